Background: an optimization exercise with open tools, aiming at small area, a short achievable clock period and few clock cycles per item. Do not read the settings as production practice.
In this exercise RTL edits were held to simulation tests only and were not proved equivalent to the original.
Runs are listed by start time; runs that overlapped did not see each other's results, and the first one shown may already differ from the original design.
The series may have gaps, and a smaller design here may also do less where the tests do not look.

$ cat constraint.sdc
create_clock -name core_clock -period 13.5 [get_ports {clk}]
set_input_delay 2.7000 -clock core_clock [delete_from_list [all_inputs] [get_ports {clk}]]
set_output_delay 2.7000 -clock core_clock [all_outputs]
set_load 0.01 [all_outputs]
$ cat design.v
module affine_perm_engine (
    input  wire        clk,
    input  wire        rst,
    input  wire        start,
    input  wire [1:0]  mode,       
    input  wire [15:0] width,
    input  wire [15:0] height,
    input  wire [15:0] key_a,
    input  wire [15:0] key_b,
    input  wire [15:0] key_c,
    input  wire [15:0] key_d,
    input  wire [15:0] key_tx,
    input  wire [15:0] key_ty,
    output wire        ready,
    output wire        out_valid,
    input  wire        out_ready,
    output wire [23:0] out_tgt,
    output wire        out_drop,
    output wire        done,
    output wire        key_err,
    output wire [15:0] detn,
    output wire [15:0] detinv,
    output wire [24:0] dropped
);
    localparam MODE_FWD = 2'b00;
    localparam MODE_REV = 2'b01;
    localparam S_IDLE   = 3'd0;
    localparam S_MAC    = 3'd1;
    localparam S_DIV    = 3'd2;
    localparam S_SEARCH = 3'd3;
    localparam S_OUT    = 3'd4;
    localparam S_DONE   = 3'd5;
    localparam OP_DET  = 4'd0;    
    localparam OP_INV0 = 4'd1;    
    localparam OP_INV1 = 4'd2;    
    localparam OP_INV2 = 4'd3;    
    localparam OP_INV3 = 4'd4;    
    localparam OP_FX   = 4'd5;    
    localparam OP_FY   = 4'd6;    
    localparam OP_RAX  = 4'd7;    
    localparam OP_RAY  = 4'd8;    
    localparam OP_RX   = 4'd9;    
    localparam OP_RY   = 4'd10;   
    localparam OP_TGT  = 4'd11;   
    reg [2:0]  state;
    reg [3:0]  op;
    reg [1:0]  mode_r;
    reg [15:0] x, y;              
    reg signed [17:0] px, py;     
    reg signed [17:0] ax, ay;     
    reg [15:0] inv0, inv1, inv2, inv3;
    reg [15:0] detn_r, detinv_r;
    reg        key_err_r;
    reg [24:0] dropped_r;
    reg signed [25:0] tgt;
    reg [15:0] srch_i;
    reg [16:0] srch_acc;
    reg [35:0] dv_q;              
    reg [16:0] dv_rem;
    reg        dv_neg;
    reg [5:0]  dv_cnt;
    wire signed [17:0] sa  = {{2{key_a[15]}},  key_a};
    wire signed [17:0] sb  = {{2{key_b[15]}},  key_b};
    wire signed [17:0] sc  = {{2{key_c[15]}},  key_c};
    wire signed [17:0] sd  = {{2{key_d[15]}},  key_d};
    wire signed [17:0] stx = {{2{key_tx[15]}}, key_tx};
    wire signed [17:0] sty = {{2{key_ty[15]}}, key_ty};
    wire signed [17:0] sx  = {2'b00, x};
    wire signed [17:0] sy  = {2'b00, y};
    wire signed [17:0] sw  = {2'b00, width};
    wire signed [17:0] sv  = {2'b00, detinv_r};
    reg signed [17:0] mA, mB, mC, mD, mE;
    always @(*) begin
        mA = 18'sd0; mB = 18'sd0; mC = 18'sd0; mD = 18'sd0; mE = 18'sd0;
        case (op)
            OP_DET:  begin mA = sa; mB = sd; mC = -sb; mD = sc; end
            OP_INV0: begin mA = sv; mB = sd; end
            OP_INV1: begin mA = sv; mB = -sb; end
            OP_INV2: begin mA = sv; mB = -sc; end
            OP_INV3: begin mA = sv; mB = sa; end
            OP_FX:   begin mA = sa; mB = sx; mC = sb; mD = sy; mE = stx; end
            OP_FY:   begin mA = sc; mB = sx; mC = sd; mD = sy; mE = sty; end
            OP_RAX:  begin mE = sx - stx; end
            OP_RAY:  begin mE = sy - sty; end
            OP_RX:   begin mA = {2'b00, inv0}; mB = ax; mC = {2'b00, inv1}; mD = ay; end
            OP_RY:   begin mA = {2'b00, inv2}; mB = ax; mC = {2'b00, inv3}; mD = ay; end
            OP_TGT:  begin mE = px; mC = py; mD = sw; end
            default: ;
        endcase
    end
    wire signed [36:0] mac = mA * mB + mC * mD + mE;
    wire        div_by_h = (op == OP_FY) || (op == OP_RAY) || (op == OP_RY);
    wire        use_emod = (op <= OP_INV3) || (op == OP_RX) || (op == OP_RY);
    wire [15:0] divisor  = div_by_h ? height : width;
    wire [16:0] dv_sh   = {dv_rem[15:0], dv_q[35]};
    wire        dv_ge   = dv_sh >= {1'b0, divisor};
    wire [16:0] dv_next = dv_ge ? dv_sh - {1'b0, divisor} : dv_sh;
    wire signed [17:0] rem_s  = {1'b0, dv_rem};
    wire signed [17:0] tmod_r = dv_neg ? -rem_s : rem_s;
    wire signed [17:0] emod_r = (dv_neg && dv_rem != 17'd0) ? ({2'b00, divisor} - rem_s) : rem_s;
    wire signed [17:0] div_res = use_emod ? emod_r : tmod_r;
    wire last_index = (x == width - 16'd1) && (y == height - 16'd1);
    wire tgt_drop   = (mode_r == MODE_FWD) && tgt[25];
    always @(posedge clk) begin
        if (rst) begin
            state     <= S_IDLE;
            op        <= OP_DET;
            mode_r    <= 2'b00;
            key_err_r <= 1'b0;
            dropped_r <= 25'd0;
            detn_r    <= 16'd0;
            detinv_r  <= 16'd0;
        end else begin
            case (state)
                S_IDLE: begin
                    if (start) begin
                        mode_r    <= mode;
                        key_err_r <= 1'b0;
                        dropped_r <= 25'd0;
                        x         <= 16'd0;
                        y         <= 16'd0;
                        if (mode == MODE_FWD) begin
                            op <= OP_FX;
                        end else begin
                            op <= OP_DET;
                        end
                        state <= S_MAC;
                    end
                end
                S_MAC: begin
                    if (op == OP_TGT) begin
                        tgt   <= mac[25:0];
                        state <= S_OUT;
                    end else begin
                        dv_q   <= mac[36] ? -mac[35:0] : mac[35:0];
                        dv_neg <= mac[36];
                        dv_rem <= 17'd0;
                        dv_cnt <= 6'd36;
                        state  <= S_DIV;
                    end
                end
                S_DIV: begin
                    if (dv_cnt != 6'd0) begin
                        dv_rem <= dv_next;
                        dv_q   <= {dv_q[34:0], 1'b0};
                        dv_cnt <= dv_cnt - 6'd1;
                    end else begin
                        state <= S_MAC;
                        case (op)
                            OP_DET: begin
                                detn_r   <= div_res[15:0];
                                srch_i   <= 16'd1;
                                srch_acc <= {1'b0, div_res[15:0]};
                                state    <= S_SEARCH;
                            end
                            OP_INV0: begin inv0 <= div_res[15:0]; op <= OP_INV1; end
                            OP_INV1: begin inv1 <= div_res[15:0]; op <= OP_INV2; end
                            OP_INV2: begin inv2 <= div_res[15:0]; op <= OP_INV3; end
                            OP_INV3: begin inv3 <= div_res[15:0]; op <= OP_RAX;  end
                            OP_FX:   begin px <= div_res; op <= OP_FY;  end
                            OP_FY:   begin py <= div_res; op <= OP_TGT; end
                            OP_RAX:  begin ax <= div_res; op <= OP_RAY; end
                            OP_RAY:  begin ay <= div_res; op <= OP_RX;  end
                            OP_RX:   begin px <= div_res; op <= OP_RY;  end
                            OP_RY:   begin py <= div_res; op <= OP_TGT; end
                            default: state <= S_IDLE;
                        endcase
                    end
                end
                S_SEARCH: begin
                    if (srch_i >= width) begin
                        key_err_r <= 1'b1;
                        detinv_r  <= 16'd0;
                        state     <= S_DONE;
                    end else if (srch_acc == 17'd1) begin
                        detinv_r <= srch_i;
                        if (mode_r == MODE_REV) begin
                            op    <= OP_INV0;
                            state <= S_MAC;
                        end else begin
                            state <= S_DONE;
                        end
                    end else begin
                        srch_i <= srch_i + 16'd1;
                        if (srch_acc + {1'b0, detn_r} >= {1'b0, width})
                            srch_acc <= srch_acc + {1'b0, detn_r} - {1'b0, width};
                        else
                            srch_acc <= srch_acc + {1'b0, detn_r};
                    end
                end
                S_OUT: begin
                    if (out_ready) begin
                        if (tgt_drop)
                            dropped_r <= dropped_r + 25'd1;
                        if (last_index) begin
                            state <= S_DONE;
                        end else begin
                            if (x == width - 16'd1) begin
                                x <= 16'd0;
                                y <= y + 16'd1;
                            end else begin
                                x <= x + 16'd1;
                            end
                            op    <= (mode_r == MODE_FWD) ? OP_FX : OP_RAX;
                            state <= S_MAC;
                        end
                    end
                end
                S_DONE: begin
                    state <= S_IDLE;
                end
                default: state <= S_IDLE;
            endcase
        end
    end
    assign ready     = (state == S_IDLE);
    assign out_valid = (state == S_OUT);
    assign out_tgt   = tgt[23:0];
    assign out_drop  = tgt_drop;
    assign done      = (state == S_DONE);
    assign key_err   = key_err_r;
    assign detn      = detn_r;
    assign detinv    = detinv_r;
    assign dropped   = dropped_r;
endmodule
$ cat config.mk
export PLATFORM = sky130hd
export DESIGN_NAME = affine_perm_engine
export DESIGN_NICKNAME = affine_perm_engine
export VERILOG_FILES = /design/flow/design.v
export SDC_FILE = /design/flow/constraint.sdc
export NUM_CORES = 4
export LEC_CHECK = 0
export CAP_MARGIN = 20
export CORE_MARGIN = 2
export CORE_UTILIZATION = 40
export PLACE_DENSITY = 0.6
export SLEW_MARGIN = 20
$ cat run.sh
#!/bin/bash
# synth_recipe.tcl (not shown) runs the flow's synth.tcl, then flattens the netlist and writes it again
# the make line also repeats each setting of config.mk as NAME=value (left out here)
make -C /OpenROAD-flow-scripts/flow DESIGN_CONFIG=/design/flow/config.mk WORK_HOME=/design/flow/orfs CLKGATE_MAP_FILE= SYNTH_SCRIPT=/design/flow/synth_recipe.tcl finish
==> results of run 1 <==
path summary, 6_finish.rpt:
path,start,endpoint,slack [ps],cells past startpoint
max,key_c[6],dv_q[35]$_DFFE_PP_,720,30
max reg2reg,op[2]$_SDFFE_PP0P_,dv_q[35]$_DFFE_PP_,1870,29
min,detn_r[14]$_SDFFE_PP0P_,detn_r[14]$_SDFFE_PP0P_,480,2
min reg2reg,detn_r[14]$_SDFFE_PP0P_,detn_r[14]$_SDFFE_PP0P_,480,2
critical path, delay by kind of cell:
family | cells | cell delay [ps]
adders and majority gates | 9 | 4370
and+or+nand+nor | 11 | 3020
AOI/OAI and AO/OA | 5 | 2000
buffers and inverters | 4 | 780
xor gates and xnor gates | 1 | 220
state kept, by name, summed over array words and instances, names as in the netlist, 17 cells and up:
register	cells
tgt	25
ay	18
ax	18
dropped_r	25
px	18
srch_acc	17
py	18
dv_rem	17
dv_q	36
per-layer routing:
metal / vias up / routed length, um
li1: 17600 / -
met1: 20000 / 70600
met2: 2013 / 78000
met3: 441 / 16700
met4: 8 / 11200
met5: - / 55
layout by cell type, fill, tap and decap left out, types with 44 or more instances in the layout:
| cell type | n |
|---|---|
| sky130_fd_sc_hd__o21ai_0 | 105 |
| sky130_fd_sc_hd__nand2_1 | 527 |
| sky130_fd_sc_hd__fa_1 | 749 |
| sky130_fd_sc_hd__nor2_1 | 566 |
| sky130_fd_sc_hd__dfxtp_1 | 67 |
| sky130_fd_sc_hd__xnor2_1 | 181 |
| sky130_fd_sc_hd__a21oi_1 | 186 |
| sky130_fd_sc_hd__nand2b_1 | 62 |
| sky130_fd_sc_hd__a22oi_1 | 73 |
| sky130_fd_sc_hd__nor3_1 | 74 |
| sky130_fd_sc_hd__inv_1 | 923 |
| sky130_fd_sc_hd__xor2_1 | 89 |
| sky130_fd_sc_hd__nand3_1 | 84 |
| sky130_fd_sc_hd__clkdlybuf4s50_1 | 218 |
| sky130_fd_sc_hd__a21o_1 | 63 |
| sky130_fd_sc_hd__buf_4 | 163 |
| sky130_fd_sc_hd__mux2i_1 | 53 |
| sky130_fd_sc_hd__ha_1 | 273 |
| sky130_fd_sc_hd__edfxtp_1 | 286 |
| sky130_fd_sc_hd__or3_1 | 45 |
| sky130_fd_sc_hd__clkbuf_16 | 44 |
synthesized netlist by cell type, types with 17 or more instances:
master,number
sky130_fd_sc_hd__a211oi_1,18
sky130_fd_sc_hd__a21o_1,63
sky130_fd_sc_hd__a21oi_1,190
sky130_fd_sc_hd__a221o_1,34
sky130_fd_sc_hd__a221oi_1,41
sky130_fd_sc_hd__a222oi_1,37
sky130_fd_sc_hd__a22oi_1,77
sky130_fd_sc_hd__a31oi_1,21
sky130_fd_sc_hd__and2_1,28
sky130_fd_sc_hd__and3_1,38
sky130_fd_sc_hd__buf_4,26
sky130_fd_sc_hd__clkbuf_1,180
sky130_fd_sc_hd__dfxtp_1,67
sky130_fd_sc_hd__edfxtp_1,286
sky130_fd_sc_hd__fa_1,749
sky130_fd_sc_hd__ha_1,273
sky130_fd_sc_hd__inv_1,923
sky130_fd_sc_hd__mux2i_1,53
sky130_fd_sc_hd__nand2_1,528
sky130_fd_sc_hd__nand2b_1,62
sky130_fd_sc_hd__nand3_1,84
sky130_fd_sc_hd__nand4_1,20
sky130_fd_sc_hd__nor2_1,577
sky130_fd_sc_hd__nor2b_1,26
sky130_fd_sc_hd__nor3_1,83
sky130_fd_sc_hd__nor4_1,30
sky130_fd_sc_hd__o211ai_1,18
sky130_fd_sc_hd__o21a_1,17
sky130_fd_sc_hd__o21ai_0,105
sky130_fd_sc_hd__or2_2,38
sky130_fd_sc_hd__or3_1,45
sky130_fd_sc_hd__xnor2_1,181
sky130_fd_sc_hd__xor2_1,89
cells by family after synthesis:
group                    Yosys count
AO/OA/AOI/OAI                    777
XOR/XNOR                         270
adder cells (fa/ha/maj)         1022
buffers and inverters           1160
flip-flops                       353
multiplexers                      66
AND/OR/NAND/NOR                 1622
stage by stage:
| stage | setup slack, ps | cell area (um2) | hold WS [ps] |
|---|---|---|---|
| finish | 718 | 54900 | 481 |
| global route | 286 | 54900 | 500 |
| CTS | 876 | 54900 | 484 |
| detailed placement | 249 | 53400 | 472 |
| global placement | 369 | 53400 | 476 |
| floorplan | 1360 | 48700 | 476 |
area by class of cell:
cell class / count / area, um2 / area share
multi-input cells: 3757 / 34500 / 0.629
flip-flops and latches: 353 / 9930 / 0.181
clock inverters: 25 / 358 / 0.00652
inverters: 926 / 3480 / 0.0633
clock buffers: 56 / 1160 / 0.0211
well taps: 1612 / 2020 / 0.0367
repair buffers: 385 / 3450 / 0.0629
diodes: 1 / 2.50 / 0.0000456
==> results.txt, run 1 <==
unrepaired setup endpoints after global routing false; Die Area 0.124 mm2; ANT nets after route 0; distinct cell type count of the synthesized netlist 92; multiplexer fraction of the synthesized cell area 0.0141; DRT Pass-1 Iters 8; share of post-route cells with drive strength above 1 0.0649; Remaining DRCs 0; met1 track demand over resource in global routing 0.368; Die Y 353 um; overall global routing resource usage 0.281; max-slew violation count 0; global route overflow 0; largest fanout on the critical path 8; filler cell count in the final layout 11,600; Period minus WS final 12,780 ps; width of the chip 353 um; number of antenna violations at the first check in global routing 6; Worst setup EP type flip-flop; number of hold buffers added after CTS 0; highest cell delay on the worst timing path 690 ps; global-route wire length before repair 262 mm; Max-cap violations 0; async set-reset flop share out of synthesis 0; largest net degree at the start of global routing 59; cell types with the largest area share after synthesis sky130_fd_sc_hd__fa_1, sky130_fd_sc_hd__edfxtp_1, sky130_fd_sc_hd__inv_1; detailed-route vias per instance 5.64; worst-case clock skew 63.7 ps; post-synthesis instance area 0.0487 mm2; achievable clock frequency 78.2 MHz; Longest Clk Path Bufs 3; Primary FF master, synth sky130_fd_sc_hd__edfxtp_1; average wire length per cell after detail routing 24.8 um; post-cts sizing count 0; largest family of logic cells by synthesized area adder cells; clk slew on worst S/H paths 60 ps; Inserted Clock Buffers 44; Gate Count Post-Synth 5,270; synthesis-to-finish area growth 12.8%; vias after detailed routing 40,100; most heavily used metal layer in global routing met2; FP Rows 127; grt met2 use 0.440; count of flip-flops with a built-in enable after synthesis 286; adder and majority gate portion of the synthesized area 0.378; final setup violation count 0; clock latency on the worst-skew pair 660 ps; CTS tree done; area of the core region 0.120 mm2; most used cell along the critical path sky130_fd_sc_hd__fa_1; number of DRC markers after the initial detailed-route iteration 3,682; Final Hold Fails 0; Max stage delay cell, worst path sky130_fd_sc_hd__or4_1; xor/xnor cell area share of the yosys netlist 0.0486; vias in the first global route 40,700; number of port buffers 219; Total Negative Setup Slacks 0 ps; portion of the clock cycle consumed by the worst path in the final layout 0.947; number of primary I/O pins 220; met3 Resource Use GR 0.0587; top-area cell type share of the netlist area 0.308; leading area contributor after synthesis sky130_fd_sc_hd__fa_1; CTS Sinks 353; simple-gate share of the synthesized area 0.151; result of the run timing/DRC/antenna clean; slew at the pin with the worst max-slew slack 1180 ps; fraction of the mapped netlist area in compound gates 0.112; synth warn 1; arrival time at the worst endpoint 13,130 ps; final core utilization 0.456; WP data required 13,850 ps; starting density of the core 0.405; sequential cell area fraction in the yosys report 0.204; Post-Syn Area per Cell 9.23 um2; tightest slew margin relative to the limit 0.210; # nets final 6,623; Post-CTS Setup Repair Bufs 0; Setup Crit Path Kind in -> reg; final standard cell count with taps included and fillers excluded 7,115; number of register bits inferred by synthesis 353; type of element launching the critical path primary input; # H-tree levels 2; syn nets 6,426; cell total after placement 7,033; Hold Path Class reg -> reg; detailed placer's ending HPWL 146 mm; master cell of the clock root buffer sky130_fd_sc_hd__clkbuf_16; total detailed-routing wirelength 177 mm; Final Wtd Congestion 0.987
Testbench counts, summed over its fixed seeds: cycles 2,274,748, indices 21,815.
Power of run 1 is left out: the tool's default activity adds up to more than one toggle a clock period on the data nets, which glitch-free logic cannot reach.
==> inputs of run 2 (changes only) <==
==> design.v (replaced) <==
module affine_perm_engine (
    input  wire        clk,
    input  wire        rst,
    input  wire        start,
    input  wire [1:0]  mode,       
    input  wire [15:0] width,
    input  wire [15:0] height,
    input  wire [15:0] key_a,
    input  wire [15:0] key_b,
    input  wire [15:0] key_c,
    input  wire [15:0] key_d,
    input  wire [15:0] key_tx,
    input  wire [15:0] key_ty,
    output wire        ready,
    output wire        out_valid,
    input  wire        out_ready,
    output wire [23:0] out_tgt,
    output wire        out_drop,
    output wire        done,
    output wire        key_err,
    output wire [15:0] detn,
    output wire [15:0] detinv,
    output wire [24:0] dropped
);
    localparam ST_IDLE = 2'd0;
    localparam ST_PRE  = 2'd1;
    localparam ST_STRM = 2'd2;
    localparam ST_DONE = 2'd3;
    reg [1:0]  state;
    reg [3:0]  st;                
    reg        fwd, rev;          
    reg [15:0] x, y;              
    reg [15:0] SX, KR;            
    reg [24:0] P, PR;             
    reg [15:0] CX, CY;            
    reg [23:0] GX, GY;            
    reg [32:0] S, SR, T, TR;      
    reg [24:0] N;                 
    reg        xwe, ywe;          
    reg        ov, pend;
    reg [23:0] tgt_r;
    reg        drop_r;
    reg [31:0] cnt;               
    reg        key_err_r;
    reg  [15:0] W, H, ka, kb, kc, kd;
    always @(posedge clk) begin
        W  <= width;
        H  <= height;
        ka <= key_a;
        kb <= key_b;
        kc <= key_c;
        kd <= key_d;
    end
    function [33:0] bk;
        input [33:0] a, b;
        input        ci;
        reg   [33:0] g, p, G, Pp;
        integer i, l;
        begin
            g = a & b; p = a ^ b;
            G = g; Pp = p;
            G[0] = g[0] | (p[0] & ci);
            for (l = 1; l < 34; l = l * 2)
                for (i = 2*l-1; i < 34; i = i + 2*l) begin
                    G[i]  = G[i] | (Pp[i] & G[i-l]);
                    Pp[i] = Pp[i] & Pp[i-l];
                end
            for (l = 16; l >= 1; l = l / 2)
                for (i = 3*l-1; i < 34; i = i + 2*l) begin
                    G[i]  = G[i] | (Pp[i] & G[i-l]);
                    Pp[i] = Pp[i] & Pp[i-l];
                end
            bk[0] = p[0] ^ ci;
            for (i = 1; i < 34; i = i + 1) bk[i] = p[i] ^ G[i-1];
        end
    endfunction
    function [24:0] madd;
        input [24:0] a, b, m;
        input        sub, nomod;
        reg   [33:0] s, t, cs, cc, za, zb, zm;
        begin
            za = {9'd0, a};
            zb = sub ? ~{9'd0, b} : {9'd0, b};
            zm = sub ? {9'd0, m} : ~{9'd0, m};
            cs = za ^ zb ^ zm;
            cc = ((za & zb) | (za & zm) | (zb & zm)) << 1;
            s  = bk(za, zb, sub);
            t  = bk(cs, cc, 1'b1);
            if (nomod)    madd = s[24:0];
            else if (sub) madd = s[33] ? t[24:0] : s[24:0];
            else          madd = t[33] ? s[24:0] : t[24:0];
        end
    endfunction
    wire sa = ka[15], sb = kb[15], sc = kc[15], sd = kd[15];
    wire stx = key_tx[15], sty = key_ty[15];
    wire        lfwd = fwd;    
    reg         e1_on, e1_neg, e1_acc, e1_none, e1_sg;
    reg  [1:0]  e1_ms;            
    reg  [24:0] e1_x;
    reg  [15:0] e1_y;             
    reg         e2_on, e2_neg, e2_acc, e2_srch, e2_sg;
    reg  [15:0] e2_x;
    reg  [15:0] e2_y;
    always @(*) begin
        e1_on = 1'b0; e1_neg = 1'b0; e1_acc = 1'b0; e1_none = 1'b0; e1_ms = 2'd0;
        e1_x = 25'd1; e1_y = 16'd0; e1_sg = 1'b0;
        e2_on = 1'b0; e2_neg = 1'b0; e2_acc = 1'b0; e2_srch = 1'b0;
        e2_x = 16'd1; e2_y = 16'd0; e2_sg = 1'b0;
        if (lfwd) begin
            case (st + 4'd1)
                4'd1: begin    
                    e1_on = 1'b1; e1_none = 1'b1; e1_x = {9'd0, width}; e1_y = height;
                    e2_on = 1'b1; e2_y = key_a; e2_sg = 1'b1; e2_neg = key_a[15];
                end
                4'd2: begin    
                    e1_on = 1'b1; e1_ms = 2'd1; e1_y = kb; e1_sg = 1'b1; e1_neg = sb;
                    e2_on = 1'b1; e2_y = key_tx; e2_sg = 1'b1; e2_neg = stx;
                end
                4'd3: begin    
                    e1_on = 1'b1; e1_x = {9'd0, W}; e1_y = kc; e1_sg = 1'b1; e1_neg = sc;
                end
                4'd4: begin    
                    e1_on = 1'b1; e1_x = {9'd0, W}; e1_y = kd; e1_sg = 1'b1; e1_neg = sd;
                end
                4'd5: begin    
                    e1_on = 1'b1; e1_x = {9'd0, W}; e1_y = key_ty; e1_sg = 1'b1; e1_neg = sty;
                end
                default: ;
            endcase
        end else begin
            case (st + 4'd1)
                4'd1: begin    
                    e1_on = 1'b1; e1_none = 1'b1; e1_x = {9'd0, width}; e1_y = height;
                    e2_on = 1'b1; e2_y = key_a; e2_sg = 1'b1; e2_neg = key_a[15];
                end
                4'd2: begin    
                    e1_on = 1'b1; e1_ms = 2'd1; e1_y = kc; e1_sg = 1'b1; e1_neg = sc;
                    e2_on = 1'b1; e2_x = SX; e2_y = kd; e2_sg = 1'b1; e2_neg = sd;
                end
                4'd3: begin    
                    e1_on = 1'b1; e1_ms = 2'd2; e1_y = key_ty; e1_sg = 1'b1; e1_neg = sty;
                    e2_on = 1'b1; e2_x = P[15:0]; e2_y = kb; e2_sg = 1'b1; e2_neg = ~sb; e2_acc = 1'b1;
                end
                4'd4: begin    
                    e1_on = 1'b1; e1_ms = 2'd2; e1_y = key_ty; e1_sg = 1'b1;
                    e2_srch = 1'b1;
                end
                4'd5: begin    
                    e1_on = 1'b1; e1_ms = 2'd1; e1_x = {9'd0, cnt[15:0]}; e1_y = kc; e1_sg = 1'b1; e1_neg = ~sc;
                    e2_on = 1'b1; e2_x = cnt[15:0]; e2_y = kd; e2_sg = 1'b1; e2_neg = sd;
                end
                4'd6: begin    
                    e1_on = 1'b1; e1_ms = 2'd1; e1_x = {9'd0, cnt[15:0]}; e1_y = ka; e1_sg = 1'b1; e1_neg = sa;
                    e2_on = 1'b1; e2_x = cnt[15:0]; e2_y = kb; e2_sg = 1'b1; e2_neg = ~sb;
                end
                4'd7: begin    
                    e1_on = 1'b1; e1_x = {9'd0, W}; e1_y = GX[15:0];
                    e2_on = 1'b1; e2_x = SX; e2_y = Hm1; e2_neg = 1'b1;
                end
                4'd8: begin    
                    e1_on = 1'b1; e1_x = {9'd0, W}; e1_y = GY[15:0];
                    e2_on = 1'b1; e2_y = key_tx; e2_sg = 1'b1; e2_neg = stx;
                end
                4'd9: begin    
                    e1_on = 1'b1; e1_x = {1'b0, GX}; e1_y = Wm1; e1_neg = 1'b1;
                    e2_on = 1'b1; e2_y = key_tx; e2_sg = 1'b1;
                end
                4'd10: begin   
                    e1_on = 1'b1; e1_x = {1'b0, GX}; e1_y = SX; e1_neg = ~stx;
                    e2_on = 1'b1; e2_x = CY; e2_y = TR[15:0]; e2_neg = ~sty;
                end
                4'd11: begin   
                    e1_on = 1'b1; e1_x = {1'b0, GY}; e1_y = key_ty; e1_sg = 1'b1; e1_neg = ~sty; e1_acc = 1'b1;
                    e2_on = 1'b1; e2_x = CX; e2_y = key_tx; e2_sg = 1'b1; e2_neg = ~stx; e2_acc = 1'b1;
                end
                default: ;
            endcase
        end
    end
    reg         y_ng, y_seen, x_ng, x_seen, cur_neg1, cur_neg2;
    wire        y_bit  = y[0] ^ (y_ng & y_seen);
    wire        x_bit  = x[0] ^ (x_ng & x_seen);
    wire        y_fin  = y_ng ? (y_seen && (y == 16'hFFFF)) : (y == 16'd0);
    wire        x_fin  = x_ng ? (x_seen && (x == 16'hFFFF)) : (x == 16'd0);
    wire [3:0] last_st = fwd ? 4'd5 : 4'd11;
    reg        cur_srch;
    reg  [1:0] cur_ms;            
    reg        cur_none;
    wire       in_strm = (state == ST_STRM);
    wire [24:0] M1 = (cur_ms == 2'd1) ? {9'd0, W} :
                     (cur_ms == 2'd2) ? {9'd0, H} : N;
    wire [33:0] x1w = bk({18'd0, x}, 34'd0, 1'b1);
    wire [33:0] y1w = bk({18'd0, y}, 34'd0, 1'b1);
    wire [15:0] x1 = x1w[15:0];
    wire [15:0] y1 = y1w[15:0];
    reg  lastx, lasty, wrapx, wrapy;
    wire [33:0] wm1w = bk({18'd0, W}, ~34'd0, 1'b0);
    wire [33:0] hm1w = bk({18'd0, H}, ~34'd0, 1'b0);
    wire [15:0] Wm1 = wm1w[15:0];
    wire [15:0] Hm1 = hm1w[15:0];
    wire [15:0] nx_x = lastx ? 16'd0 : x1;
    wire [15:0] nx_y = y1;
    wire [15:0] sx_add = madd({9'd0, SX}, {9'd0, in_strm ? CX : KR}, {9'd0, W}, cur_neg2 & ~in_strm, 1'b0);
    wire [15:0] kr_add = madd({9'd0, KR}, {9'd0, in_strm ? (wrapy ? S[15:0] : CY) : KR}, {9'd0, W}, 1'b0, 1'b0);
    wire [24:0] p_add  = madd(P, in_strm ? {1'b0, (wrapx ? TR[23:0] : GX)} : PR, M1, cur_neg1 & ~in_strm, cur_none & ~in_strm);
    wire [24:0] pr_add = madd(PR, in_strm ? {1'b0, GY} : PR, M1, 1'b0, cur_none & ~in_strm);
    wire sneg = fwd && S[32] && (SX != 16'd0);
    wire tneg = fwd && T[32] && (P[23:0] != 24'd0);
    wire [33:0] o_a = {18'd0, SX};
    wire [33:0] o_b = {9'd0, P};
    wire [33:0] o_c = sneg ? ~{18'd0, W} : 34'd0;
    wire [33:0] o_d = tneg ? ~{9'd0, N}  : 34'd0;
    wire [33:0] o_s1 = o_a ^ o_b ^ o_c;
    wire [33:0] o_c1 = ((o_a & o_b) | (o_a & o_c) | (o_b & o_c)) << 1;
    wire [33:0] o_s2 = o_s1 ^ o_c1 ^ o_d;
    wire [33:0] o_c2 = (((o_s1 & o_c1) | (o_s1 & o_d) | (o_c1 & o_d)) << 1) | {33'd0, sneg};
    wire [33:0] tgt_calc = bk(o_s2, o_c2, tneg);
    wire drop_calc = tgt_calc[33];
    wire v_end  = (cnt[15:0] == W);
    wire s_fin  = v_end || (SX == 16'd1);
    wire pre_fin = y_fin && (cur_srch ? s_fin : x_fin);
    wire [33:0] cnt1 = bk({2'd0, cnt}, 34'd0, 1'b1);
    wire adv = in_strm && pend && (!ov || out_ready);
    wire [33:0] xt_dec = bk({18'd0, SR[15:0]}, ~34'd0, 1'b0);
    wire [33:0] yt_dec = bk({18'd0, T[15:0]}, ~34'd0, 1'b0);
    wire do_load = (state == ST_IDLE && start) ||
                   (state == ST_PRE && pre_fin && st != last_st &&
                    !(cur_srch && (v_end || !rev)));
    always @(posedge clk) begin
        if (rst) begin
            state     <= ST_IDLE;
            ov        <= 1'b0;
            pend      <= 1'b0;
            key_err_r <= 1'b0;
            cnt       <= 32'd0;
            st        <= 4'd0;
            cur_srch  <= 1'b0;
            fwd       <= 1'b0;
            rev       <= 1'b0;
        end else begin
            if (do_load) begin
                st       <= st + 4'd1;
                cur_ms   <= e1_ms;
                cur_none <= e1_none;
                cur_srch <= e2_srch;
                cur_neg1 <= e1_neg;
                cur_neg2 <= e2_neg;
                if (e1_on) begin
                    PR     <= e1_x;
                    y      <= e1_y;
                    y_ng   <= e1_sg & e1_y[15];
                    y_seen <= 1'b0;
                    if (!e1_acc) P <= 25'd0;
                end
                if (e2_on) begin
                    KR     <= e2_x;
                    x      <= e2_y;
                    x_ng   <= e2_sg & e2_y[15];
                    x_seen <= 1'b0;
                    if (!e2_acc) SX <= 16'd0;
                end
                if (e2_srch) begin
                    KR   <= SX;
                    cnt  <= {SX, 16'd1};
                    x    <= 16'd0;
                    x_ng <= 1'b0;
                    cur_neg2 <= 1'b0;
                end
            end
            case (state)
                ST_IDLE: begin
                    if (start) begin
                        state     <= ST_PRE;
                        fwd       <= (mode == 2'b00);
                        rev       <= (mode == 2'b01);
                        key_err_r <= 1'b0;
                        cnt       <= 32'd0;
                        S  <= {{17{key_tx[15]}}, key_tx};
                        SR <= {{17{key_tx[15]}}, key_tx};
                        T  <= {{17{key_ty[15]}}, key_ty};
                        TR <= {{17{key_ty[15]}}, key_ty};
                    end
                end
                ST_PRE: begin
                    if (!pre_fin) begin
                        if (!y_fin) begin
                            if (y_bit) P <= p_add;
                            PR     <= pr_add;
                            y      <= {y_ng, y[15:1]};
                            y_seen <= y_seen | y[0];
                        end
                        if (cur_srch) begin
                            if (!s_fin) begin
                                cnt <= cnt1[31:0];
                                SX  <= sx_add;
                            end
                        end else if (!x_fin) begin
                            if (x_bit) SX <= sx_add;
                            KR     <= kr_add;
                            x      <= {x_ng, x[15:1]};
                            x_seen <= x_seen | x[0];
                        end
                    end else begin
                        if (fwd) begin
                            case (st)
                                4'd1: begin N <= P; CX <= SX; end
                                4'd2: CY <= P[15:0];
                                4'd3: GX <= P[23:0];
                                4'd4: GY <= P[23:0];
                                default: ;
                            endcase
                        end else begin
                            case (st)
                                4'd1: N  <= P;
                                4'd3: T  <= {16'd0, sty, P[15:0]};       
                                4'd4: TR <= {17'd0, P[15:0]};            
                                4'd5: begin GX <= P[23:0]; CX <= SX; end
                                4'd6: begin GY <= P[23:0]; CY <= SX; end
                                4'd7: begin GX <= P[23:0]; S  <= {17'd0, SX}; end
                                4'd8: begin GY <= P[23:0]; SR <= {16'd0, stx, SX}; end
                                4'd9: TR <= {9'd0, P[23:0]};             
                                default: ;
                            endcase
                        end
                        if (cur_srch) begin
                            if (v_end) begin
                                key_err_r <= 1'b1;
                                cnt[15:0] <= 16'd0;
                                state     <= ST_DONE;
                            end else if (!rev) begin
                                state <= ST_DONE;
                            end
                        end else if (st == last_st) begin
                            KR    <= SX;
                            PR    <= P;
                            x     <= 16'd0;
                            y     <= 16'd0;
                            pend  <= 1'b1;
                            xwe   <= rev & (stx | (SR[15:0] != key_tx));
                            ywe   <= rev & (sty | (T[15:0] != key_ty));
                            if (rev) begin
                                SR[15:0] <= stx ? xt_dec[15:0] : SR[15:0];
                                T[15:0]  <= sty ? yt_dec[15:0] : T[15:0];
                            end
                            lastx <= (W == 16'd1);
                            lasty <= (H == 16'd1);
                            wrapx <= rev & (stx | (SR[15:0] != key_tx)) & ((stx ? xt_dec[15:0] : SR[15:0]) == 16'd0);
                            wrapy <= rev & (sty | (T[15:0] != key_ty)) & ((sty ? yt_dec[15:0] : T[15:0]) == 16'd0);
                            state <= ST_STRM;
                        end
                    end
                end
                ST_STRM: begin
                    if (ov && out_ready && drop_r) cnt <= cnt1[31:0];
                    if (adv) begin
                        tgt_r  <= tgt_calc[23:0];
                        drop_r <= drop_calc;
                        ov     <= 1'b1;
                        lastx  <= (nx_x == Wm1);
                        wrapx  <= xwe && (nx_x == SR[15:0]);
                        if (lastx && lasty) begin
                            pend <= 1'b0;
                        end else if (lastx) begin
                            x  <= 16'd0;
                            y  <= y1;
                            lasty <= (nx_y == Hm1);
                            wrapy <= ywe && (nx_y == T[15:0]);
                            KR <= kr_add;
                            SX <= kr_add;
                            PR <= pr_add;
                            P  <= pr_add;
                            if (fwd) begin
                                SR <= bk({1'b0, SR}, {{18{kb[15]}}, kb}, 1'b0);
                                S  <= bk({1'b0, SR}, {{18{kb[15]}}, kb}, 1'b0);
                                TR <= bk({1'b0, TR}, {{18{kd[15]}}, kd}, 1'b0);
                                T  <= bk({1'b0, TR}, {{18{kd[15]}}, kd}, 1'b0);
                            end
                        end else begin
                            x  <= x1;
                            SX <= sx_add;
                            P  <= p_add;
                            if (fwd) begin
                                S <= bk({1'b0, S}, {{18{ka[15]}}, ka}, 1'b0);
                                T <= bk({1'b0, T}, {{18{kc[15]}}, kc}, 1'b0);
                            end
                        end
                    end else if (ov && out_ready) begin
                        ov <= 1'b0;
                    end
                    if (!pend && (!ov || out_ready)) begin
                        ov    <= 1'b0;
                        state <= ST_DONE;
                    end
                end
                ST_DONE: begin
                    state <= ST_IDLE;
                    st    <= 4'd0;
                end
                default: state <= ST_IDLE;
            endcase
        end
    end
    assign ready     = (state == ST_IDLE);
    assign out_valid = ov;
    assign out_tgt   = tgt_r;
    assign out_drop  = drop_r;
    assign done      = (state == ST_DONE);
    assign key_err   = key_err_r;
    assign detn      = cnt[31:16];
    assign detinv    = cnt[15:0];
    assign dropped   = fwd ? cnt[24:0] : 25'd0;
endmodule
==> run 2 against run 1 <==
Net effect:
- cell count is 0.25% higher
- worst setup slack better by 6200 ps
- still clean on timing, DRC and antenna
- clock-buffer cell count up 42
- first-iteration DRC count is 85% higher
- fmax increased by 95%
==> results.txt, run 2 <==
result of the run timing/DRC/antenna clean (unchanged); async set-reset flop share out of synthesis 0 (unchanged); # H-tree levels 3 (was 2); number of antenna violations at the first check in global routing 11 (was 6); Post-CTS Setup Repair Bufs 0 (unchanged); Primary FF master, synth sky130_fd_sc_hd__edfxtp_1 (unchanged); worst-case clock skew 46.5 ps (was 63.7 ps); Die Y 356 um (was 353 um); # nets final 6,233 (was 6,623); Longest Clk Path Bufs 3 (unchanged); Period minus WS final 6550 ps (was 12,780 ps); Die Area 0.127 mm2 (was 0.124 mm2); portion of the clock cycle consumed by the worst path in the final layout 0.485 (was 0.947); met3 Resource Use GR 0.0883 (was 0.0587); distinct cell type count of the synthesized netlist 94 (was 92); detailed-route vias per instance 6.51 (was 5.64); max-slew violation count 0 (unchanged); area of the core region 0.123 mm2 (was 0.120 mm2); CTS Sinks 531 (was 353); Final Hold Fails 0 (unchanged); Worst setup EP type flip-flop (unchanged); Post-Syn Area per Cell 9.32 um2 (was 9.23 um2); Hold Crit Depth 2 (unchanged); number of primary I/O pins 220 (unchanged); Max stage delay cell, worst path sky130_fd_sc_hd__o221ai_4 (was sky130_fd_sc_hd__or4_1); least setup slack across all paths after layout 6950 ps (was 718 ps); Remaining DRCs 0 (unchanged); global route overflow 0 (unchanged); most common library cell in the layout ignoring fill and taps sky130_fd_sc_hd__nand2_1 (was sky130_fd_sc_hd__inv_1); DRT Pass-1 Iters 10 (was 8); Total Negative Setup Slacks 0 ps (unchanged); WP data required 14,020 ps (was 13,850 ps); most used cell along the critical path sky130_fd_sc_hd__a211oi_1 (was sky130_fd_sc_hd__fa_1); arrival time at the worst endpoint 7070 ps (was 13,130 ps); met1 track demand over resource in global routing 0.459 (was 0.368); Max-cap violations 0 (unchanged); number of port buffers 219 (unchanged); most heavily used metal layer in global routing met2 (unchanged); largest fanout on the critical path 38 (was 8); grt met2 use 0.536 (was 0.440); final setup violation count 0 (unchanged); FP Rows 129 (was 127); achievable clock frequency 153 MHz (was 78.2 MHz); overall global routing resource usage 0.356 (was 0.281); count of flip-flops with a built-in enable after synthesis 391 (was 286); largest net degree at the start of global routing 62 (was 59); cell family contributing the most delay on the critical path compound AO/OA/AOI/OAI gates (was adder cells); cell types with the largest area share after synthesis sky130_fd_sc_hd__edfxtp_1, sky130_fd_sc_hd__fa_1, sky130_fd_sc_hd__ha_1 (was sky130_fd_sc_hd__fa_1, sky130_fd_sc_hd__edfxtp_1, sky130_fd_sc_hd__inv_1); post-cts sizing count 0 (unchanged); ANT nets after route 0 (unchanged); CTS tree done (unchanged); Hold Path Class reg -> reg (unchanged); sequential cell area fraction in the yosys report 0.294 (was 0.204); syn nets 6,112 (was 6,426); global-route wire length before repair 324 mm (was 262 mm); type of element launching the critical path flip-flop (was primary input); most instantiated library cell after synthesis sky130_fd_sc_hd__nand2_1 (was sky130_fd_sc_hd__inv_1); total buffers and inverters traversed by the critical path 4 (unchanged); register-to-register setup slack 6950 ps (was 1870 ps); Setup Crit Path Kind reg -> reg (was in -> reg); final instance area 0.0564 mm2 (was 0.0549 mm2); most frequent cells in the layout sky130_fd_sc_hd__nand2_1, sky130_fd_sc_hd__edfxtp_1, sky130_fd_sc_hd__ha_1, sky130_fd_sc_hd__inv_1, sky130_fd_sc_hd__a21oi_1 (was sky130_fd_sc_hd__inv_1, sky130_fd_sc_hd__fa_1, sky130_fd_sc_hd__nor2_1, sky130_fd_sc_hd__nand2_1, sky130_fd_sc_hd__edfxtp_1); vias in the first global route 44,400 (was 40,700); synthesis-to-finish area growth 13.9% (was 12.8%); tightest slew margin relative to the limit 0.153 (was 0.210); detailed placer's ending HPWL 175 mm (was 146 mm); clock latency on the worst-skew pair 690 ps (was 660 ps); ordered list of cells on the worst path inv_1, ha_4, clkinv_1, buf_8, nand2_1, o21ai_0, fa_1, a211oi_1, o21bai_1, o41ai_1, a21oi_1, a211oi_1, a211oi_1, o221ai_4, buf_4, mux2_2, o21ai_0; slew at the pin with the worst max-slew slack 1260 ps (was 1180 ps); starting density of the core 0.401 (was 0.405); clk slew on worst S/H paths 70 ps (was 60 ps); average wire length per cell after detail routing 32.2 um (was 24.8 um); master cell of the clock root buffer sky130_fd_sc_hd__clkbuf_16 (unchanged); Inserted Clock Buffers 72 (was 44); vias after detailed routing 46,400 (was 40,100); count of cells along the worst register-to-register path 17 (was 29); most frequent cells after synthesis sky130_fd_sc_hd__nand2_1, sky130_fd_sc_hd__edfxtp_1, sky130_fd_sc_hd__ha_1 (was sky130_fd_sc_hd__inv_1, sky130_fd_sc_hd__fa_1, sky130_fd_sc_hd__nor2_1); share of post-route cells with drive strength above 1 0.0712 (was 0.0649); synth warn 1 (unchanged); width of the chip 356 um (was 353 um); number of register bits inferred by synthesis 531 (was 353); Final Wtd Congestion 1.05 (was 0.987); number of hold buffers added after CTS 0 (unchanged); top-area cell type share of the netlist area 0.237 (was 0.308); highest cell delay on the worst timing path 630 ps (was 690 ps); total detailed-routing wirelength 230 mm (was 177 mm); leading area contributor after synthesis sky130_fd_sc_hd__edfxtp_1 (was sky130_fd_sc_hd__fa_1); post-synthesis instance area 0.0495 mm2 (was 0.0487 mm2); number of DRC markers after the initial detailed-route iteration 6,802 (was 3,682); Gate Count Post-Synth 5,310 (was 5,270); unrepaired setup endpoints after global routing false (unchanged); worst setup timing slack at the placement stage 6680 ps (was 249 ps); cell count along the critical path 17 (was 30); placed cell areas 0.0538 mm2 (was 0.0534 mm2)
[run 2: cell count changes after synthesis, moves of 60 or more]
| cell | change |
|---|---|
| sky130_fd_sc_hd__fa_1 | -471 |
| sky130_fd_sc_hd__xor2_1 | +96 |
| sky130_fd_sc_hd__nor2_1 | -232 |
| sky130_fd_sc_hd__inv_1 | -552 |
| sky130_fd_sc_hd__clkbuf_1 | +72 |
| sky130_fd_sc_hd__mux2i_1 | +77 |
| sky130_fd_sc_hd__nand2_1 | -108 |
| sky130_fd_sc_hd__a22oi_1 | +60 |
| sky130_fd_sc_hd__o21ai_0 | +208 |
| sky130_fd_sc_hd__ha_1 | +117 |
| sky130_fd_sc_hd__a21oi_1 | +167 |
| sky130_fd_sc_hd__dfxtp_1 | +73 |
| sky130_fd_sc_hd__edfxtp_1 | +105 |
[run 2: area by class of cell]
cell class / instances / area, um2
diodes: 6 / 15.0
multi-input cells: 4079 / 32500
flip-flops and latches: 531 / 14500
clock buffers: 98 / 2090
clock inverters: 35 / 383
fillers: 12000 / 66900
well taps: 1637 / 2050
repair buffers: 375 / 3400
inverters: 372 / 1400
[run 2: final timing paths]
check                                            from                 to
worst max register to register  state[0]$_SDFFE_PP0P_     P[4]$_DFFE_PN_
worst min-delay path                pend$_SDFFE_PP0P_  pend$_SDFFE_PP0P_
worst max-delay path            state[0]$_SDFFE_PP0P_     P[4]$_DFFE_PN_
worst min register to register      pend$_SDFFE_PP0P_  pend$_SDFFE_PP0P_
[run 2: metrics by stage]
step	hold WS, ps	instances	utilization
2_1_floorplan	460	5310	-
3_3_place_gp	500	6991	0.436
3_5_place_dp	502	6991	0.436
4_1_cts	512	7124	0.456
5_1_grt	528	7127	0.457
6_report	519	7133	0.457
[run 2: cell families after synthesis]
logic type / share of synthesized area
AO/OA/AOI/OAI: 0.221
multiplexers: 0.0329
buffers and inverters: 0.0543
XOR/XNOR: 0.0658
flip-flops: 0.294
adder cells (fa/ha/maj): 0.211
AND/OR/NAND/NOR: 0.121
[run 2: worst min-delay path, cell delays in order (launching register included)]
cell                      delay [ps]
sky130_fd_sc_hd__dfxtp_1         330
sky130_fd_sc_hd__o21ai_0          80
sky130_fd_sc_hd__a21oi_1          60
[run 2: routing by layer]
| metal | up-vias | share of wire |
|---|---|---|
| met4 | 14 | 0.074 |
| li1 | 19800 | - |
| met5 | - | 0.00036 |
| met3 | 738 | 0.12 |
| met2 | 3154 | 0.43 |
| met1 | 22700 | 0.38 |
Testbench counts for the RTL of run 2, summed over its fixed seeds: cycles 28,123, indices 21,815.
Power of run 2 is not shown: the default activity estimate is doubtful for this run.
==> inputs of run 3 (changes only) <==
--- a/design.v
+++ b/design.v
@@ -114,14 +114,12 @@
                 end
                 4'd2: begin    
-                    e1_on = 1'b1; e1_ms = 2'd1; e1_y = kb; e1_sg = 1'b1; e1_neg = sb;
-                    e2_on = 1'b1; e2_y = key_tx; e2_sg = 1'b1; e2_neg = stx;
-                end
-                4'd3: begin    
                     e1_on = 1'b1; e1_x = {9'd0, W}; e1_y = kc; e1_sg = 1'b1; e1_neg = sc;
+                    e2_on = 1'b1; e2_y = kb; e2_sg = 1'b1; e2_neg = sb;
                 end
-                4'd4: begin    
+                4'd3: begin    
                     e1_on = 1'b1; e1_x = {9'd0, W}; e1_y = kd; e1_sg = 1'b1; e1_neg = sd;
+                    e2_on = 1'b1; e2_y = key_tx; e2_sg = 1'b1; e2_neg = stx;
                 end
-                4'd5: begin    
+                4'd4: begin    
                     e1_on = 1'b1; e1_x = {9'd0, W}; e1_y = key_ty; e1_sg = 1'b1; e1_neg = sty;
                 end
@@ -183,5 +181,5 @@
     wire        y_fin  = y_ng ? (y_seen && (y == 16'hFFFF)) : (y == 16'd0);
     wire        x_fin  = x_ng ? (x_seen && (x == 16'hFFFF)) : (x == 16'd0);
-    wire [3:0] last_st = fwd ? 4'd5 : 4'd11;
+    wire [3:0] last_st = fwd ? 4'd4 : 4'd11;
     reg        cur_srch;
     reg  [1:0] cur_ms;            
@@ -217,5 +215,5 @@
     wire [33:0] tgt_calc = bk(o_s2, o_c2, tneg);
     wire drop_calc = tgt_calc[33];
-    wire v_end  = (cnt[15:0] == W);
+    wire v_end  = (cnt[15:0] == W) || (cnt[31:16] == 16'd0) || (~cnt[16] && ~W[0]);
     wire s_fin  = v_end || (SX == 16'd1);
     wire pre_fin = y_fin && (cur_srch ? s_fin : x_fin);
@@ -305,7 +303,6 @@
                             case (st)
                                 4'd1: begin N <= P; CX <= SX; end
-                                4'd2: CY <= P[15:0];
-                                4'd3: GX <= P[23:0];
-                                4'd4: GY <= P[23:0];
+                                4'd2: begin GX <= P[23:0]; CY <= SX; end
+                                4'd3: GY <= P[23:0];
                                 default: ;
                             endcase
==> run 3 against run 2 <==
Net effect:
- critical path type unchanged
- clock-buffer cell count shrank 2
- worst setup slack lost 370 ps
- routed wire length shrank 0.31%
- hold slack lost 16 ps
- non-clock buffer count shrank 4
- flip-flop and latch count is the same
- critical path depth grew 7
==> results.txt, run 3 <==
number of primary I/O pins 220 (unchanged); Hold WS 503 ps (was 519 ps); area of the core region 0.123 mm2 (about the same); vias after detailed routing 46,400 (about the same); number of DRC markers after the initial detailed-route iteration 7,360 (was 6,802); Die Y 356 um (about the same); Post-Syn Area per Cell 9.22 um2 (was 9.32 um2); most frequent cells after synthesis sky130_fd_sc_hd__nand2_1, sky130_fd_sc_hd__ha_1, sky130_fd_sc_hd__edfxtp_1 (was sky130_fd_sc_hd__nand2_1, sky130_fd_sc_hd__edfxtp_1, sky130_fd_sc_hd__ha_1); # nets final 6,318 (was 6,233); Max-cap violations 0 (unchanged); number of port buffers 219 (unchanged); largest fanout on the critical path 36 (was 38); overall global routing resource usage 0.353 (was 0.356); count of flip-flops with a built-in enable after synthesis 391 (unchanged); Die Area 0.127 mm2 (about the same); final setup violation count 0 (unchanged); Setup Crit Path Kind reg -> reg (unchanged); Inserted Clock Buffers 72 (unchanged); syn nets 6,192 (was 6,112); synth warn 1 (unchanged); unrepaired setup endpoints after global routing false (unchanged); final instance area 0.0564 mm2 (about the same); number of register bits inferred by synthesis 531 (unchanged); total detailed-routing wirelength 229 mm (was 230 mm); Hold Path Class reg -> reg (unchanged); top-area cell type share of the netlist area 0.236 (was 0.237); filler cell count in the final layout 11,900 (was 12,000); average wire length per cell after detail routing 31.8 um (was 32.2 um); post-cts sizing count 0 (unchanged); synthesis-to-finish area growth 13.5% (was 13.9%); CTS Sinks 531 (unchanged); most frequent cells in the layout sky130_fd_sc_hd__nand2_1, sky130_fd_sc_hd__edfxtp_1, sky130_fd_sc_hd__ha_1, sky130_fd_sc_hd__inv_1, sky130_fd_sc_hd__a21oi_1 (unchanged); arrival time at the worst endpoint 7340 ps (was 7070 ps); leading area contributor after synthesis sky130_fd_sc_hd__edfxtp_1 (unchanged); placed cell areas 0.0540 mm2 (was 0.0538 mm2); starting density of the core 0.402 (was 0.401); portion of the clock cycle consumed by the worst path in the final layout 0.512 (was 0.485); clk slew on worst S/H paths 60 ps (was 70 ps); cell types with the largest area share after synthesis sky130_fd_sc_hd__edfxtp_1, sky130_fd_sc_hd__fa_1, sky130_fd_sc_hd__ha_1 (unchanged); achievable clock frequency 145 MHz (was 153 MHz); result of the run timing/DRC/antenna clean (unchanged); tightest slew margin relative to the limit 0.236 (was 0.153); clock latency on the worst-skew pair 700 ps (was 690 ps); distinct cell type count of the synthesized netlist 100 (was 94); WP data required 13,930 ps (was 14,020 ps); async set-reset flop share out of synthesis 0 (unchanged); Remaining DRCs 0 (unchanged); width of the chip 356 um (about the same); ANT nets after route 0 (unchanged); Longest Clk Path Bufs 3 (unchanged); # H-tree levels 3 (unchanged); Primary FF master, synth sky130_fd_sc_hd__edfxtp_1 (unchanged); share of post-route cells with drive strength above 1 0.0691 (was 0.0712); type of element launching the critical path flip-flop (unchanged); vias in the first global route 43,800 (was 44,400); global route overflow 0 (unchanged); Post-CTS Setup Repair Bufs 0 (unchanged); post-synthesis instance area 0.0497 mm2 (was 0.0495 mm2); number of antenna violations at the first check in global routing 14 (was 11); largest net degree at the start of global routing 66 (was 62); number of hold buffers added after CTS 0 (unchanged); Period minus WS final 6920 ps (was 6550 ps); sequential cell area fraction in the yosys report 0.293 (was 0.294); DRT Pass-1 Iters 10 (unchanged); Final Hold Fails 0 (unchanged); Worst setup EP type flip-flop (unchanged); detailed-route vias per instance 6.43 (was 6.51); least setup slack across all paths after layout 6580 ps (was 6950 ps); worst-case clock skew 51.8 ps (was 46.5 ps); worst setup timing slack at the placement stage 6700 ps (was 6680 ps); Gate Count Post-Synth 5,388 (was 5,310); slew at the pin with the worst max-slew slack 1140 ps (was 1260 ps); detailed placer's ending HPWL 175 mm (about the same); FP Rows 129 (unchanged); max-slew violation count 0 (unchanged); CTS tree done (unchanged); global-route wire length before repair 322 mm (was 324 mm); most common library cell in the layout ignoring fill and taps sky130_fd_sc_hd__nand2_1 (unchanged); Final Wtd Congestion 1.06 (was 1.05); most instantiated library cell after synthesis sky130_fd_sc_hd__nand2_1 (unchanged); Total Negative Setup Slacks 0 ps (unchanged); master cell of the clock root buffer sky130_fd_sc_hd__clkbuf_16 (unchanged)
[run 3: area by class of cell]
cell class,count,area [um2],area share
timing repair buffer,371,3340,0.0592
antenna,4,10.0,0.000178
tap,1637,2050,0.0363
inverter,373,1400,0.0249
multi-input combinational,4165,32700,0.579
sequential,531,14500,0.258
clock buffer,96,2060,0.0365
clock inverter,38,318,0.00564
[run 3: per-layer routing]
layer	global-route usage	vias to the layer above	wire length [um]
met4	0.215	10	17000
met2	0.514	3058	95800
met5	0.00148	-	62
li1	-	20000	-
met3	0.0878	662	26400
met1	0.470	22700	90000
[run 3: cell families after synthesis]
family	share of synthesized area
compound gates	0.216
buf+inv	0.0539
flops	0.293
simple gates	0.129
xor+xnor	0.0660
fa+ha+maj	0.211
mux	0.0314
[run 3: worst max-delay path, stage by stage (launching register included)]
cell	delay, ps
sky130_fd_sc_hd__dfxtp_1	350
sky130_fd_sc_hd__inv_1	190
sky130_fd_sc_hd__ha_4	550
sky130_fd_sc_hd__inv_2	250
sky130_fd_sc_hd__buf_4	410
sky130_fd_sc_hd__o21ai_0	510
sky130_fd_sc_hd__fa_1	510
sky130_fd_sc_hd__inv_1	90
sky130_fd_sc_hd__fa_1	220
sky130_fd_sc_hd__inv_1	50
sky130_fd_sc_hd__a21o_1	190
sky130_fd_sc_hd__a311oi_1	450
sky130_fd_sc_hd__a21o_1	240
sky130_fd_sc_hd__o31a_1	210
sky130_fd_sc_hd__o21ai_0	210
sky130_fd_sc_hd__a31oi_1	290
sky130_fd_sc_hd__o21ai_0	190
sky130_fd_sc_hd__a21o_1	210
sky130_fd_sc_hd__a21o_1	180
sky130_fd_sc_hd__fa_1	380
sky130_fd_sc_hd__xnor2_1	240
sky130_fd_sc_hd__nand2_1	80
sky130_fd_sc_hd__o31ai_1	210
sky130_fd_sc_hd__a211oi_1	110
sky130_fd_sc_hd__a311o_1	330
[run 3: through the flow]
| step | cells | util |
|---|---|---|
| after CTS | 7209 | 0.456 |
| final | 7215 | 0.457 |
| after global routing | 7211 | 0.457 |
| after floorplan | 5388 | - |
| after global placement | 7075 | 0.437 |
| after detailed placement | 7075 | 0.437 |
[run 3: path summary, 6_finish.rpt]
| kind | from | end | slack, ps | cells after the start |
|---|---|---|---|---|
| max | state[0]$_SDFFE_PP0P_ | P[23]$_DFFE_PN_ | 6580 | 24 |
| min | pend$_SDFFE_PP0P_ | pend$_SDFFE_PP0P_ | 500 | 2 |
| max reg2reg | state[0]$_SDFFE_PP0P_ | P[23]$_DFFE_PN_ | 6580 | 24 |
| min reg2reg | pend$_SDFFE_PP0P_ | pend$_SDFFE_PP0P_ | 500 | 2 |
Testbench counts for the RTL of run 3, summed over its fixed seeds: cycles 27,568, indices 21,815.
Power of run 3 is not shown: the default activity estimate is doubtful for this run.
==> inputs of run 4 (changes only) <==
--- a/config.mk
+++ b/config.mk
@@ -8,5 +8,5 @@
 export CAP_MARGIN = 20
 export CORE_MARGIN = 2
-export CORE_UTILIZATION = 40
-export PLACE_DENSITY = 0.6
+export CORE_UTILIZATION = 60
+export PLACE_DENSITY = 0.75
 export SLEW_MARGIN = 20
==> run 4 against run 3 <==
Net effect:
- clock-buffer cell count down 7
- highest routed layer unchanged
- synthesized area unchanged
- critical endpoint is now PR[19]$_DFFE_PN_
- routed wire length down 7.2%
- register-to-register slack better by 90 ps
- flip-flop and latch count unchanged
- hold slack better by 16 ps
==> results.txt, run 4 <==
result of the run timing/DRC/antenna clean (unchanged); width of the chip 292 um (was 356 um); cell types with the largest area share after synthesis sky130_fd_sc_hd__edfxtp_1, sky130_fd_sc_hd__fa_1, sky130_fd_sc_hd__ha_1 (unchanged); global-route wire length before repair 305 mm (was 322 mm); Longest Clk Path Bufs 3 (unchanged); detailed-route vias per instance 7.16 (was 6.43); syn nets 6,192 (unchanged); final setup violation count 0 (unchanged); adder and majority gate portion of the synthesized area 0.211 (unchanged); number of port buffers 219 (unchanged); Hold Path Class reg -> reg (unchanged); Final Wtd Congestion 1.11 (was 1.06); portion of the clock cycle consumed by the worst path in the final layout 0.506 (was 0.512); synthesis-to-finish area growth 11.8% (was 13.5%); Final Hold Fails 0 (unchanged); # nets final 6,295 (was 6,318); post-cts sizing count 0 (unchanged); total detailed-routing wirelength 213 mm (was 229 mm); detailed placer's ending HPWL 159 mm (was 175 mm); share of post-route cells with drive strength above 1 0.0655 (was 0.0691); achievable clock frequency 146 MHz (was 145 MHz); worst-case clock skew 26.3 ps (was 51.8 ps); Period minus WS final 6830 ps (was 6920 ps); number of DRC markers after the initial detailed-route iteration 7,801 (was 7,360); vias in the first global route 44,400 (was 43,800); simple-gate share of the synthesized area 0.129 (unchanged); number of primary I/O pins 220 (unchanged); Post-CTS Setup Repair Bufs 0 (unchanged); synth warn 1 (unchanged); leading area contributor after synthesis sky130_fd_sc_hd__edfxtp_1 (unchanged); sequential cell area fraction in the yosys report 0.293 (unchanged); CTS Sinks 531 (unchanged); average wire length per cell after detail routing 32.1 um (was 31.8 um); clock latency on the worst-skew pair 640 ps (was 700 ps); Worst setup EP type flip-flop (unchanged); most frequent cells after synthesis sky130_fd_sc_hd__nand2_1, sky130_fd_sc_hd__ha_1, sky130_fd_sc_hd__edfxtp_1 (unchanged); filler cell count in the final layout 6,676 (was 11,900); unrepaired setup endpoints after global routing false (unchanged); flip-flop and latch area 0.0145 mm2 (unchanged); multiplexer fraction of the synthesized cell area 0.0314 (unchanged); largest net degree at the start of global routing 158 (was 66); vias after detailed routing 47,400 (was 46,400); async set-reset flop share out of synthesis 0 (unchanged); total area of multi-input combinational cells 0.0327 mm2 (about the same); Die Area 0.0851 mm2 (was 0.127 mm2); Gate Count Post-Synth 5,388 (unchanged); largest fanout on the critical path 157 (was 36); Setup Crit Path Kind reg -> reg (unchanged); Die Y 292 um (was 356 um); WP data required 13,980 ps (was 13,930 ps); cell total after placement 6,492 (was 7,075); placed cell areas 0.0532 mm2 (was 0.0540 mm2); global route overflow 0 (unchanged); largest family of logic cells by synthesized area compound AO/OA/AOI/OAI gates (unchanged); top-area cell type share of the netlist area 0.236 (unchanged); Max-cap violations 0 (unchanged); Primary FF master, synth sky130_fd_sc_hd__edfxtp_1 (unchanged); final instance area 0.0555 mm2 (was 0.0564 mm2); number of antenna violations at the first check in global routing 13 (was 14); overall global routing resource usage 0.490 (was 0.353); Hold WS 519 ps (was 503 ps); most common library cell in the layout ignoring fill and taps sky130_fd_sc_hd__nand2_1 (unchanged); CTS tree done (unchanged); max-slew violation count 0 (unchanged); most frequent cells in the layout sky130_fd_sc_hd__nand2_1, sky130_fd_sc_hd__edfxtp_1, sky130_fd_sc_hd__ha_1, sky130_fd_sc_hd__inv_1, sky130_fd_sc_hd__a21oi_1 (unchanged); arrival time at the worst endpoint 7310 ps (was 7340 ps); number of hold buffers added after CTS 0 (unchanged); post-synthesis instance area 0.0497 mm2 (unchanged); master cell of the clock root buffer sky130_fd_sc_hd__clkbuf_16 (unchanged); number of register bits inferred by synthesis 531 (unchanged); area of the core region 0.0820 mm2 (was 0.123 mm2); starting density of the core 0.606 (was 0.402); most instantiated library cell after synthesis sky130_fd_sc_hd__nand2_1 (unchanged); ANT nets after route 0 (unchanged); xor/xnor cell area share of the yosys netlist 0.0660 (unchanged); fraction of the mapped netlist area in compound gates 0.216 (unchanged); tightest slew margin relative to the limit 0.108 (was 0.236); Post-Syn Area per Cell 9.22 um2 (unchanged); final standard cell count with taps included and fillers excluded 6,622 (was 7,215); slew at the pin with the worst max-slew slack 1340 ps (was 1140 ps); Remaining DRCs 0 (unchanged); type of element launching the critical path flip-flop (unchanged); distinct cell type count of the synthesized netlist 100 (unchanged); FP Rows 105 (was 129); Inserted Clock Buffers 67 (was 72); count of flip-flops with a built-in enable after synthesis 391 (unchanged); clk slew on worst S/H paths 60 ps (about the same); # H-tree levels 3 (unchanged); DRT Pass-1 Iters 10 (unchanged); Total Negative Setup Slacks 0 ps (unchanged)
==> run 4: cell counts after synthesis <==
No cell type changed its count.
==> run 4: layout make-up <==
class                      instances  area share
timing repair buffer             353      0.0582
sequential                       531       0.262
tap                             1070      0.0241
clock buffer                      89      0.0339
clock inverter                    35     0.00731
multi-input combinational       4165       0.589
antenna                            6    0.000271
inverter                         373      0.0253
==> run 4: metal layers <==
layer | up-vias | wire length [um] | track usage
met2 | 4097 | 85500 | 0.689
met1 | 22300 | 73400 | 0.620
met3 | 1016 | 32200 | 0.153
li1 | 20000 | - | -
met5 | - | 201 | 0.0136
met4 | 8 | 21400 | 0.390
==> run 4: path summary, 6_finish.rpt <==
kind / start / to / slack [ps] / cells past startpoint
max: state[0]$_SDFFE_PP0P_ / PR[19]$_DFFE_PN_ / 6670 / 20
min reg2reg: pend$_SDFFE_PP0P_ / pend$_SDFFE_PP0P_ / 520 / 2
min: pend$_SDFFE_PP0P_ / pend$_SDFFE_PP0P_ / 520 / 2
max reg2reg: state[0]$_SDFFE_PP0P_ / PR[19]$_DFFE_PN_ / 6670 / 20
==> run 4: kinds of logic after synthesis <==
group                      Yosys count
AOI/OAI and AO/OA                 1595
xor gates and xnor gates           374
adders and majority gates          670
buffers and inverters              692
DFF                                531
muxes                              153
and+or+nand+nor                   1373
==> run 4: per-stage QoR <==
stage	worst slack [ps]	utilization
finish	6670	0.677
global route	6280	0.677
CTS	6800	0.677
detailed placement	6670	0.649
global placement	6880	0.648
floorplan	7160	-
==> run 4: worst max-delay path, stage by stage, from the launching register on <==
cell and delay (ps):
sky130_fd_sc_hd__dfxtp_1 350, sky130_fd_sc_hd__inv_1 200, sky130_fd_sc_hd__ha_4 720, sky130_fd_sc_hd__buf_12 570, sky130_fd_sc_hd__nand2_1 80, sky130_fd_sc_hd__o21ai_0 160, sky130_fd_sc_hd__inv_1 140, sky130_fd_sc_hd__fa_1 560
sky130_fd_sc_hd__inv_1 60, sky130_fd_sc_hd__ha_1 280, sky130_fd_sc_hd__nor2b_1 150, sky130_fd_sc_hd__o31ai_1 370, sky130_fd_sc_hd__a21oi_1 200, sky130_fd_sc_hd__a31oi_1 560, sky130_fd_sc_hd__o21a_1 350, sky130_fd_sc_hd__o221ai_1 190
sky130_fd_sc_hd__nand2_1 110, sky130_fd_sc_hd__buf_4 430, sky130_fd_sc_hd__mux2i_1 570, sky130_fd_sc_hd__a22oi_1 180, sky130_fd_sc_hd__o221ai_1 200
Power of run 4 is not shown: the default activity estimate is doubtful for this run.
==> inputs of run 5 (changes only) <==
--- a/design.v
+++ b/design.v
@@ -183,9 +183,9 @@
     wire [3:0] last_st = fwd ? 4'd4 : 4'd11;
     reg        cur_srch;
-    reg  [1:0] cur_ms;            
     reg        cur_none;
-    wire       in_strm = (state == ST_STRM);
-    wire [24:0] M1 = (cur_ms == 2'd1) ? {9'd0, W} :
-                     (cur_ms == 2'd2) ? {9'd0, H} : N;
+    reg        strm;              
+    wire       in_strm = strm;
+    reg        cur_mw, cur_mh;    
+    wire [24:0] M1 = cur_mw ? {9'd0, W} : cur_mh ? {9'd0, H} : N;
     wire [33:0] x1w = bk({18'd0, x}, 34'd0, 1'b1);
     wire [33:0] y1w = bk({18'd0, y}, 34'd0, 1'b1);
@@ -199,8 +199,8 @@
     wire [15:0] nx_x = lastx ? 16'd0 : x1;
     wire [15:0] nx_y = y1;
-    wire [15:0] sx_add = madd({9'd0, SX}, {9'd0, in_strm ? CX : KR}, {9'd0, W}, cur_neg2 & ~in_strm, 1'b0);
+    wire [15:0] sx_add = madd({9'd0, SX}, {9'd0, in_strm ? CX : KR}, {9'd0, W}, cur_neg2, 1'b0);
     wire [15:0] kr_add = madd({9'd0, KR}, {9'd0, in_strm ? (wrapy ? S[15:0] : CY) : KR}, {9'd0, W}, 1'b0, 1'b0);
-    wire [24:0] p_add  = madd(P, in_strm ? {1'b0, (wrapx ? TR[23:0] : GX)} : PR, M1, cur_neg1 & ~in_strm, cur_none & ~in_strm);
-    wire [24:0] pr_add = madd(PR, in_strm ? {1'b0, GY} : PR, M1, 1'b0, cur_none & ~in_strm);
+    wire [24:0] p_add  = madd(P, in_strm ? {1'b0, (wrapx ? TR[23:0] : GX)} : PR, M1, cur_neg1, cur_none);
+    wire [24:0] pr_add = madd(PR, in_strm ? {1'b0, GY} : PR, M1, 1'b0, cur_none);
     wire sneg = fwd && S[32] && (SX != 16'd0);
     wire tneg = fwd && T[32] && (P[23:0] != 24'd0);
@@ -228,4 +228,5 @@
         if (rst) begin
             state     <= ST_IDLE;
+            strm      <= 1'b0;
             ov        <= 1'b0;
             pend      <= 1'b0;
@@ -239,5 +240,6 @@
             if (do_load) begin
                 st       <= st + 4'd1;
-                cur_ms   <= e1_ms;
+                cur_mw   <= (e1_ms == 2'd1);
+                cur_mh   <= (e1_ms == 2'd2);
                 cur_none <= e1_none;
                 cur_srch <= e2_srch;
@@ -345,4 +347,10 @@
                             wrapy <= rev & (sty | (T[15:0] != key_ty)) & ((sty ? yt_dec[15:0] : T[15:0]) == 16'd0);
                             state <= ST_STRM;
+                            strm  <= 1'b1;
+                            cur_neg1 <= 1'b0;
+                            cur_neg2 <= 1'b0;
+                            cur_none <= 1'b0;
+                            cur_mw   <= 1'b0;
+                            cur_mh   <= 1'b0;
                         end
                     end
@@ -387,4 +395,5 @@
                     if (!pend && (!ov || out_ready)) begin
                         ov    <= 1'b0;
+                        strm  <= 1'b0;
                         state <= ST_DONE;
                     end
--- a/config.mk
+++ b/config.mk
@@ -8,5 +8,5 @@
 export CAP_MARGIN = 20
 export CORE_MARGIN = 2
-export CORE_UTILIZATION = 60
-export PLACE_DENSITY = 0.75
+export CORE_UTILIZATION = 40
+export PLACE_DENSITY = 0.6
 export SLEW_MARGIN = 20
==> run 5 against run 4 <==
Net effect:
- still clean
- routed wire length up 16%
- fmax is 6.2% lower
- worst setup slack got worse by 450 ps
- via count grew 3.2%
- global-route usage shrank 12 points
- critical path type unchanged
==> results.txt, run 5 <==
master cell of the clock root buffer sky130_fd_sc_hd__clkbuf_16 (unchanged); final setup violation count 0 (unchanged); global route overflow 0 (unchanged); number of antenna violations at the first check in global routing 23 (was 13); synthesis-to-finish area growth 13.6% (was 11.8%); global-route wire length before repair 346 mm (was 305 mm); CTS Sinks 532 (was 531); Remaining DRCs 0 (unchanged); Primary FF master, synth sky130_fd_sc_hd__edfxtp_1 (unchanged); Max-cap violations 0 (unchanged); ordered list of cells on the worst path buf_4, buf_4, nand2_1, o21a_1, fa_1, inv_1, ha_1, nand3_1, or3_1, a211oi_1, o211ai_1, o21ai_0, a21o_1, nand2_1, a21oi_1, o32ai_1, a22o_1 (was inv_1, ha_4, buf_12, nand2_1, o21ai_0, inv_1, fa_1, inv_1, ha_1, nor2b_1, o31ai_1, a21oi_1, a31oi_1, o21a_1, o221ai_1, nand2_1, buf_4, mux2i_1, a22oi_1, o221ai_1); average wire length per cell after detail routing 33.2 um (was 32.1 um); WP data required 13,950 ps (was 13,980 ps); largest fanout on the critical path 59 (was 157); largest net degree at the start of global routing 75 (was 158); most frequent cells after synthesis sky130_fd_sc_hd__nand2_1, sky130_fd_sc_hd__inv_1, sky130_fd_sc_hd__a21oi_1 (was sky130_fd_sc_hd__nand2_1, sky130_fd_sc_hd__ha_1, sky130_fd_sc_hd__edfxtp_1); CTS tree done (unchanged); post-cts sizing count 0 (unchanged); final core utilization 0.459 (was 0.677); Total Negative Setup Slacks 0 ps (unchanged); Final Hold Fails 0 (unchanged); Gate Count Post-Synth 5,616 (was 5,388); starting density of the core 0.403 (was 0.606); Post-Syn Area per Cell 9.03 um2 (was 9.22 um2); FP Rows 130 (was 105); syn nets 6,420 (was 6,192); type of element launching the critical path flip-flop (unchanged); Post-CTS Setup Repair Bufs 0 (unchanged); slew at the pin with the worst max-slew slack 1220 ps (was 1340 ps); Inserted Clock Buffers 75 (was 67); ANT nets after route 0 (unchanged); Longest Clk Path Bufs 3 (unchanged); Final Wtd Congestion 1.07 (was 1.11); # nets final 6,527 (was 6,295); number of DRC markers after the initial detailed-route iteration 7,688 (was 7,801); result of the run timing/DRC/antenna clean (unchanged); Worst setup EP type flip-flop (unchanged); Max stage delay cell, worst path sky130_fd_sc_hd__a21o_1 (was sky130_fd_sc_hd__ha_4); Setup Crit Path Kind reg -> reg (unchanged); clk slew on worst S/H paths 60 ps (about the same); unrepaired setup endpoints after global routing false (unchanged); sequential cell area fraction in the yosys report 0.287 (was 0.293); async set-reset flop share out of synthesis 0 (unchanged); overall global routing resource usage 0.371 (was 0.490); portion of the clock cycle consumed by the worst path in the final layout 0.540 (was 0.506); Period minus WS final 7280 ps (was 6830 ps); number of hold buffers added after CTS 0 (unchanged); distinct cell type count of the synthesized netlist 89 (was 100); worst setup timing slack at the placement stage 6460 ps (was 6670 ps); clock latency on the worst-skew pair 710 ps (was 640 ps); arrival time at the worst endpoint 7740 ps (was 7310 ps); Hold Path Class reg -> reg (unchanged); cell types with the largest area share after synthesis sky130_fd_sc_hd__edfxtp_1, sky130_fd_sc_hd__fa_1, sky130_fd_sc_hd__ha_1 (unchanged); top-area cell type share of the netlist area 0.231 (was 0.236); highest cell delay on the worst timing path 980 ps (was 720 ps); post-synthesis instance area 0.0507 mm2 (was 0.0497 mm2); leading area contributor after synthesis sky130_fd_sc_hd__edfxtp_1 (unchanged); count of flip-flops with a built-in enable after synthesis 391 (unchanged); vias after detailed routing 48,900 (was 47,400); least setup slack across all paths after layout 6220 ps (was 6670 ps); total detailed-routing wirelength 247 mm (was 213 mm); detailed-route vias per instance 6.57 (was 7.16); worst-case clock skew 32.8 ps (was 26.3 ps); # H-tree levels 3 (unchanged); number of port buffers 219 (unchanged); most common library cell in the layout ignoring fill and taps sky130_fd_sc_hd__nand2_1 (unchanged); DRT Pass-1 Iters 9 (was 10); Die Area 0.130 mm2 (was 0.0851 mm2); tightest slew margin relative to the limit 0.181 (was 0.108); most instantiated library cell after synthesis sky130_fd_sc_hd__nand2_1 (unchanged); synth warn 1 (unchanged); max-slew violation count 0 (unchanged); number of primary I/O pins 220 (unchanged); achievable clock frequency 137 MHz (was 146 MHz); most frequent cells in the layout sky130_fd_sc_hd__nand2_1, sky130_fd_sc_hd__inv_1, sky130_fd_sc_hd__a21oi_1, sky130_fd_sc_hd__edfxtp_1, sky130_fd_sc_hd__ha_1 (was sky130_fd_sc_hd__nand2_1, sky130_fd_sc_hd__edfxtp_1, sky130_fd_sc_hd__ha_1, sky130_fd_sc_hd__inv_1, sky130_fd_sc_hd__a21oi_1); Die Y 360 um (was 292 um); area of the core region 0.126 mm2 (was 0.0820 mm2); detailed placer's ending HPWL 187 mm (was 159 mm); vias in the first global route 45,900 (was 44,400); number of register bits inferred by synthesis 532 (was 531); share of post-route cells with drive strength above 1 0.0660 (was 0.0655); width of the chip 360 um (was 292 um)
run 5: layer usage:
metal,global-route usage,part of all wire
met5,0,0.00058
met4,0.260,0.085
met3,0.108,0.13
met2,0.536,0.41
met1,0.476,0.38
run 5: logic make-up (layout without fill, tap and decap cells):
family,after synthesis,after routing,share of synthesized area
other cells,0,7,0
buf+inv,748,918,0.0571
simple gates,1432,1432,0.130
compound gates,1710,1710,0.225
fa+ha+maj,670,670,0.206
mux,149,149,0.0298
flops,532,532,0.287
xor+xnor,375,375,0.0647
run 5: area by class of cell:
| class | count | area (um2) |
|---|---|---|
| Clock buffer | 91 | 2100 |
| Tap cell | 1650 | 2060 |
| Fill cell | 12100 | 68100 |
| Inverter | 415 | 1560 |
| Clock inverter | 49 | 558 |
| Timing Repair Buffer | 363 | 3270 |
| Sequential cell | 532 | 14600 |
| Multi-Input combinational cell | 4336 | 33500 |
| Antenna cell | 7 | 17.5 |
run 5: critical path: cells and delay by family (launching register included):
family	cells	cell delay, ps
flops	1	700
compound gates	8	3080
simple gates	4	800
buf+inv	3	1430
fa+ha+maj	2	880
run 5: final timing paths:
path | start | end | slack [ps] | cells past startpoint
max | strm$_SDFFE_PP0P_ | P[11]$_DFFE_PN_ | 6220 | 17
min | key_err_r$_SDFFE_PP0P_ | key_err_r$_SDFFE_PP0P_ | 470 | 2
min reg2reg | key_err_r$_SDFFE_PP0P_ | key_err_r$_SDFFE_PP0P_ | 470 | 2
max reg2reg | strm$_SDFFE_PP0P_ | P[11]$_DFFE_PN_ | 6220 | 17
run 5: through the flow:
stage / instances / area [um2] / hold WS [ps]
6_report: 7443 / 57600 / 467
5_1_grt: 7437 / 57600 / 512
4_1_cts: 7434 / 57600 / 470
3_5_place_dp: 7294 / 55000 / 464
3_3_place_gp: 7294 / 54900 / 453
2_1_floorplan: 5616 / 50700 / 485
Testbench counts for the RTL of run 5, summed over its fixed seeds: cycles 27,568, indices 21,815.
Power of run 5 is not shown: the default activity estimate is doubtful for this run.
==> inputs of run 6 (changes only) <==
--- a/design.v
+++ b/design.v
@@ -199,6 +199,6 @@
     wire [15:0] nx_x = lastx ? 16'd0 : x1;
     wire [15:0] nx_y = y1;
-    wire [15:0] sx_add = madd({9'd0, SX}, {9'd0, in_strm ? CX : KR}, {9'd0, W}, cur_neg2, 1'b0);
-    wire [15:0] kr_add = madd({9'd0, KR}, {9'd0, in_strm ? (wrapy ? S[15:0] : CY) : KR}, {9'd0, W}, 1'b0, 1'b0);
+    wire [15:0] sx_add = madd({9'd0, SX}, {9'd0, pend ? CX : KR}, {9'd0, W}, cur_neg2, 1'b0);
+    wire [15:0] kr_add = madd({9'd0, KR}, {9'd0, pend ? (wrapy ? S[15:0] : CY) : KR}, {9'd0, W}, 1'b0, 1'b0);
     wire [24:0] p_add  = madd(P, in_strm ? {1'b0, (wrapx ? TR[23:0] : GX)} : PR, M1, cur_neg1, cur_none);
     wire [24:0] pr_add = madd(PR, in_strm ? {1'b0, GY} : PR, M1, 1'b0, cur_none);
==> run 6 against run 5 <==
Net effect:
- still clean
- hold slack improved by 88 ps
- non-clock buffer count unchanged
- flip-flop and latch count unchanged
- design area decreased by 0.74%
- fmax increased by 3.3%
- synthesized cell count decreased by 0.89%
- routed wire length decreased by 1.9%
- worst setup slack improved by 230 ps
- synthesized area decreased by 0.62%
- register-to-register slack improved by 230 ps
- critical path depth increased by 1
- critical path type unchanged
- highest routed layer unchanged
==> results.txt, run 6 <==
type of element launching the critical path flip-flop (unchanged); top-area cell type share of the netlist area 0.233 (was 0.231); Setup Crit Path Kind reg -> reg (unchanged); most instantiated library cell after synthesis sky130_fd_sc_hd__nand2_1 (unchanged); Post-Syn Area per Cell 9.06 um2 (was 9.03 um2); Worst setup startpoint strm$_SDFFE_PP0P_ (unchanged); share of post-route cells with drive strength above 1 0.0635 (was 0.0660); number of antenna violations at the first check in global routing 11 (was 23); sequential cell area fraction in the yosys report 0.289 (was 0.287); Final Wtd Congestion 1.06 (was 1.07); Primary FF master, synth sky130_fd_sc_hd__edfxtp_1 (unchanged); post-cts sizing count 0 (unchanged); number of hold buffers added after CTS 0 (unchanged); master cell of the clock root buffer sky130_fd_sc_hd__clkbuf_16 (unchanged); tightest slew margin relative to the limit 0.0320 (was 0.181); post-synthesis instance area 0.0504 mm2 (was 0.0507 mm2); number of register bits inferred by synthesis 532 (unchanged); WP data required 14,060 ps (was 13,950 ps); leading area contributor after synthesis sky130_fd_sc_hd__edfxtp_1 (unchanged); detailed placer's ending HPWL 184 mm (was 187 mm); largest net degree at the start of global routing 72 (was 75); number of DRC markers after the initial detailed-route iteration 7,989 (was 7,688); Total Negative Setup Slacks 0 ps (unchanged); CTS tree done (unchanged); starting density of the core 0.402 (was 0.403); synthesis-to-finish area growth 13.5% (was 13.6%); Max-cap violations 0 (unchanged); number of port buffers 219 (unchanged); Hold Path Class reg -> reg (unchanged); distinct cell type count of the synthesized netlist 85 (was 89); overall global routing resource usage 0.364 (was 0.371); number of primary I/O pins 220 (unchanged); Longest Clk Path Bufs 3 (unchanged); most frequent cells after synthesis sky130_fd_sc_hd__nand2_1, sky130_fd_sc_hd__inv_1, sky130_fd_sc_hd__ha_1 (was sky130_fd_sc_hd__nand2_1, sky130_fd_sc_hd__inv_1, sky130_fd_sc_hd__a21oi_1); final instance area 0.0572 mm2 (was 0.0576 mm2); Hold WS 555 ps (was 467 ps); Period minus WS final 7050 ps (was 7280 ps); area of the core region 0.125 mm2 (was 0.126 mm2); global-route wire length before repair 340 mm (was 346 mm); Die Y 359 um (was 360 um); Die Area 0.129 mm2 (was 0.130 mm2); # nets final 6,479 (was 6,527); clock latency on the worst-skew pair 700 ps (was 710 ps); achievable clock frequency 142 MHz (was 137 MHz); Inserted Clock Buffers 72 (was 75); Worst setup EP type flip-flop (unchanged); Final Hold Fails 0 (unchanged); synth warn 1 (unchanged); DRT Pass-1 Iters 10 (was 9); origin of the critical flop-to-flop path strm$_SDFFE_PP0P_ (unchanged); destination of the critical timing path P[12]$_DFFE_PN_ (was P[11]$_DFFE_PN_); final setup violation count 0 (unchanged); worst-case clock skew 39.6 ps (was 32.8 ps); Max stage delay cell, worst path sky130_fd_sc_hd__a21oi_2 (was sky130_fd_sc_hd__a21o_1); Remaining DRCs 0 (unchanged); register-to-register setup slack 6450 ps (was 6220 ps); largest fanout on the critical path 71 (was 59); vias in the first global route 45,900 (about the same); highest cell delay on the worst timing path 790 ps (was 980 ps); total detailed-routing wirelength 242 mm (was 247 mm); ANT nets after route 0 (unchanged); most frequent cells in the layout sky130_fd_sc_hd__nand2_1, sky130_fd_sc_hd__inv_1, sky130_fd_sc_hd__edfxtp_1, sky130_fd_sc_hd__ha_1, sky130_fd_sc_hd__a21oi_1 (was sky130_fd_sc_hd__nand2_1, sky130_fd_sc_hd__inv_1, sky130_fd_sc_hd__a21oi_1, sky130_fd_sc_hd__edfxtp_1, sky130_fd_sc_hd__ha_1); placed cell areas 0.0547 mm2 (was 0.0550 mm2); Gate Count Post-Synth 5,566 (was 5,616); clk slew on worst S/H paths 60 ps (about the same); cell types with the largest area share after synthesis sky130_fd_sc_hd__edfxtp_1, sky130_fd_sc_hd__fa_1, sky130_fd_sc_hd__ha_1 (unchanged); arrival time at the worst endpoint 7610 ps (was 7740 ps); ordered list of cells on the worst path buf_4, o21ai_0, xnor2_1, inv_1, fa_1, fa_1, nand2b_1, a21oi_1, o2111a_1, nor3b_1, o31ai_1, a211oi_1, o22a_1, a21oi_2, buf_4, mux2_2, nand3_1, o31a_1 (was buf_4, buf_4, nand2_1, o21a_1, fa_1, inv_1, ha_1, nand3_1, or3_1, a211oi_1, o211ai_1, o21ai_0, a21o_1, nand2_1, a21oi_1, o32ai_1, a22o_1); FP Rows 130 (unchanged); async set-reset flop share out of synthesis 0 (unchanged); count of flip-flops with a built-in enable after synthesis 391 (unchanged); average wire length per cell after detail routing 32.8 um (was 33.2 um); syn nets 6,370 (was 6,420); CTS Sinks 532 (unchanged); unrepaired setup endpoints after global routing false (unchanged); max-slew violation count 0 (unchanged); final core utilization 0.456 (was 0.459); width of the chip 359 um (was 360 um); slew at the pin with the worst max-slew slack 1440 ps (was 1220 ps); worst flop-to-flop path endpoint P[12]$_DFFE_PN_ (was P[11]$_DFFE_PN_); vias after detailed routing 48,600 (was 48,900); count of cells along the worst register-to-register path 18 (was 17); portion of the clock cycle consumed by the worst path in the final layout 0.522 (was 0.540); Post-CTS Setup Repair Bufs 0 (unchanged); global route overflow 0 (unchanged); detailed-route vias per instance 6.58 (was 6.57); most common library cell in the layout ignoring fill and taps sky130_fd_sc_hd__nand2_1 (unchanged); # H-tree levels 3 (unchanged); result of the run timing/DRC/antenna clean (unchanged)
==> run 6: cell count changes after synthesis, moves of 24 or more <==
cell	previous run	this run
sky130_fd_sc_hd__o21ai_0	316	366
sky130_fd_sc_hd__o22ai_1	84	45
sky130_fd_sc_hd__nand2_1	562	490
sky130_fd_sc_hd__a211oi_1	44	68
sky130_fd_sc_hd__clkbuf_1	244	288
sky130_fd_sc_hd__o221ai_1	11	47
==> run 6: cell type report <==
class                      count  area (um2)
antenna                        2        5.00
clock buffer                  96        2110
clock inverter                36         375
fill                       12000       68200
inverter                     406        1530
multi-input combinational   4300       33300
sequential                   532       14600
tap                         1650        2060
timing repair buffer         363        3270
==> run 6: critical path, delay by kind of cell, from the launching register on <==
kind | cells | cell delay, ps
xor+xnor | 1 | 290
mux | 1 | 370
buf+inv | 3 | 1230
simple gates | 3 | 370
flops | 1 | 620
fa+ha+maj | 2 | 930
compound gates | 8 | 3100
==> run 6: kinds of logic (layout without fill, tap and decap cells) <==
family | Yosys count | count (layout) | synth area share
buf+inv | 734 | 901 | 0.0551
compound gates | 1781 | 1781 | 0.234
mux | 147 | 147 | 0.0296
other cells | 0 | 2 | 0
simple gates | 1333 | 1333 | 0.120
xor+xnor | 369 | 369 | 0.0641
flops | 532 | 532 | 0.289
fa+ha+maj | 670 | 670 | 0.208
==> run 6: through the flow <==
step | cells | setup slack (ps)
4_1_cts | 7381 | 6500
5_1_grt | 7383 | 6060
6_report | 7385 | 6450
3_3_place_gp | 7249 | 6660
2_1_floorplan | 5566 | 6190
3_5_place_dp | 7249 | 6520
==> run 6: worst min-delay path by stage <==
| stage | from | to | slack, ps | cells past startpoint |
|---|---|---|---|---|
| 6_report | ov$_SDFFE_PP0P_ | ov$_SDFFE_PP0P_ | 550 | 2 |
| 5_1_grt | ov$_SDFFE_PP0P_ | ov$_SDFFE_PP0P_ | 580 | 2 |
| 4_1_cts | ov$_SDFFE_PP0P_ | ov$_SDFFE_PP0P_ | 540 | 2 |
| 3_5_place_dp | ov$_SDFFE_PP0P_ | ov$_SDFFE_PP0P_ | 530 | 2 |
| 3_3_place_gp | ov$_SDFFE_PP0P_ | ov$_SDFFE_PP0P_ | 530 | 2 |
| 2_1_floorplan | P[0]$_DFFE_PN_ | GX[0]$_DFFE_PP_ | 490 | 0 |
==> run 6: per-layer routing <==
layer	routed length (um)	track usage	share of wire
met1	90500	0.469	0.37
met2	100000	0.528	0.41
met3	32200	0.109	0.13
met4	19500	0.241	0.080
met5	94	0	0.00039
Testbench counts for the RTL of run 6, summed over its fixed seeds: cycles 27,568, indices 21,815.
Power of run 6 is not shown: the default activity estimate is doubtful for this run.
==> inputs of run 7 (changes only) <==
--- a/design.v
+++ b/design.v
@@ -199,8 +199,8 @@
     wire [15:0] nx_x = lastx ? 16'd0 : x1;
     wire [15:0] nx_y = y1;
-    wire [15:0] sx_add = madd({9'd0, SX}, {9'd0, pend ? CX : KR}, {9'd0, W}, cur_neg2, 1'b0);
+    wire [15:0] sx_add = madd({9'd0, SX}, {9'd0, in_strm ? CX : KR}, {9'd0, W}, cur_neg2, 1'b0);
     wire [15:0] kr_add = madd({9'd0, KR}, {9'd0, pend ? (wrapy ? S[15:0] : CY) : KR}, {9'd0, W}, 1'b0, 1'b0);
     wire [24:0] p_add  = madd(P, in_strm ? {1'b0, (wrapx ? TR[23:0] : GX)} : PR, M1, cur_neg1, cur_none);
-    wire [24:0] pr_add = madd(PR, in_strm ? {1'b0, GY} : PR, M1, 1'b0, cur_none);
+    wire [24:0] pr_add = madd(PR, pend ? {1'b0, GY} : PR, M1, 1'b0, cur_none);
     wire sneg = fwd && S[32] && (SX != 16'd0);
     wire tneg = fwd && T[32] && (P[23:0] != 24'd0);
==> run 7 against run 6 <==
Net effect:
- still clean
- via count fell by 2.3%
- routed wire length is 3.1% lower
- die area grew 0.43%
- clock skew decreased by 11 ps
- register-to-register slack improved by 130 ps
- synthesized area increased by 0.44%
- fmax grew 1.8%
- hold slack worse by 73 ps
- critical path depth grew 1
- worst setup slack improved by 130 ps
- critical path type unchanged
- highest routed layer unchanged
==> results.txt, run 7 <==
Primary FF master, synth sky130_fd_sc_hd__edfxtp_1 (unchanged); achievable clock frequency 144 MHz (was 142 MHz); distinct cell type count of the synthesized netlist 93 (was 85); Die Area 0.129 mm2 (about the same); Max-cap violations 0 (unchanged); number of hold buffers added after CTS 0 (unchanged); Final Hold Fails 0 (unchanged); slew at the pin with the worst max-slew slack 1220 ps (was 1440 ps); count of flip-flops with a built-in enable after synthesis 391 (unchanged); detailed-route vias per instance 6.47 (was 6.58); area of the core region 0.126 mm2 (was 0.125 mm2); tightest slew margin relative to the limit 0.188 (was 0.0320); result of the run timing/DRC/antenna clean (unchanged); Total Negative Setup Slacks 0 ps (unchanged); # nets final 6,420 (was 6,479); Worst setup startpoint SX[6]$_DFFE_PN_ (was strm$_SDFFE_PP0P_); Die Y 360 um (was 359 um); number of DRC markers after the initial detailed-route iteration 7,337 (was 7,989); most instantiated library cell after synthesis sky130_fd_sc_hd__nand2_1 (unchanged); Post-Syn Area per Cell 9.12 um2 (was 9.06 um2); vias in the first global route 45,000 (was 45,900); final standard cell count with taps included and fillers excluded 7,343 (was 7,385); Longest Clk Path Bufs 3 (unchanged); vias after detailed routing 47,500 (was 48,600); cell types with the largest area share after synthesis sky130_fd_sc_hd__edfxtp_1, sky130_fd_sc_hd__fa_1, sky130_fd_sc_hd__ha_1 (unchanged); final core utilization 0.455 (was 0.456); ANT nets after route 0 (unchanged); register-to-register setup slack 6570 ps (was 6450 ps); arrival time at the worst endpoint 7350 ps (was 7610 ps); global route overflow 0 (unchanged); Setup Crit Path Kind reg -> reg (unchanged); width of the chip 360 um (was 359 um); CTS Sinks 532 (unchanged); starting density of the core 0.403 (was 0.402); most frequent cells in the layout sky130_fd_sc_hd__nand2_1, sky130_fd_sc_hd__inv_1, sky130_fd_sc_hd__edfxtp_1, sky130_fd_sc_hd__ha_1, sky130_fd_sc_hd__nor2_1 (was sky130_fd_sc_hd__nand2_1, sky130_fd_sc_hd__inv_1, sky130_fd_sc_hd__edfxtp_1, sky130_fd_sc_hd__ha_1, sky130_fd_sc_hd__a21oi_1); synth warn 1 (unchanged); Inserted Clock Buffers 71 (was 72); number of register bits inferred by synthesis 532 (unchanged); number of primary I/O pins 220 (unchanged); count of cells along the worst register-to-register path 19 (was 18); Hold Path Class reg -> reg (unchanged); detailed placer's ending HPWL 177 mm (was 184 mm); Gate Count Post-Synth 5,553 (was 5,566); share of post-route cells with drive strength above 1 0.0603 (was 0.0635); number of port buffers 219 (unchanged); post-synthesis instance area 0.0506 mm2 (was 0.0504 mm2); total detailed-routing wirelength 235 mm (was 242 mm); type of element launching the critical path flip-flop (unchanged); final setup violation count 0 (unchanged); Remaining DRCs 0 (unchanged); WP data required 13,930 ps (was 14,060 ps); Period minus WS final 6930 ps (was 7050 ps); max-slew violation count 0 (unchanged); global-route wire length before repair 332 mm (was 340 mm); destination of the critical timing path tgt_r[20]$_DFFE_PP_ (was P[12]$_DFFE_PN_); portion of the clock cycle consumed by the worst path in the final layout 0.513 (was 0.522); cell total after placement 7,191 (was 7,249); FP Rows 130 (unchanged); syn nets 6,357 (was 6,370); post-cts sizing count 0 (unchanged); largest net degree at the start of global routing 87 (was 72); worst-case clock skew 28.1 ps (was 39.6 ps); Final Wtd Congestion 1.06 (about the same); master cell of the clock root buffer sky130_fd_sc_hd__clkbuf_16 (unchanged); clk slew on worst S/H paths 60 ps (about the same); number of antenna violations at the first check in global routing 14 (was 11); origin of the critical flop-to-flop path SX[6]$_DFFE_PN_ (was strm$_SDFFE_PP0P_); overall global routing resource usage 0.353 (was 0.364); async set-reset flop share out of synthesis 0 (unchanged); largest fanout on the critical path 17 (was 71); average wire length per cell after detail routing 32.0 um (was 32.8 um); sequential cell area fraction in the yosys report 0.288 (was 0.289); most frequent cells after synthesis sky130_fd_sc_hd__nand2_1, sky130_fd_sc_hd__inv_1, sky130_fd_sc_hd__ha_1 (unchanged); most common library cell in the layout ignoring fill and taps sky130_fd_sc_hd__nand2_1 (unchanged); top-area cell type share of the netlist area 0.232 (was 0.233); placed cell areas 0.0547 mm2 (about the same); final instance area 0.0572 mm2 (about the same); CTS tree done (unchanged); clock latency on the worst-skew pair 690 ps (was 700 ps); DRT Pass-1 Iters 9 (was 10); leading area contributor after synthesis sky130_fd_sc_hd__edfxtp_1 (unchanged); Post-CTS Setup Repair Bufs 0 (unchanged); Worst setup EP type flip-flop (unchanged); synthesis-to-finish area growth 12.9% (was 13.5%); unrepaired setup endpoints after global routing false (unchanged); worst flop-to-flop path endpoint tgt_r[20]$_DFFE_PP_ (was P[12]$_DFFE_PN_); # H-tree levels 3 (unchanged)
[run 7: worst max-delay path, stage by stage, from the launching register on]
cell                       delay [ps]
sky130_fd_sc_hd__edfxtp_1         720
sky130_fd_sc_hd__nor4_1           390
sky130_fd_sc_hd__nand4_1          220
sky130_fd_sc_hd__o311ai_2         380
sky130_fd_sc_hd__buf_4            290
sky130_fd_sc_hd__inv_1            400
sky130_fd_sc_hd__nand2_1          220
sky130_fd_sc_hd__fa_1             460
sky130_fd_sc_hd__fa_1             530
sky130_fd_sc_hd__fa_1             480
sky130_fd_sc_hd__nor2b_1          160
sky130_fd_sc_hd__o211ai_1         120
sky130_fd_sc_hd__and3_1           180
sky130_fd_sc_hd__o31ai_1          480
sky130_fd_sc_hd__nor3_1           140
sky130_fd_sc_hd__o31a_1           380
sky130_fd_sc_hd__o21ai_0          410
sky130_fd_sc_hd__a21o_1           180
sky130_fd_sc_hd__a21o_1           120
sky130_fd_sc_hd__fa_1             410
[run 7: how the worst min path moves through the flow]
| stage | start | to | slack, ps | depth (start not counted) |
|---|---|---|---|---|
| 3_3_place_gp | key_err_r$_SDFFE_PP0P_ | key_err_r$_SDFFE_PP0P_ | 460 | 2 |
| 2_1_floorplan | key_err_r$_SDFFE_PP0P_ | key_err_r$_SDFFE_PP0P_ | 490 | 2 |
| 4_1_cts | key_err_r$_SDFFE_PP0P_ | key_err_r$_SDFFE_PP0P_ | 490 | 2 |
| 6_report | key_err_r$_SDFFE_PP0P_ | key_err_r$_SDFFE_PP0P_ | 480 | 2 |
| 5_1_grt | key_err_r$_SDFFE_PP0P_ | key_err_r$_SDFFE_PP0P_ | 520 | 2 |
| 3_5_place_dp | key_err_r$_SDFFE_PP0P_ | key_err_r$_SDFFE_PP0P_ | 480 | 2 |
[run 7: routing by layer]
metal | track usage | vias up | wire (um)
met4 | 0.235 | 12 | 18600
li1 | - | 20400 | -
met2 | 0.509 | 3146 | 96900
met3 | 0.0957 | 705 | 28700
met5 | 0 | - | 75
met1 | 0.462 | 23200 | 90500
[run 7: cells by family after synthesis]
| family | after synthesis | synth area share |
|---|---|---|
| compound gates | 1711 | 0.226 |
| xor+xnor | 372 | 0.0643 |
| fa+ha+maj | 670 | 0.207 |
| buf+inv | 759 | 0.0574 |
| flops | 532 | 0.288 |
| mux | 166 | 0.0332 |
| simple gates | 1343 | 0.124 |
[run 7: through the flow]
step / hold slack (ps) / setup slack (ps)
2_1_floorplan: 490 / 4920
3_3_place_gp: 460 / 6590
3_5_place_dp: 476 / 6490
4_1_cts: 486 / 6620
5_1_grt: 516 / 6280
6_report: 482 / 6570
[run 7: layout make-up]
class	instances	area, um2
Fill cell	12100	68400
Multi-Input combinational cell	4262	33400
Sequential cell	532	14600
Timing Repair Buffer	345	3170
Tap cell	1650	2060
Clock buffer	97	1970
Inverter	404	1520
Clock inverter	35	445
Antenna cell	18	45.0
Testbench counts for the RTL of run 7, summed over its fixed seeds: cycles 27,568, indices 21,815.
Power of run 7 is not shown: the default activity estimate is doubtful for this run.

==> static timing again, ports no longer ideal <==
In the flow no input, the clock included, has a driving cell. The finished layouts below were timed again as built, in two steps. Step 1 (the two cells are an assumption about what drives the block):
set clk [get_ports {clk}]
set_driving_cell -lib_cell sky130_fd_sc_hd__clkbuf_16 $clk
set_driving_cell -lib_cell sky130_fd_sc_hd__buf_2 [delete_from_list [all_inputs] $clk]
Step 2 adds t to the input delays and takes it off the output delays; t is the mean of the earliest and latest rising clock arrival at the registers after step 1. Input paths then give back, and output paths get back, about the clock's delay inside the block. a / b / c = no drivers / after step 1 / after step 2; a / b = the first two.
run | shift t [ns] | setup slack, ns | hold slack, ns | cell pins on the clock port's net
run 1 | 0.697 | 0.718 / 0.760 / 0.063 | 0.481 / 0.481 / 0.481 | 1
run 2 | 0.746 | 6.951 / 6.951 / 6.416 | 0.519 / 0.519 / 0.519 | 1
run 3 | 0.755 | 6.583 / 6.583 / 6.583 | 0.503 / 0.503 / 0.503 | 1
run 4 | 0.700 | 6.669 / 6.669 / 6.669 | 0.519 / 0.519 / 0.519 | 1
run 5 | 0.770 | 6.216 / 6.216 / 6.216 | 0.467 / 0.467 / 0.467 | 1
run 6 | 0.754 | 6.447 / 6.447 / 6.447 | 0.555 / 0.555 / 0.555 | 1
run 7 | 0.751 | 6.574 / 6.574 / 6.484 | 0.482 / 0.482 / 0.482 | 1
After both steps setup and hold are still met in every run listed. For run 1, which loses most, drivers alone change the setup slack by +0.042 ns; drivers and shift together by -0.655 ns.
